Source: an optimization exercise on an open RTL-to-GDS flow (aim: a short achievable clock period and few clock cycles). Production flows keep margins and buffers that such runs may drop.
Function was checked by simulation only, so behaviour that the tests miss may differ from the original.
Order is by start time. A run may have started before the one above it ended, and the first run may already hold edits.
Some runs may be left out. An edit can pass the tests and still lose a function that they never use.
Power and IR drop assume default switching activity.

==> flow/design.v <==
module prc (
    input  wire         clk,
    input  wire         rst,
    input  wire         req_valid,
    output wire         req_ready,
    input  wire [1:0]   req_op,
    input  wire [2:0]   req_reg,
    input  wire [127:0] req_wdata,
    output reg          rsp_valid,
    output reg  [127:0] rsp_rdata
);
    function [5:0] f_shift(input [3:0] i);
        case (i)
            4'd0:  f_shift = 6'd0;   4'd1:  f_shift = 6'd4;
            4'd2:  f_shift = 6'd8;   4'd3:  f_shift = 6'd12;
            4'd4:  f_shift = 6'd16;  4'd5:  f_shift = 6'd20;
            4'd6:  f_shift = 6'd24;  4'd7:  f_shift = 6'd28;
            4'd8:  f_shift = 6'd32;  4'd9:  f_shift = 6'd35;
            4'd10: f_shift = 6'd38;  4'd11: f_shift = 6'd41;
            4'd12: f_shift = 6'd44;  4'd13: f_shift = 6'd46;
            4'd14: f_shift = 6'd48;  default: f_shift = 6'd49;
        endcase
    endfunction
    function [2:0] f_width(input [3:0] i);
        if (i < 4'd8)       f_width = 3'd4;
        else if (i < 4'd12) f_width = 3'd3;
        else if (i < 4'd14) f_width = 3'd2;
        else if (i < 4'd15) f_width = 3'd1;
        else                f_width = 3'd0;
    endfunction
    function [3:0] f_mask(input [3:0] i);
        case (f_width(i))
            3'd4:    f_mask = 4'hF;
            3'd3:    f_mask = 4'h7;
            3'd2:    f_mask = 4'h3;
            3'd1:    f_mask = 4'h1;
            default: f_mask = 4'h0;
        endcase
    endfunction
    function [3:0] f_field(input [63:0] h, input [3:0] i);
        reg [63:0] t;
        begin
            t = h >> f_shift(i);
            f_field = t[3:0] & f_mask(i);
        end
    endfunction
    reg [63:0]  hash_r;
    reg [127:0] arr_r;
    reg [15:0]  used_r;
    reg [7:0]   val_r;
    reg         st_err, st_ovf;
    reg [3:0]   st_cause, st_pos;
    reg [84:0]  ub_r, zb_r;
    reg [127:0] arr_f;
    reg [63:0]  hash_f;
    reg rst_q;
    reg         ready_q;
    reg         s0_v;
    reg [1:0]   s0_op;
    reg [2:0]   s0_reg;
    reg [127:0] s0_data;
    assign req_ready = ready_q;
    wire [7:0] s0_w   = s0_data[7:0];
    wire       s0_rd  = (s0_op == 2'd0);
    wire       s0_wr  = (s0_op == 2'd1);
    wire       s0_cmd = s0_op[1];
    wire       s0_enc = s0_cmd && (s0_w == 8'hB0);
    wire       s0_dec = s0_cmd && (s0_w == 8'hA0);
    wire       s0_pack = s0_cmd && (s0_w[7:4] == 4'h5);
    reg [3:1] wa, wh;
    reg [3:1] ev;
    wire s0_blk = s0_v && ((s0_enc && (|wa)) || (s0_dec && (|wh)));
    wire s0_iss = s0_v && !s0_blk;
    wire kill_a = s0_iss && s0_wr && (s0_reg == 3'd1);
    wire kill_h = s0_iss && s0_wr && (s0_reg == 3'd0);
    wire pend_a_n = (s0_iss && s0_dec) || ((|wa[2:1]) && !kill_a);
    wire pend_h_n = (s0_iss && (s0_enc || s0_pack)) || ((|wh[2:1]) && !kill_h);
    wire in_enc = req_op[1] && (req_wdata[7:0] == 8'hB0);
    wire in_dec = req_op[1] && (req_wdata[7:0] == 8'hA0);
    wire blk_n  = ready_q ? (req_valid && ((in_enc && pend_a_n) || (in_dec && pend_h_n)))
                          : (s0_blk && ((s0_enc && pend_a_n) || (s0_dec && pend_h_n)));
    always @(posedge clk) begin
        if (ready_q) begin
            s0_op   <= req_op;
            s0_reg  <= req_reg;
            s0_data <= req_wdata;
        end
        if (rst) begin
            s0_v    <= 1'b0;
            ready_q <= 1'b1;
        end else begin
            s0_v    <= ready_q ? req_valid : s0_blk;
            ready_q <= !blk_n;
        end
        rst_q <= rst;
    end
    localparam D_RD = 0, D_WR = 1, D_RH = 2, D_RA = 3, D_RU = 4, D_RV = 5, D_RS = 6,
               D_LC = 7, D_UNP = 8, D_PACK = 9, D_CLRU = 10, D_MARK = 11, D_CUB = 12,
               D_NTHU = 13, D_DEC = 14, D_ENC = 15, D_ILL = 16, D_CONST = 17,
               D_IDX = 25, D_MASK = 41, D_DATA = 45, DW = 173;
    reg [DW-1:0] s0_desc;
    always @(*) begin : mkdesc
        reg [3:0] op, idx;
        reg       i0;
        op  = s0_w[7:4];
        idx = s0_w[3:0];
        i0  = (idx == 4'd0);
        s0_desc = {DW{1'b0}};
        s0_desc[D_RD] = s0_rd;
        s0_desc[D_WR] = s0_wr;
        s0_desc[D_RH] = (s0_reg == 3'd0);
        s0_desc[D_RA] = (s0_reg == 3'd1);
        s0_desc[D_RU] = (s0_reg == 3'd2);
        s0_desc[D_RV] = (s0_reg == 3'd3);
        s0_desc[D_RS] = (s0_reg == 3'd4);
        s0_desc[D_LC]   = s0_cmd && (op == 4'h1 || op == 4'h2 || op == 4'h3);
        s0_desc[D_UNP]  = s0_cmd && (op == 4'h4);
        s0_desc[D_PACK] = s0_cmd && (op == 4'h5);
        s0_desc[D_CLRU] = s0_cmd && (op == 4'h6) && i0;
        s0_desc[D_MARK] = s0_cmd && (op == 4'h7) && i0;
        s0_desc[D_CUB]  = s0_cmd && (op == 4'h8) && i0;
        s0_desc[D_NTHU] = s0_cmd && (op == 4'h9) && i0;
        s0_desc[D_DEC]  = s0_cmd && (op == 4'hA) && i0;
        s0_desc[D_ENC]  = s0_cmd && (op == 4'hB) && i0;
        s0_desc[D_ILL]  = s0_cmd && (op == 4'h0 || op >= 4'hC || (op >= 4'h6 && !i0));
        case (op)
            4'h1:    s0_desc[D_CONST +: 8] = {5'd0, f_width(idx)};
            4'h2:    s0_desc[D_CONST +: 8] = {2'd0, f_shift(idx)};
            default: s0_desc[D_CONST +: 8] = {4'd0, f_mask(idx)};
        endcase
        s0_desc[D_IDX +: 16] = 16'd1 << idx;
        s0_desc[D_MASK +: 4] = f_mask(idx);
        s0_desc[D_DATA +: 128] = s0_data;
    end
    reg [DW-1:0] d1, d2, d3;
    always @(posedge clk) begin
        d1 <= s0_desc;
        d2 <= d1;
        d3 <= d2;
        if (rst) begin
            ev <= 3'b000;
            wa <= 3'b000;
            wh <= 3'b000;
        end else begin
            ev[1] <= s0_iss;
            ev[2] <= ev[1];
            ev[3] <= ev[2];
            wa[1] <= s0_iss && s0_dec;
            wa[2] <= wa[1] && !kill_a;
            wa[3] <= wa[2] && !kill_a;
            wh[1] <= s0_iss && (s0_enc || s0_pack);
            wh[2] <= wh[1] && !kill_h;
            wh[3] <= wh[2] && !kill_h;
        end
    end
    reg [255:0] enc1_u;
    reg [63:0]  enc1_e;
    reg [15:0]  enc1_bad;
    always @(posedge clk) begin : enc_s1
        integer i, j, s;
        reg [7:0] e [0:15];
        reg       dup;
        for (i = 0; i < 16; i = i + 1) e[i] = arr_f[8*i +: 8];
        for (i = 0; i < 16; i = i + 1) begin
            enc1_e[4*i +: 4] <= e[i][3:0];
            dup = 1'b0;
            for (j = 0; j < i; j = j + 1)
                dup = dup | (e[j][3:0] == e[i][3:0]);
            enc1_bad[i] <= (e[i][7:4] != 4'd0) | dup;
            for (s = 0; s < 16; s = s + 1) begin : ub
                reg any;
                any = 1'b0;
                for (j = 0; j < i; j = j + 1)
                    any = any | (e[j][3:0] == s[3:0]);
                enc1_u[16*i + s] <= any;
            end
        end
    end
    reg [63:0] enc2_rank;
    reg        enc2_err;
    reg [3:0]  enc2_pos;
    always @(posedge clk) begin : enc_s2
        integer i, s;
        reg [3:0] lo;
        reg [3:0] pos;
        for (i = 0; i < 16; i = i + 1) begin
            lo = 4'd0;
            for (s = 15; s >= 0; s = s - 1)
                if (!enc1_u[16*i + s]) lo = s[3:0];
            enc2_rank[4*i +: 4] <= enc1_e[4*i +: 4] - lo;
        end
        pos = 4'd0;
        for (i = 15; i >= 0; i = i - 1)
            if (enc1_bad[i]) pos = i[3:0];
        enc2_err <= |enc1_bad;
        enc2_pos <= pos;
    end
    reg [63:0] enc3_h;
    reg        enc3_ovf, enc3_err;
    reg [3:0]  enc3_pos;
    always @(posedge clk) begin : enc_s3
        integer i;
        reg [63:0] h;
        reg        ovf;
        h = 64'd0;
        ovf = 1'b0;
        for (i = 0; i < 16; i = i + 1) begin
            h = h | ({60'd0, enc2_rank[4*i +: 4]} << f_shift(i[3:0]));
            ovf = ovf | ((enc2_rank[4*i +: 4] & ~f_mask(i[3:0])) != 4'd0);
        end
        enc3_h   <= h;
        enc3_ovf <= ovf;
        enc3_err <= enc2_err;
        enc3_pos <= enc2_pos;
    end
    function [63:0] dstep(input [63:0] r, input [15:0] th);
        integer k;
        begin
            for (k = 0; k < 16; k = k + 1)
                dstep[4*k +: 4] = th[k] ? ((k < 15) ? r[4*(k+1) +: 4] : 4'd0) : r[4*k +: 4];
        end
    endfunction
    function [3:0] dsel(input [63:0] r, input [15:0] oh);
        integer k;
        begin
            dsel = 4'd0;
            for (k = 0; k < 16; k = k + 1)
                if (oh[k]) dsel = dsel | r[4*k +: 4];
        end
    endfunction
    localparam DS1 = 6, DS2 = 12;
    reg [255:0] dec_th_c, dec_oh_c;      
    reg         dec_err_c;
    reg [3:0]   dec_pos_c;
    always @(*) begin : dec_pre
        integer i, k;
        reg [3:0] L;
        dec_err_c = 1'b0;
        dec_pos_c = 4'd0;
        for (i = 0; i < 16; i = i + 1) begin
            L = f_field(hash_f, i[3:0]);
            for (k = 0; k < 16; k = k + 1) begin
                dec_th_c[16*i + k] = (k >= L);
                dec_oh_c[16*i + k] = (k == L);
            end
        end
        for (i = 15; i >= 0; i = i - 1) begin
            L = f_field(hash_f, i[3:0]);
            if ({1'b0, L} >= 5'd16 - i[4:0]) begin
                dec_err_c = 1'b1;
                dec_pos_c = i[3:0];
            end
        end
    end
    reg [63:0]  dec1_rem;
    reg [63:0]  dec1_a;
    reg [255:0] dec1_th, dec1_oh;
    reg         dec1_err;
    reg [3:0]   dec1_pos;
    always @(posedge clk) begin : dec_s1
        integer i, k;
        reg [63:0] r, a;
        for (k = 0; k < 16; k = k + 1) r[4*k +: 4] = k[3:0];
        a = 64'd0;
        for (i = 0; i < DS1; i = i + 1) begin
            a[4*i +: 4] = dsel(r, dec_oh_c[16*i +: 16]);
            r = dstep(r, dec_th_c[16*i +: 16]);
        end
        dec1_rem <= r;
        dec1_a   <= a;
        dec1_th  <= dec_th_c;
        dec1_oh  <= dec_oh_c;
        dec1_err <= dec_err_c;
        dec1_pos <= dec_pos_c;
    end
    reg [63:0]  dec2_rem;
    reg [63:0]  dec2_a;
    reg [255:0] dec2_th, dec2_oh;
    reg         dec2_err;
    reg [3:0]   dec2_pos;
    always @(posedge clk) begin : dec_s2
        integer i;
        reg [63:0] r, a;
        r = dec1_rem;
        a = dec1_a;
        for (i = DS1; i < DS2; i = i + 1) begin
            a[4*i +: 4] = dsel(r, dec1_oh[16*i +: 16]);
            r = dstep(r, dec1_th[16*i +: 16]);
        end
        dec2_rem <= r;
        dec2_a   <= a;
        dec2_th  <= dec1_th;
        dec2_oh  <= dec1_oh;
        dec2_err <= dec1_err;
        dec2_pos <= dec1_pos;
    end
    reg [63:0]  dec3_a;
    reg         dec3_err;
    reg [3:0]   dec3_pos;
    always @(posedge clk) begin : dec_s3
        integer i;
        reg [63:0] r, a;
        r = dec2_rem;
        a = dec2_a;
        for (i = DS2; i < 16; i = i + 1) begin
            a[4*i +: 4] = dsel(r, dec2_oh[16*i +: 16]);
            r = dstep(r, dec2_th[16*i +: 16]);
        end
        dec3_a   <= a;
        dec3_err <= dec2_err;
        dec3_pos <= dec2_pos;
    end
    reg [84:0] wu_ub, wu_zb;
    always @(posedge clk) begin : wcnt
        integer p;
        reg [4:0] c;
        c = 5'd0;
        for (p = 0; p <= 16; p = p + 1) begin
            wu_ub[5*p +: 5] <= c;
            wu_zb[5*p +: 5] <= p[4:0] - c;
            if (p < 16) c = c + {4'd0, d2[D_DATA + p]};
        end
    end
    wire         r_v     = ev[3];
    wire         r_rd    = d3[D_RD];
    wire         r_wr    = d3[D_WR];
    wire         r_rh    = d3[D_RH];
    wire         r_ra    = d3[D_RA];
    wire         r_ru    = d3[D_RU];
    wire         r_rv    = d3[D_RV];
    wire         r_rs    = d3[D_RS];
    wire [127:0] r_data  = d3[D_DATA +: 128];
    wire [15:0]  r_idx   = d3[D_IDX +: 16];
    wire [3:0]   r_mask  = d3[D_MASK +: 4];
    wire         c_lc    = d3[D_LC];
    wire         c_unp   = d3[D_UNP];
    wire         c_pack  = d3[D_PACK];
    wire         c_clru  = d3[D_CLRU];
    wire         c_mark  = d3[D_MARK];
    wire         c_cub   = d3[D_CUB];
    wire         c_nthu  = d3[D_NTHU];
    wire         c_dec   = d3[D_DEC];
    wire         c_enc   = d3[D_ENC];
    wire         c_ill   = d3[D_ILL];
    wire         r_cmd   = !r_rd && !r_wr;
    reg [3:0] unp_val;
    reg [63:0] pack_or;
    always @(*) begin : unpack_pack
        integer i;
        unp_val = 4'd0;
        pack_or = 64'd0;
        for (i = 0; i < 16; i = i + 1) begin
            if (r_idx[i]) begin
                unp_val = unp_val | f_field(hash_r, i[3:0]);
                pack_or = pack_or | ({56'd0, val_r} << f_shift(i[3:0]));
            end
        end
    end
    wire pack_ovf = (val_r[7:4] != 4'd0) || ((val_r[3:0] & ~r_mask) != 4'd0);
    wire        mark_bad = (val_r[7:4] != 4'd0);
    wire [15:0] mark_bit = 16'd1 << val_r[3:0];
    wire        mark_new = ((used_r & mark_bit) == 16'd0);
    reg [4:0] cub_val;
    always @(*) begin : cub
        integer p;
        cub_val = 5'd0;
        for (p = 0; p < 16; p = p + 1)
            if (val_r[3:0] == p[3:0]) cub_val = ub_r[5*p +: 5];
        if (val_r[7:4] != 4'd0) cub_val = ub_r[80 +: 5];
    end
    wire      nthu_ok = ({3'd0, zb_r[80 +: 5]} > val_r);
    reg [3:0] nthu_pos;
    always @(*) begin : nthu
        integer p;
        nthu_pos = 4'd0;
        for (p = 0; p < 16; p = p + 1)
            if (!used_r[p] && ({3'd0, zb_r[5*p +: 5]} == val_r))
                nthu_pos = nthu_pos | p[3:0];
    end
    reg [63:0]  hash_n;
    reg [127:0] arr_n;
    always @(*) begin
        hash_n = hash_r;
        if (r_v && r_wr && r_rh) hash_n = r_data[63:0];
        if (r_v && c_pack) hash_n = hash_r | pack_or;
        if (r_v && c_enc && !enc3_err) hash_n = enc3_h;
        arr_n = arr_r;
        if (r_v && r_wr && r_ra) arr_n = r_data;
        if (r_v && c_dec && !dec3_err) begin : da
            integer i;
            for (i = 0; i < 16; i = i + 1) arr_n[8*i +: 8] = {4'd0, dec3_a[4*i +: 4]};
        end
    end
    always @(posedge clk) begin : retire
        integer p;
        if (rst_q) begin
            hash_r   <= 64'd0;
            arr_r    <= 128'd0;
            used_r   <= 16'd0;
            val_r    <= 8'd0;
            st_err   <= 1'b0;
            st_ovf   <= 1'b0;
            st_cause <= 4'd0;
            st_pos   <= 4'd0;
            ub_r     <= 85'd0;
            for (p = 0; p <= 16; p = p + 1) zb_r[5*p +: 5] <= p[4:0];
            arr_f    <= 128'd0;
            hash_f   <= 64'd0;
        end else begin
            hash_r <= hash_n;
            arr_r  <= arr_n;
            if (kill_a) arr_f <= s0_data;
            else if (wa[3]) arr_f <= arr_n;
            if (kill_h) hash_f <= s0_data[63:0];
            else if (wh[3]) hash_f <= hash_n;
            if (r_v) begin
                if (r_wr && r_rv) val_r <= r_data[7:0];
                if (r_wr && r_ru) begin
                    used_r <= r_data[15:0];
                    ub_r   <= wu_ub;
                    zb_r   <= wu_zb;
                end
                if (r_cmd) begin
                    st_err   <= 1'b0;
                    st_ovf   <= 1'b0;
                    st_cause <= 4'd0;
                    st_pos   <= 4'd0;
                    if (c_lc)  val_r <= d3[D_CONST +: 8];
                    if (c_unp) val_r <= {4'd0, unp_val};
                    if (c_pack) st_ovf <= pack_ovf;
                    if (c_clru) begin
                        used_r <= 16'd0;
                        ub_r   <= 85'd0;
                        for (p = 0; p <= 16; p = p + 1) zb_r[5*p +: 5] <= p[4:0];
                    end
                    if (c_mark) begin
                        if (mark_bad) begin
                            st_err   <= 1'b1;
                            st_cause <= 4'd4;
                        end else begin
                            used_r <= used_r | mark_bit;
                            if (mark_new)
                                for (p = 1; p <= 16; p = p + 1)
                                    if (p > val_r[3:0]) begin
                                        ub_r[5*p +: 5] <= ub_r[5*p +: 5] + 5'd1;
                                        zb_r[5*p +: 5] <= zb_r[5*p +: 5] - 5'd1;
                                    end
                        end
                    end
                    if (c_cub) val_r <= {3'd0, cub_val};
                    if (c_nthu) begin
                        if (!nthu_ok) begin
                            st_err   <= 1'b1;
                            st_cause <= 4'd3;
                        end else begin
                            val_r <= {4'd0, nthu_pos};
                        end
                    end
                    if (c_dec && dec3_err) begin
                        st_err   <= 1'b1;
                        st_cause <= 4'd2;
                        st_pos   <= dec3_pos;
                    end
                    if (c_enc) begin
                        if (enc3_err) begin
                            st_err   <= 1'b1;
                            st_cause <= 4'd1;
                            st_pos   <= enc3_pos;
                        end else begin
                            st_ovf <= enc3_ovf;
                        end
                    end
                    if (c_ill) begin
                        st_err   <= 1'b1;
                        st_cause <= 4'd5;
                    end
                end
            end
        end
    end
    wire [31:0] status = {20'd0, st_pos, st_cause, 2'b00, st_ovf, st_err};
    always @(posedge clk) begin
        rsp_valid <= !rst && r_v;
        rsp_rdata <= ({128{r_rh}} & {64'd0, hash_r})
                   | ({128{r_ra}} & arr_r)
                   | ({128{r_ru}} & {112'd0, used_r})
                   | ({128{r_rv}} & {120'd0, val_r})
                   | ({128{r_rs}} & {96'd0, status});
    end
endmodule
==> flow/run.sh <==
#!/bin/bash
# synth_recipe.tcl (not shown) runs the flow's synth.tcl, then flattens the netlist and writes it again
# the make line also repeats each setting of config.mk as NAME=value (left out here)
make -C /OpenROAD-flow-scripts/flow DESIGN_CONFIG=/design/flow/config.mk WORK_HOME=/design/flow/orfs CLKGATE_MAP_FILE= SYNTH_SCRIPT=/design/flow/synth_recipe.tcl finish
==> flow/config.mk <==
export PLATFORM = sky130hd
export DESIGN_NAME = prc
export DESIGN_NICKNAME = prc
export VERILOG_FILES = /design/flow/design.v
export SDC_FILE = /design/flow/constraint.sdc
export NUM_CORES = 4
export LEC_CHECK = 0
export CAP_MARGIN = 20
export CORE_MARGIN = 2
export CORE_UTILIZATION = 40
export SLEW_MARGIN = 20
==> flow/constraint.sdc <==
create_clock -name core_clock -period 12.0 [get_ports {clk}]
set_input_delay 2.4000 -clock core_clock [delete_from_list [all_inputs] [get_ports {clk}]]
set_output_delay 2.4000 -clock core_clock [all_outputs]
set_load 0.01 [all_outputs]
==> out/summary.md, run 1 <==
The floorplan step defined a die boundary enclosing 238000 µm². The detailed-route DRC error count was 0; the number of enable-type register cells in the synthesized netlist was 133. The total track usage is 28.0%, and the sequential fraction of the synthesis area is 50.5%. Setup repair after global routing left no endpoint under its margin. The initial antenna violation count is 25, and the post-cts resize count is 0. The family of cells with the greatest summed delay on the critical path was adder cells.

In the final layout, the share of cells above drive strength 1 is 8.59%. In the final layout, the registers with the most flip-flops are enc1_u: 240 flops, d1: 171 flops, d2: 171 flops. Traced cell by cell, the critical path runs through fa_1 -> ha_1 -> fa_1 -> ha_1 -> ha_1 -> ha_1 -> ha_1 -> ha_1 -> ha_1 -> ha_1 -> ha_1 -> ha_1 -> ha_1 -> xnor2_1 -> xnor2_2 -> and3_1 -> xnor2_1 -> xnor2_2 -> xnor2_1 -> nor3b_1 -> xor2_1.

The tools report the beginning of the worst hold path as d1[9]. Type of destination of the critical path: a flip-flop. STA puts the critical path data arrival time at 8.24 ns.

The tools report the number of global-route vias before repair as 73.8k. For the worst setup path, the data required time is 12.83 ns. The final number of hold-violating endpoints was 0; the depth of the critical timing path with buffers and inverters included was 21.

The prevailing post-synth register cell was sky130_fd_sc_hd__dfxtp_1. The register name with the most flops is enc1_u. Counting flops with an async set or reset pin after synthesis yields a share of 0%. The tools report the global placement routability congestion as 0.953. At the pin with the least slew margin, the transition time is 1.26 ns. Together, buffers and inverters on the worst path number 0. The final critical path takes up 61.7% of the cycle. Static timing analysis puts the maximum clock frequency at 135 MHz.

Count of pins on the block boundary: 266. The warning count from the yosys run is 2. Along the worst hold path, the cell count comes to 0.

The x dimension of the die is 488 µm, and the cell total after placement is 12.9k. The run gives 17.8 mW as the total power consumption of the routed design. The class of the worst hold path is reg2reg. For the total global routing overflow, the log shows 0.

TritonCTS built the clock tree. Number of failing setup endpoints in the final timing report: 0. After detailed routing, the average wire length per cell comes to 25.7 µm.

The synthesized design devotes to its leading area cell type 46.2% of total area. The count of cells in the finished layout, fillers not included, comes to 13.4k. The final setup skew came out at 0.0528 ns. The number of flip-flops under the largest register name was 240; the final non-filler cell area was 107000 µm².

The register clock-pin slew on the reported worst setup and hold paths was 0.06 ns; the delay contributed by the slowest stage of the critical path was 0.54 ns. From synthesis to final layout, the design area changed by 14.7%. The total power density per cell area was 166 nW/µm²; the number of buffers between clock root and the deepest sink was 3. The cell type with the highest occurrence count on the critical path was sky130_fd_sc_hd__ha_1. The clock drives 2296 sinks. The H-tree generated during clock tree synthesis spans 4 levels.

The tools report the number of CTS-inserted buffers as 234. The floorplan has 177 rows. The layout has 21.9k filler cells. The tools report the launch point of the worst reg-to-reg path as d2[45]. The tools report the leakage power of the design as 42.6 nW. Capture instance of the worst register-to-register path: wu_zb[84].

After detailed routing, the total wire length is 344000 µm. The cell with the largest stage delay on the worst path is sky130_fd_sc_hd__fa_1. Area of the core region: 233000 µm². Synthesis handed over a netlist of 10.0k instances. Remaining antenna violation count: 0. By area the synthesized netlist is led by sky130_fd_sc_hd__dfxtp_1, sky130_fd_sc_hd__edfxtp_1, sky130_fd_sc_hd__nor2_1, sky130_fd_sc_hd__xor2_1, sky130_fd_sc_hd__nand2_1. After clock tree synthesis, the setup repair step added 0 buffers. The tools report the startpoint class of the critical path as a flip-flop. For the count of distinct cell types in the synthesized netlist, the log shows 96.

The post-synthesis area per instance came out at 9.32 µm². The flow ran to the end and the layout has no timing, DRC or antenna violations. The clock tree root buffer cell was sky130_fd_sc_hd__clkbuf_16.

The tools report the total number of vias as 77.4k. For the cell area reported after detailed placement, the log shows 99100 µm². By count the netlist is led by sky130_fd_sc_hd__dfxtp_1, sky130_fd_sc_hd__nor2_1, sky130_fd_sc_hd__nand2_1. The synthesized design contains 2296 register bits. The most frequently used cell type in the post-synthesis netlist is sky130_fd_sc_hd__dfxtp_1. After the first detailed-routing iteration, the DRC count stood at 8630.

Cell area after technology mapping: 93700 µm². The most critical setup path has its endpoint at wu_zb[84]. The final standard cell utilization of the core is 46.2%, and the count of final max-slew check failures is 0. Hold timing on the final database bottoms out at a slack of 0.294 ns. The worst pin sits at a relative slew slack of 15.7%. For the finished layout, the period the worst path requires is 7.41 ns. The first detailed-routing pass ran for 8 iterations.

The first global-routing pass estimated 501000 µm of wire. Setup slack on the critical path of the routed design comes to 4.59 ns. Detailed placement ended at an HPWL of 245000 µm.

The category of the critical setup timing path was reg2reg. Buffers inserted to repair hold after CTS numbered 0. Across the run, the number of max-cap violations was 0. The later pin in the worst-skew pair is clocked with a latency of 0.93 ns. Entering global routing, the biggest net connects 110 pins.

Once the floorplan was initialized, standard cells occupied 40.2% of the core. The worst-case IR drop observed on VDD is 173 µV. In this run the worst path has a maximum fanout of 9.

The run gives 4.62 ns as the pre-CTS setup slack. The length in cells of the worst reg-to-reg path is 21. The mean number of vias per cell came out at 5.78. Buffers placed on the I/O ports in this run total 265. Total negative slack: 0 ns. The tools report the timing startpoint of the critical path as d2[45]. sky130_fd_sc_hd__dfxtp_1 takes more of the synthesized area than any other cell.

The final net count is 10.3k. Across all register-to-register paths, the minimum setup slack is 4.59 ns. The height of the chip came out at 488 µm.
==> routing by layer <==
layer / global-route usage, % / vias to the layer above / share of wire (%)
met3: 4.58 / 707 / 7.8
met4: 11.6 / 12 / 4.3
met1: 39.1 / 37900 / 44
met2: 42.8 / 3592 / 44
met5: 0 / - / 0.026
li1: - / 35200 / -
==> where the power goes <==
group          total, mW  internal [mW]  leakage (nW)  switching (mW)
clock               7.81           4.55          4.10            3.26
combinational       1.67          0.668          19.4           0.999
sequential          8.32           8.10          19.1           0.226
==> worst min-delay path by stage <==
| stage | end | slack [ns] |
|---|---|---|
| floorplan | d2[0] | 0.31 |
| global placement | d3[90] | 0.31 |
| detailed placement | d2[117] | 0.31 |
| CTS | d2[9] | 0.31 |
| global route | d2[9] | 0.31 |
| finish | d2[9] | 0.29 |
==> final cells by class <==
type | instances | area, µm² | share of cell area (%)
tap | 3132 | 3920 | 3.65
inverter | 379 | 1430 | 1.33
multi-input combinational | 6707 | 42600 | 39.6
antenna | 15 | 37.5 | 0.0349
sequential | 2296 | 47300 | 44.0
timing repair buffer | 420 | 3830 | 3.56
clock inverter | 112 | 1490 | 1.39
clock buffer | 325 | 6890 | 6.41
==> placed cells by master (no fill, tap or decap), drive strengths merged, types with 167 or more instances in the layout <==
| master | Yosys | final |
|---|---|---|
| a211oi | 225 | 225 |
| a21oi | 583 | 583 |
| a22oi | 171 | 171 |
| and2 | 205 | 205 |
| clkbuf | 572 | 325 |
| clkdlybuf4s50 | 0 | 265 |
| dfxtp | 2163 | 2163 |
| inv | 375 | 402 |
| mux2i | 283 | 283 |
| nand2 | 889 | 889 |
| nand3 | 224 | 224 |
| nor2 | 964 | 964 |
| nor3 | 222 | 222 |
| nor4 | 167 | 167 |
| o21ai | 530 | 530 |
| xnor2 | 275 | 275 |
| xor2 | 403 | 403 |
==> kinds of logic (layout without fill, tap and decap cells) <==
logic type               Yosys count  after routing  share of synthesized area (%)
buffers and inverters           1045           1236                           4.21
AND/OR/NAND/NOR                 3175           3175                           16.0
flip-flops                      2296           2296                           50.5
AO/OA/AOI/OAI                   2263           2263                           15.6
XOR/XNOR                         685            685                           6.62
other                              1             16                        0.00400
multiplexers                     437            437                           5.00
adder cells (fa/ha/maj)          146            146                           2.08
Testbench counts, summed over its fixed seeds: cycles 13,844.
==> inputs of run 2 (changes only) <==
--- a/flow/design.v
+++ b/flow/design.v
@@ -56,16 +56,23 @@
     reg rst_q;
     reg         ready_q;
-    reg         s0_v;
-    reg [1:0]   s0_op;
-    reg [2:0]   s0_reg;
-    reg [127:0] s0_data;
+    reg         n_v;
+    reg [1:0]   n_op;
+    reg [2:0]   n_reg;
+    reg [127:0] n_data;
+    reg         h_v, h_enc;
     assign req_ready = ready_q;
-    wire [7:0] s0_w   = s0_data[7:0];
-    wire       s0_rd  = (s0_op == 2'd0);
-    wire       s0_wr  = (s0_op == 2'd1);
-    wire       s0_cmd = s0_op[1];
-    wire       s0_enc = s0_cmd && (s0_w == 8'hB0);
-    wire       s0_dec = s0_cmd && (s0_w == 8'hA0);
-    wire       s0_pack = s0_cmd && (s0_w[7:4] == 4'h5);
+    wire       n_enc   = n_op[1] && (n_data[7:0] == 8'hB0);
+    wire       n_dec   = n_op[1] && (n_data[7:0] == 8'hA0);
+    wire       s0_v    = n_v || h_v;
+    wire [1:0] s0_op   = h_v ? 2'd2 : n_op;
+    wire [2:0] s0_reg  = n_reg;
+    wire [127:0] s0_data = n_data;
+    wire [7:0] s0_w    = h_v ? (h_enc ? 8'hB0 : 8'hA0) : n_data[7:0];
+    wire       s0_rd   = (s0_op == 2'd0);
+    wire       s0_wr   = (s0_op == 2'd1);
+    wire       s0_cmd  = s0_op[1];
+    wire       s0_enc  = h_v ? h_enc : n_enc;
+    wire       s0_dec  = h_v ? !h_enc : n_dec;
+    wire       s0_pack = !h_v && n_op[1] && (n_data[7:4] == 4'h5);
     reg [3:1] wa, wh;
     reg [3:1] ev;
@@ -81,14 +88,15 @@
                           : (s0_blk && ((s0_enc && pend_a_n) || (s0_dec && pend_h_n)));
     always @(posedge clk) begin
-        if (ready_q) begin
-            s0_op   <= req_op;
-            s0_reg  <= req_reg;
-            s0_data <= req_wdata;
-        end
+        n_op   <= req_op;
+        n_reg  <= req_reg;
+        n_data <= req_wdata;
+        h_enc  <= s0_enc;
         if (rst) begin
-            s0_v    <= 1'b0;
+            n_v     <= 1'b0;
+            h_v     <= 1'b0;
             ready_q <= 1'b1;
         end else begin
-            s0_v    <= ready_q ? req_valid : s0_blk;
+            n_v     <= req_valid && ready_q;
+            h_v     <= s0_blk;
             ready_q <= !blk_n;
         end
@@ -154,11 +162,13 @@
         end
     end
-    reg [255:0] enc1_u;
-    reg [63:0]  enc1_e;
-    reg [15:0]  enc1_bad;
+    reg [63:0] enc1_lo;
+    reg [63:0] enc1_e;
+    reg [15:0] enc1_bad;
     always @(posedge clk) begin : enc_s1
         integer i, j, s;
-        reg [7:0] e [0:15];
-        reg       dup;
+        reg [7:0]  e [0:15];
+        reg        dup;
+        reg [15:0] u;
+        reg [3:0]  lo;
         for (i = 0; i < 16; i = i + 1) e[i] = arr_f[8*i +: 8];
         for (i = 0; i < 16; i = i + 1) begin
@@ -168,11 +178,13 @@
                 dup = dup | (e[j][3:0] == e[i][3:0]);
             enc1_bad[i] <= (e[i][7:4] != 4'd0) | dup;
-            for (s = 0; s < 16; s = s + 1) begin : ub
-                reg any;
-                any = 1'b0;
+            for (s = 0; s < 16; s = s + 1) begin
+                u[s] = 1'b0;
                 for (j = 0; j < i; j = j + 1)
-                    any = any | (e[j][3:0] == s[3:0]);
-                enc1_u[16*i + s] <= any;
+                    u[s] = u[s] | (e[j][3:0] == s[3:0]);
             end
+            lo = 4'd0;
+            for (s = 15; s >= 0; s = s - 1)
+                if (!u[s]) lo = s[3:0];
+            enc1_lo[4*i +: 4] <= lo;
         end
     end
@@ -181,13 +193,8 @@
     reg [3:0]  enc2_pos;
     always @(posedge clk) begin : enc_s2
-        integer i, s;
-        reg [3:0] lo;
+        integer i;
         reg [3:0] pos;
-        for (i = 0; i < 16; i = i + 1) begin
-            lo = 4'd0;
-            for (s = 15; s >= 0; s = s - 1)
-                if (!enc1_u[16*i + s]) lo = s[3:0];
-            enc2_rank[4*i +: 4] <= enc1_e[4*i +: 4] - lo;
-        end
+        for (i = 0; i < 16; i = i + 1)
+            enc2_rank[4*i +: 4] <= enc1_e[4*i +: 4] - enc1_lo[4*i +: 4];
         pos = 4'd0;
         for (i = 15; i >= 0; i = i - 1)
@@ -214,37 +221,32 @@
         enc3_pos <= enc2_pos;
     end
-    function [63:0] dstep(input [63:0] r, input [15:0] th);
+    function [63:0] dstep(input [63:0] r, input [3:0] L);
         integer k;
         begin
             for (k = 0; k < 16; k = k + 1)
-                dstep[4*k +: 4] = th[k] ? ((k < 15) ? r[4*(k+1) +: 4] : 4'd0) : r[4*k +: 4];
+                dstep[4*k +: 4] = (k >= L) ? ((k < 15) ? r[4*(k+1) +: 4] : 4'd0) : r[4*k +: 4];
         end
     endfunction
-    function [3:0] dsel(input [63:0] r, input [15:0] oh);
+    function [3:0] dsel(input [63:0] r, input [3:0] L);
         integer k;
         begin
             dsel = 4'd0;
             for (k = 0; k < 16; k = k + 1)
-                if (oh[k]) dsel = dsel | r[4*k +: 4];
+                if (L == k) dsel = dsel | r[4*k +: 4];
         end
     endfunction
     localparam DS1 = 6, DS2 = 12;
-    reg [255:0] dec_th_c, dec_oh_c;      
-    reg         dec_err_c;
-    reg [3:0]   dec_pos_c;
+    reg [63:0] dec_L_c;
+    reg        dec_err_c;
+    reg [3:0]  dec_pos_c;
     always @(*) begin : dec_pre
-        integer i, k;
+        integer i;
         reg [3:0] L;
         dec_err_c = 1'b0;
         dec_pos_c = 4'd0;
-        for (i = 0; i < 16; i = i + 1) begin
-            L = f_field(hash_f, i[3:0]);
-            for (k = 0; k < 16; k = k + 1) begin
-                dec_th_c[16*i + k] = (k >= L);
-                dec_oh_c[16*i + k] = (k == L);
-            end
-        end
+        for (i = 0; i < 16; i = i + 1)
+            dec_L_c[4*i +: 4] = f_field(hash_f, i[3:0]);
         for (i = 15; i >= 0; i = i - 1) begin
-            L = f_field(hash_f, i[3:0]);
+            L = dec_L_c[4*i +: 4];
             if ({1'b0, L} >= 5'd16 - i[4:0]) begin
                 dec_err_c = 1'b1;
@@ -253,9 +255,7 @@
         end
     end
-    reg [63:0]  dec1_rem;
-    reg [63:0]  dec1_a;
-    reg [255:0] dec1_th, dec1_oh;
-    reg         dec1_err;
-    reg [3:0]   dec1_pos;
+    reg [63:0] dec1_rem, dec1_a, dec1_L;
+    reg        dec1_err;
+    reg [3:0]  dec1_pos;
     always @(posedge clk) begin : dec_s1
         integer i, k;
@@ -264,19 +264,16 @@
         a = 64'd0;
         for (i = 0; i < DS1; i = i + 1) begin
-            a[4*i +: 4] = dsel(r, dec_oh_c[16*i +: 16]);
-            r = dstep(r, dec_th_c[16*i +: 16]);
+            a[4*i +: 4] = dsel(r, dec_L_c[4*i +: 4]);
+            r = dstep(r, dec_L_c[4*i +: 4]);
         end
         dec1_rem <= r;
         dec1_a   <= a;
-        dec1_th  <= dec_th_c;
-        dec1_oh  <= dec_oh_c;
+        dec1_L   <= dec_L_c;
         dec1_err <= dec_err_c;
         dec1_pos <= dec_pos_c;
     end
-    reg [63:0]  dec2_rem;
-    reg [63:0]  dec2_a;
-    reg [255:0] dec2_th, dec2_oh;
-    reg         dec2_err;
-    reg [3:0]   dec2_pos;
+    reg [63:0] dec2_rem, dec2_a, dec2_L;
+    reg        dec2_err;
+    reg [3:0]  dec2_pos;
     always @(posedge clk) begin : dec_s2
         integer i;
@@ -285,17 +282,16 @@
         a = dec1_a;
         for (i = DS1; i < DS2; i = i + 1) begin
-            a[4*i +: 4] = dsel(r, dec1_oh[16*i +: 16]);
-            r = dstep(r, dec1_th[16*i +: 16]);
+            a[4*i +: 4] = dsel(r, dec1_L[4*i +: 4]);
+            r = dstep(r, dec1_L[4*i +: 4]);
         end
         dec2_rem <= r;
         dec2_a   <= a;
-        dec2_th  <= dec1_th;
-        dec2_oh  <= dec1_oh;
+        dec2_L   <= dec1_L;
         dec2_err <= dec1_err;
         dec2_pos <= dec1_pos;
     end
-    reg [63:0]  dec3_a;
-    reg         dec3_err;
-    reg [3:0]   dec3_pos;
+    reg [63:0] dec3_a;
+    reg        dec3_err;
+    reg [3:0]  dec3_pos;
     always @(posedge clk) begin : dec_s3
         integer i;
@@ -304,6 +300,6 @@
         a = dec2_a;
         for (i = DS2; i < 16; i = i + 1) begin
-            a[4*i +: 4] = dsel(r, dec2_oh[16*i +: 16]);
-            r = dstep(r, dec2_th[16*i +: 16]);
+            a[4*i +: 4] = dsel(r, dec2_L[4*i +: 4]);
+            r = dstep(r, dec2_L[4*i +: 4]);
         end
         dec3_a   <= a;
@@ -311,14 +307,56 @@
         dec3_pos <= dec2_pos;
     end
+    reg [15:0] wc1_wu, wc1_wz;       
+    reg [11:0] wc1_tu, wc1_tz;       
+    always @(posedge clk) begin : wc_s1
+        integer n;
+        reg [3:0] b;
+        for (n = 0; n < 4; n = n + 1) begin
+            b = s0_data[4*n +: 4];
+            wc1_wu[4*n +: 4] <= {{1'b0, b[0]} + {1'b0, b[1]}, b[0], 1'b0} ;
+            wc1_wz[4*n +: 4] <= {{1'b0, ~b[0]} + {1'b0, ~b[1]}, ~b[0], 1'b0};
+            wc1_tu[3*n +: 3] <= {2'd0, b[0]} + {2'd0, b[1]} + {2'd0, b[2]} + {2'd0, b[3]};
+            wc1_tz[3*n +: 3] <= {2'd0, ~b[0]} + {2'd0, ~b[1]} + {2'd0, ~b[2]} + {2'd0, ~b[3]};
+        end
+    end
+    reg [19:0] wc2_bu, wc2_bz;       
+    reg [15:0] wc2_wu, wc2_wz;
+    always @(posedge clk) begin : wc_s2
+        reg [4:0] t0, t1, t2, t3;
+        t0 = {2'd0, wc1_tu[0 +: 3]}; t1 = {2'd0, wc1_tu[3 +: 3]};
+        t2 = {2'd0, wc1_tu[6 +: 3]}; t3 = {2'd0, wc1_tu[9 +: 3]};
+        wc2_bu <= {(t0 + t1) + (t2 + t3), (t0 + t1) + t2, t0 + t1, t0};
+        t0 = {2'd0, wc1_tz[0 +: 3]}; t1 = {2'd0, wc1_tz[3 +: 3]};
+        t2 = {2'd0, wc1_tz[6 +: 3]}; t3 = {2'd0, wc1_tz[9 +: 3]};
+        wc2_bz <= {(t0 + t1) + (t2 + t3), (t0 + t1) + t2, t0 + t1, t0};
+        wc2_wu <= wc1_wu;
+        wc2_wz <= wc1_wz;
+    end
     reg [84:0] wu_ub, wu_zb;
-    always @(posedge clk) begin : wcnt
-        integer p;
-        reg [4:0] c;
-        c = 5'd0;
-        for (p = 0; p <= 16; p = p + 1) begin
-            wu_ub[5*p +: 5] <= c;
-            wu_zb[5*p +: 5] <= p[4:0] - c;
-            if (p < 16) c = c + {4'd0, d2[D_DATA + p]};
+    always @(posedge clk) begin : wc_s3
+        integer n, j;
+        reg [4:0] bu, bz;
+        reg [1:0] wu, wz;
+        reg [3:0] b;
+        for (n = 0; n < 4; n = n + 1) begin
+            bu = (n == 0) ? 5'd0 : wc2_bu[5*(n-1) +: 5];
+            bz = (n == 0) ? 5'd0 : wc2_bz[5*(n-1) +: 5];
+            b  = d2[D_DATA + 4*n +: 4];
+            for (j = 0; j < 4; j = j + 1) begin
+                case (j)
+                    0: begin wu = 2'd0; wz = 2'd0; end
+                    1: begin wu = {1'b0, b[0]}; wz = {1'b0, ~b[0]}; end
+                    2: begin wu = wc2_wu[4*n + 2 +: 2]; wz = wc2_wz[4*n + 2 +: 2]; end
+                    default: begin
+                        wu = wc2_wu[4*n + 2 +: 2] + {1'b0, b[2]};
+                        wz = wc2_wz[4*n + 2 +: 2] + {1'b0, ~b[2]};
+                    end
+                endcase
+                wu_ub[5*(4*n + j) +: 5] <= bu + {3'd0, wu};
+                wu_zb[5*(4*n + j) +: 5] <= bz + {3'd0, wz};
+            end
         end
+        wu_ub[80 +: 5] <= wc2_bu[15 +: 5];
+        wu_zb[80 +: 5] <= wc2_bz[15 +: 5];
     end
     wire         r_v     = ev[3];
--- a/flow/config.mk
+++ b/flow/config.mk
@@ -6,4 +6,5 @@
 export NUM_CORES = 4
 export LEC_CHECK = 0
+export ABC_CLOCK_PERIOD_IN_PS = 3000
 export CAP_MARGIN = 20
 export CORE_MARGIN = 2
==> run 2 against run 1 <==
Worst hold slack worse by 0.012 ns. Non-clock buffer count rose by 15. First-iteration DRC count rose by 13%. Clock skew rose by 0.048 ns. Cell area decreased by 2.9%. Sequential power fell by 8.1%. Area after synthesis decreased by 2.2%. Die area down 2.2%. Via count grew 2.3%. Still clean on timing, DRC and antenna. Critical path depth fell by 9.
==> out/summary.md, run 2 <==
The number of global-route vias before repair is 74.7k, and the relative area change from synthesis to final layout is 14.0%. The fraction of registers with async set or reset after synthesis is 0%, and the upper clock frequency limit is 204 MHz. Area taken by multi-input logic gates: 45600 µm².

Number of buffers between clock root and the deepest sink: 3. The number of sinks driven by the clock tree was 2085. In this run the mean area of a mapped cell was 8.98 µm².

The run finished with no timing, DRC or antenna violations. The tools report the post-synthesis instance total as 10.2k. The wire-length estimate of the detail-placed layout is 249000 µm. The layout has 21.5k filler cells. The largest registers in the layout are d3: 170 flops, d1: 167 flops, d2: 167 flops. The logs give 9749 for the number of DRC markers in iteration 0 and 510000 µm for the first-pass GRT wire length. The floorplan has 175 rows. From left edge to right edge, the die measures 483 µm.

For the number of CTS-inserted buffers, the log shows 212. The slowest stage of the critical path belongs to the cell sky130_fd_sc_hd__buf_4. After the last flow step, the layout net total stands at 10.5k. The number of flip-flops under the largest register name came out at 170.

Setup repair after global routing left no endpoint under its margin. Ranked by instance count, the synthesized netlist is headed by sky130_fd_sc_hd__dfxtp_1, sky130_fd_sc_hd__nor2_1, sky130_fd_sc_hd__nand2_1. For this run, global-route usage on met1 was measured as 39.5%. Most frequently used cell type in the post-synthesis netlist: sky130_fd_sc_hd__dfxtp_1. STA classifies the critical path endpoint as a flip-flop. Timing startpoint of the critical path: n_data[1].

In the final layout, flip-flops and latches occupy 41800 µm². The count of hold-fix buffers inserted at cts is 0. The prevailing post-synth register cell was sky130_fd_sc_hd__dfxtp_1.

Across the run, the number of max-cap violations was 0. The run gives 29.2% as the total track usage. Leaving out fill and tap cells, the most frequent cells in the layout are sky130_fd_sc_hd__dfxtp_1, sky130_fd_sc_hd__nor2_1, sky130_fd_sc_hd__nand2_1. d3 holds more flip-flops than any other register.

Most common library cell in the layout ignoring fill and taps: sky130_fd_sc_hd__dfxtp_1. In this run the worst setup path terminates at arr_f[97]. The initial antenna violation count is 40, and the post-route minimum period is 4.90 ns. Sequential cells were found to cover 45.6% of the synthesized design area.

The critical path is of the reg2reg type. The analysis attributes to cell leakage a power of 41.2 nW. The logs give 163 for the pin count of the biggest net entering global routing and 12.9k for the cell total after placement. After synthesis, the cell types taking the most area are sky130_fd_sc_hd__dfxtp_1, sky130_fd_sc_hd__xor2_1, sky130_fd_sc_hd__nor2_1, sky130_fd_sc_hd__nand2_1, sky130_fd_sc_hd__a21oi_1.

The most heavily used metal layer in global routing was met2. Setup violations remaining at the end of the flow were counted as 0. The count of buffers added by post-CTS timing repair for setup was 0; the total negative slack was 0 ns. The worst setup path is launched from a flip-flop. For the tightest slew margin relative to the limit, the log shows 17.8%.

The H-tree was split into 4 levels. The worst register-to-register path ends at arr_f[97]. Across the routed clock network, the largest skew measured is 0.101 ns. Yosys mapped a number of flops with a built-in enable equal to 0.

The count of final max-slew check failures was 0. Measured on the finished design, the core utilization comes to 45.9%. The total area inside the core boundary comes to 227000 µm².

Count of pins on the block boundary: 266. The die footprint is 233000 µm², and the fraction of final layout cells sized beyond drive strength 1 is 8.31%. During synthesis, Yosys emitted a total of 2 warnings. In the routed layout, each cell is associated on average with a via count of 5.94. The top cell type by total area after synthesis was sky130_fd_sc_hd__dfxtp_1. The run gives 45.4% as the met2 usage. Summed over all layers, the routed wires come to 352000 µm. The final route contains 79.2k vias. The number of input and output port buffers inserted was 265.

Across all register-to-register paths, the minimum setup slack is 7.10 ns. The clock tree root buffer cell is sky130_fd_sc_hd__clkbuf_16. The die is 483 µm tall. The length in cells of the worst reg-to-reg path was 12; the insertion delay of the later-clocked pin in the worst-skew pair was 0.92 ns. Final worst-path cycle share: 40.8%. Routability-driven placement finished with a final weighted congestion of 0.975.

The top-area cell type share of the netlist area came out at 45.6%. The initial utilization of the core area, before any placement, comes to 40.3%. TritonCTS built the clock tree. For this run the aggregate overflow at the end of global routing stands at 0. The logs give 5.65 ns for the critical path arrival and 12.75 ns for the required time reported for the critical path endpoint. For this run, global-route usage on met3 was measured as 4.67%. The worst-case IR drop observed on VDD is 146 µV. Number of register bits inferred by synthesis: 2085. The pre-antenna-repair detailed-routing pass consisted of 7 iterations. In the routed design, unresolved DRC markers number 0. Final hold slack: 0.281 ns. The largest driver fanout on the critical path is 81, and the cell area after technology mapping is 91600 µm².

The tightest min-delay check is of the reg2reg type. In this run the remaining antenna-violating nets after routing total 0. The total power density per cell area was 151 nW/µm².

After clock tree synthesis, the clock-pin slew on the worst setup and hold paths is 0.06 ns. The critical path goes through inv_1 -> ha_1 -> nor4b_1 -> a32oi_1 -> o22ai_1 -> or2_2 -> nor2_1 -> nand2_4 -> buf_4 -> buf_4 -> nor2_1 -> a211oi_1. The post-cts resize count came out at 0.

The launch point of the worst reg-to-reg path is n_data[1]. For this run, the slowest stage of the critical path takes 0.84 ns. After detailed routing, the average wire length per cell comes to 26.4 µm.

The actual transition at the worst max-transition pin is 1.22 ns, and the cell count of the worst hold path is 0. The run gives 0 as the final number of hold-violating endpoints. The run gives 113 as the count of distinct cell types in the synthesized netlist. The logs give 15.8 mW for the total power consumption of the routed design and 13.3k for the number of cells in the finished layout apart from fillers.
## run 2: changes by cell type in the layout (fill, tap and decap cells not counted), sizes merged, moves of 50 or more
cell / previous run / this run
a31oi: 31 / 89
a21oi: 583 / 664
edfxtp: 133 / 0
o21ai: 530 / 464
clkbuf: 325 / 275
dfxtp: 2163 / 2085
## run 2: worst min path at each step
stage / startpoint / endpoint / slack (ns)
2_1_floorplan: d1[0] / d2[0] / 0.31
3_3_place_gp: d1[68] / d2[68] / 0.31
3_5_place_dp: d1[103] / d2[103] / 0.31
4_1_cts: d2[62] / d3[62] / 0.29
5_1_grt: d2[62] / d3[62] / 0.29
6_report: dec2_a[2] / dec3_a[2] / 0.28
## run 2: worst max-delay path: cells and delay by family, from the launching register on
family / cells / cell delay [ns]
buffers and inverters: 3 / 1.66
and+or+nand+nor: 5 / 1.48
AOI/OAI and AO/OA: 3 / 0.79
DFF: 1 / 0.42
adders and majority gates: 1 / 0.19
## run 2: cell type report
class,instances,share of cell area [%]
Antenna cell,19,0.0455
Clock buffer,275,5.71
Clock inverter,126,1.83
Inverter,381,1.37
Multi-Input combinational cell,6987,43.6
Sequential cell,2085,40.0
Tap cell,3009,3.61
Timing Repair Buffer,435,3.77
## run 2: layer usage
layer | vias up | routed length (µm)
met5 | - | 92
li1 | 35800 | -
met1 | 38400 | 149000
met2 | 4040 | 156000
met3 | 860 | 28600
met4 | 12 | 17400
## run 2: power by group
part | internal (mW) | total, mW | switching [mW]
clock | 4.29 | 7.30 | 3.01
sequential | 7.33 | 7.65 | 0.318
combinational | 0.339 | 0.807 | 0.468
total | 12.0 | 15.8 | 3.79
## run 2: cells by family (layout without fill, tap and decap cells)
family,count (synthesis),after routing,synth area share [%]
xor+xnor,678,678,6.48
buf+inv,1136,1217,4.87
compound gates,2398,2398,17.3
mux,450,450,5.42
simple gates,3232,3232,17.1
flops,2085,2085,45.6
fa+ha+maj,219,219,3.36
other cells,1,29,0.00409
## run 2: per-stage QoR
step,setup WS [ns],cell area [µm²]
floorplan,8.87,91700
detailed placement,7.25,96500
global route,6.79,104000
global placement,7.39,96500
finish,7.10,104000
CTS,7.12,104000
Testbench counts for the RTL of run 2, summed over its fixed seeds: cycles 13,844.
==> inputs of run 3 (changes only) <==
--- a/flow/design.v
+++ b/flow/design.v
@@ -75,12 +75,13 @@
     wire       s0_dec  = h_v ? !h_enc : n_dec;
     wire       s0_pack = !h_v && n_op[1] && (n_data[7:4] == 4'h5);
-    reg [3:1] wa, wh;
-    reg [3:1] ev;
-    wire s0_blk = s0_v && ((s0_enc && (|wa)) || (s0_dec && (|wh)));
+    reg [2:1] wa, wh;
+    reg [2:1] ev;
+    reg       fr_a, fr_h;
+    wire s0_blk = s0_v && ((s0_enc && ((|wa) || fr_a)) || (s0_dec && ((|wh) || fr_h)));
     wire s0_iss = s0_v && !s0_blk;
     wire kill_a = s0_iss && s0_wr && (s0_reg == 3'd1);
     wire kill_h = s0_iss && s0_wr && (s0_reg == 3'd0);
-    wire pend_a_n = (s0_iss && s0_dec) || ((|wa[2:1]) && !kill_a);
-    wire pend_h_n = (s0_iss && (s0_enc || s0_pack)) || ((|wh[2:1]) && !kill_h);
+    wire pend_a_n = (s0_iss && s0_dec) || ((|wa) && !kill_a) || rst_q;
+    wire pend_h_n = (s0_iss && (s0_enc || s0_pack)) || ((|wh) && !kill_h) || rst_q;
     wire in_enc = req_op[1] && (req_wdata[7:0] == 8'hB0);
     wire in_dec = req_op[1] && (req_wdata[7:0] == 8'hA0);
@@ -141,28 +142,30 @@
         s0_desc[D_DATA +: 128] = s0_data;
     end
-    reg [DW-1:0] d1, d2, d3;
+    reg [DW-1:0] d1, d2;
     always @(posedge clk) begin
         d1 <= s0_desc;
         d2 <= d1;
-        d3 <= d2;
         if (rst) begin
-            ev <= 3'b000;
-            wa <= 3'b000;
-            wh <= 3'b000;
+            ev   <= 2'b00;
+            wa   <= 2'b00;
+            wh   <= 2'b00;
+            fr_a <= 1'b0;
+            fr_h <= 1'b0;
         end else begin
             ev[1] <= s0_iss;
             ev[2] <= ev[1];
-            ev[3] <= ev[2];
             wa[1] <= s0_iss && s0_dec;
             wa[2] <= wa[1] && !kill_a;
-            wa[3] <= wa[2] && !kill_a;
             wh[1] <= s0_iss && (s0_enc || s0_pack);
             wh[2] <= wh[1] && !kill_h;
-            wh[3] <= wh[2] && !kill_h;
+            fr_a  <= (wa[2] && !kill_a) || rst_q;
+            fr_h  <= (wh[2] && !kill_h) || rst_q;
         end
     end
-    reg [63:0] enc1_lo;
-    reg [63:0] enc1_e;
-    reg [15:0] enc1_bad;
+    wire [127:0] arr_fx  = kill_a ? s0_data : arr_f;
+    wire [63:0]  hash_fx = kill_h ? s0_data[63:0] : hash_f;
+    reg [63:0] encp_lo;
+    reg [63:0] encp_e;
+    reg [15:0] encp_bad;
     always @(posedge clk) begin : enc_s1
         integer i, j, s;
@@ -171,11 +174,11 @@
         reg [15:0] u;
         reg [3:0]  lo;
-        for (i = 0; i < 16; i = i + 1) e[i] = arr_f[8*i +: 8];
+        for (i = 0; i < 16; i = i + 1) e[i] = arr_fx[8*i +: 8];
         for (i = 0; i < 16; i = i + 1) begin
-            enc1_e[4*i +: 4] <= e[i][3:0];
+            encp_e[4*i +: 4] <= e[i][3:0];
             dup = 1'b0;
             for (j = 0; j < i; j = j + 1)
                 dup = dup | (e[j][3:0] == e[i][3:0]);
-            enc1_bad[i] <= (e[i][7:4] != 4'd0) | dup;
+            encp_bad[i] <= (e[i][7:4] != 4'd0) | dup;
             for (s = 0; s < 16; s = s + 1) begin
                 u[s] = 1'b0;
@@ -186,24 +189,24 @@
             for (s = 15; s >= 0; s = s - 1)
                 if (!u[s]) lo = s[3:0];
-            enc1_lo[4*i +: 4] <= lo;
+            encp_lo[4*i +: 4] <= lo;
         end
     end
-    reg [63:0] enc2_rank;
-    reg        enc2_err;
-    reg [3:0]  enc2_pos;
+    reg [63:0] enc1_rank;
+    reg        enc1_err;
+    reg [3:0]  enc1_pos;
     always @(posedge clk) begin : enc_s2
         integer i;
         reg [3:0] pos;
         for (i = 0; i < 16; i = i + 1)
-            enc2_rank[4*i +: 4] <= enc1_e[4*i +: 4] - enc1_lo[4*i +: 4];
+            enc1_rank[4*i +: 4] <= encp_e[4*i +: 4] - encp_lo[4*i +: 4];
         pos = 4'd0;
         for (i = 15; i >= 0; i = i - 1)
-            if (enc1_bad[i]) pos = i[3:0];
-        enc2_err <= |enc1_bad;
-        enc2_pos <= pos;
-    end
-    reg [63:0] enc3_h;
-    reg        enc3_ovf, enc3_err;
-    reg [3:0]  enc3_pos;
+            if (encp_bad[i]) pos = i[3:0];
+        enc1_err <= |encp_bad;
+        enc1_pos <= pos;
+    end
+    reg [63:0] enc2_h;
+    reg        enc2_ovf, enc2_err;
+    reg [3:0]  enc2_pos;
     always @(posedge clk) begin : enc_s3
         integer i;
@@ -213,11 +216,11 @@
         ovf = 1'b0;
         for (i = 0; i < 16; i = i + 1) begin
-            h = h | ({60'd0, enc2_rank[4*i +: 4]} << f_shift(i[3:0]));
-            ovf = ovf | ((enc2_rank[4*i +: 4] & ~f_mask(i[3:0])) != 4'd0);
+            h = h | ({60'd0, enc1_rank[4*i +: 4]} << f_shift(i[3:0]));
+            ovf = ovf | ((enc1_rank[4*i +: 4] & ~f_mask(i[3:0])) != 4'd0);
         end
-        enc3_h   <= h;
-        enc3_ovf <= ovf;
-        enc3_err <= enc2_err;
-        enc3_pos <= enc2_pos;
+        enc2_h   <= h;
+        enc2_ovf <= ovf;
+        enc2_err <= enc1_err;
+        enc2_pos <= enc1_pos;
     end
     function [63:0] dstep(input [63:0] r, input [3:0] L);
@@ -246,5 +249,5 @@
         dec_pos_c = 4'd0;
         for (i = 0; i < 16; i = i + 1)
-            dec_L_c[4*i +: 4] = f_field(hash_f, i[3:0]);
+            dec_L_c[4*i +: 4] = f_field(hash_fx, i[3:0]);
         for (i = 15; i >= 0; i = i - 1) begin
             L = dec_L_c[4*i +: 4];
@@ -255,7 +258,7 @@
         end
     end
-    reg [63:0] dec1_rem, dec1_a, dec1_L;
-    reg        dec1_err;
-    reg [3:0]  dec1_pos;
+    reg [63:0] decp_rem, decp_a, decp_L;
+    reg        decp_err;
+    reg [3:0]  decp_pos;
     always @(posedge clk) begin : dec_s1
         integer i, k;
@@ -267,118 +270,115 @@
             r = dstep(r, dec_L_c[4*i +: 4]);
         end
+        decp_rem <= r;
+        decp_a   <= a;
+        decp_L   <= dec_L_c;
+        decp_err <= dec_err_c;
+        decp_pos <= dec_pos_c;
+    end
+    reg [63:0] dec1_rem, dec1_a, dec1_L;
+    reg        dec1_err;
+    reg [3:0]  dec1_pos;
+    always @(posedge clk) begin : dec_s2
+        integer i;
+        reg [63:0] r, a;
+        r = decp_rem;
+        a = decp_a;
+        for (i = DS1; i < DS2; i = i + 1) begin
+            a[4*i +: 4] = dsel(r, decp_L[4*i +: 4]);
+            r = dstep(r, decp_L[4*i +: 4]);
+        end
         dec1_rem <= r;
         dec1_a   <= a;
-        dec1_L   <= dec_L_c;
-        dec1_err <= dec_err_c;
-        dec1_pos <= dec_pos_c;
+        dec1_L   <= decp_L;
+        dec1_err <= decp_err;
+        dec1_pos <= decp_pos;
     end
-    reg [63:0] dec2_rem, dec2_a, dec2_L;
+    reg [63:0] dec2_a;
     reg        dec2_err;
     reg [3:0]  dec2_pos;
-    always @(posedge clk) begin : dec_s2
+    always @(posedge clk) begin : dec_s3
         integer i;
         reg [63:0] r, a;
         r = dec1_rem;
         a = dec1_a;
-        for (i = DS1; i < DS2; i = i + 1) begin
+        for (i = DS2; i < 16; i = i + 1) begin
             a[4*i +: 4] = dsel(r, dec1_L[4*i +: 4]);
             r = dstep(r, dec1_L[4*i +: 4]);
         end
-        dec2_rem <= r;
         dec2_a   <= a;
-        dec2_L   <= dec1_L;
         dec2_err <= dec1_err;
         dec2_pos <= dec1_pos;
     end
-    reg [63:0] dec3_a;
-    reg        dec3_err;
-    reg [3:0]  dec3_pos;
-    always @(posedge clk) begin : dec_s3
-        integer i;
-        reg [63:0] r, a;
-        r = dec2_rem;
-        a = dec2_a;
-        for (i = DS2; i < 16; i = i + 1) begin
-            a[4*i +: 4] = dsel(r, dec2_L[4*i +: 4]);
-            r = dstep(r, dec2_L[4*i +: 4]);
+    function [2:0] pc4(input [3:0] b);
+        case (b)
+            4'b0000: pc4 = 3'd0;
+            4'b0001, 4'b0010, 4'b0100, 4'b1000: pc4 = 3'd1;
+            4'b0111, 4'b1011, 4'b1101, 4'b1110: pc4 = 3'd3;
+            4'b1111: pc4 = 3'd4;
+            default: pc4 = 3'd2;
+        endcase
+    endfunction
+    function [5:0] pw4(input [3:0] b);
+        reg [2:0] c2, c3;
+        begin
+            c2  = pc4({2'b0, b[1:0]});
+            c3  = pc4({1'b0, b[2:0]});
+            pw4 = {c3[1:0], c2[1:0], 1'b0, b[0]};
         end
-        dec3_a   <= a;
-        dec3_err <= dec2_err;
-        dec3_pos <= dec2_pos;
-    end
-    reg [15:0] wc1_wu, wc1_wz;       
-    reg [11:0] wc1_tu, wc1_tz;       
+    endfunction
+    reg [19:0] wc1_bu, wc1_bz;       
+    reg [23:0] wc1_wu, wc1_wz;       
     always @(posedge clk) begin : wc_s1
         integer n;
-        reg [3:0] b;
+        reg [4:0] t0, t1, t2, t3;
+        t0 = {2'd0, pc4(s0_data[3:0])};   t1 = {2'd0, pc4(s0_data[7:4])};
+        t2 = {2'd0, pc4(s0_data[11:8])};  t3 = {2'd0, pc4(s0_data[15:12])};
+        wc1_bu <= {(t0 + t1) + (t2 + t3), (t0 + t1) + t2, t0 + t1, t0};
+        t0 = {2'd0, pc4(~s0_data[3:0])};  t1 = {2'd0, pc4(~s0_data[7:4])};
+        t2 = {2'd0, pc4(~s0_data[11:8])}; t3 = {2'd0, pc4(~s0_data[15:12])};
+        wc1_bz <= {(t0 + t1) + (t2 + t3), (t0 + t1) + t2, t0 + t1, t0};
         for (n = 0; n < 4; n = n + 1) begin
-            b = s0_data[4*n +: 4];
-            wc1_wu[4*n +: 4] <= {{1'b0, b[0]} + {1'b0, b[1]}, b[0], 1'b0} ;
-            wc1_wz[4*n +: 4] <= {{1'b0, ~b[0]} + {1'b0, ~b[1]}, ~b[0], 1'b0};
-            wc1_tu[3*n +: 3] <= {2'd0, b[0]} + {2'd0, b[1]} + {2'd0, b[2]} + {2'd0, b[3]};
-            wc1_tz[3*n +: 3] <= {2'd0, ~b[0]} + {2'd0, ~b[1]} + {2'd0, ~b[2]} + {2'd0, ~b[3]};
+            wc1_wu[6*n +: 6] <= pw4(s0_data[4*n +: 4]);
+            wc1_wz[6*n +: 6] <= pw4(~s0_data[4*n +: 4]);
         end
     end
-    reg [19:0] wc2_bu, wc2_bz;       
-    reg [15:0] wc2_wu, wc2_wz;
-    always @(posedge clk) begin : wc_s2
-        reg [4:0] t0, t1, t2, t3;
-        t0 = {2'd0, wc1_tu[0 +: 3]}; t1 = {2'd0, wc1_tu[3 +: 3]};
-        t2 = {2'd0, wc1_tu[6 +: 3]}; t3 = {2'd0, wc1_tu[9 +: 3]};
-        wc2_bu <= {(t0 + t1) + (t2 + t3), (t0 + t1) + t2, t0 + t1, t0};
-        t0 = {2'd0, wc1_tz[0 +: 3]}; t1 = {2'd0, wc1_tz[3 +: 3]};
-        t2 = {2'd0, wc1_tz[6 +: 3]}; t3 = {2'd0, wc1_tz[9 +: 3]};
-        wc2_bz <= {(t0 + t1) + (t2 + t3), (t0 + t1) + t2, t0 + t1, t0};
-        wc2_wu <= wc1_wu;
-        wc2_wz <= wc1_wz;
-    end
     reg [84:0] wu_ub, wu_zb;
-    always @(posedge clk) begin : wc_s3
+    always @(posedge clk) begin : wc_s2
         integer n, j;
         reg [4:0] bu, bz;
-        reg [1:0] wu, wz;
-        reg [3:0] b;
         for (n = 0; n < 4; n = n + 1) begin
-            bu = (n == 0) ? 5'd0 : wc2_bu[5*(n-1) +: 5];
-            bz = (n == 0) ? 5'd0 : wc2_bz[5*(n-1) +: 5];
-            b  = d2[D_DATA + 4*n +: 4];
-            for (j = 0; j < 4; j = j + 1) begin
-                case (j)
-                    0: begin wu = 2'd0; wz = 2'd0; end
-                    1: begin wu = {1'b0, b[0]}; wz = {1'b0, ~b[0]}; end
-                    2: begin wu = wc2_wu[4*n + 2 +: 2]; wz = wc2_wz[4*n + 2 +: 2]; end
-                    default: begin
-                        wu = wc2_wu[4*n + 2 +: 2] + {1'b0, b[2]};
-                        wz = wc2_wz[4*n + 2 +: 2] + {1'b0, ~b[2]};
-                    end
-                endcase
-                wu_ub[5*(4*n + j) +: 5] <= bu + {3'd0, wu};
-                wu_zb[5*(4*n + j) +: 5] <= bz + {3'd0, wz};
+            bu = (n == 0) ? 5'd0 : wc1_bu[5*(n-1) +: 5];
+            bz = (n == 0) ? 5'd0 : wc1_bz[5*(n-1) +: 5];
+            wu_ub[5*(4*n) +: 5] <= bu;
+            wu_zb[5*(4*n) +: 5] <= bz;
+            for (j = 1; j < 4; j = j + 1) begin
+                wu_ub[5*(4*n + j) +: 5] <= bu + {3'd0, wc1_wu[6*n + 2*(j-1) +: 2]};
+                wu_zb[5*(4*n + j) +: 5] <= bz + {3'd0, wc1_wz[6*n + 2*(j-1) +: 2]};
             end
         end
-        wu_ub[80 +: 5] <= wc2_bu[15 +: 5];
-        wu_zb[80 +: 5] <= wc2_bz[15 +: 5];
+        wu_ub[80 +: 5] <= wc1_bu[15 +: 5];
+        wu_zb[80 +: 5] <= wc1_bz[15 +: 5];
     end
-    wire         r_v     = ev[3];
-    wire         r_rd    = d3[D_RD];
-    wire         r_wr    = d3[D_WR];
-    wire         r_rh    = d3[D_RH];
-    wire         r_ra    = d3[D_RA];
-    wire         r_ru    = d3[D_RU];
-    wire         r_rv    = d3[D_RV];
-    wire         r_rs    = d3[D_RS];
-    wire [127:0] r_data  = d3[D_DATA +: 128];
-    wire [15:0]  r_idx   = d3[D_IDX +: 16];
-    wire [3:0]   r_mask  = d3[D_MASK +: 4];
-    wire         c_lc    = d3[D_LC];
-    wire         c_unp   = d3[D_UNP];
-    wire         c_pack  = d3[D_PACK];
-    wire         c_clru  = d3[D_CLRU];
-    wire         c_mark  = d3[D_MARK];
-    wire         c_cub   = d3[D_CUB];
-    wire         c_nthu  = d3[D_NTHU];
-    wire         c_dec   = d3[D_DEC];
-    wire         c_enc   = d3[D_ENC];
-    wire         c_ill   = d3[D_ILL];
+    wire         r_v     = ev[2];
+    wire         r_rd    = d2[D_RD];
+    wire         r_wr    = d2[D_WR];
+    wire         r_rh    = d2[D_RH];
+    wire         r_ra    = d2[D_RA];
+    wire         r_ru    = d2[D_RU];
+    wire         r_rv    = d2[D_RV];
+    wire         r_rs    = d2[D_RS];
+    wire [127:0] r_data  = d2[D_DATA +: 128];
+    wire [15:0]  r_idx   = d2[D_IDX +: 16];
+    wire [3:0]   r_mask  = d2[D_MASK +: 4];
+    wire         c_lc    = d2[D_LC];
+    wire         c_unp   = d2[D_UNP];
+    wire         c_pack  = d2[D_PACK];
+    wire         c_clru  = d2[D_CLRU];
+    wire         c_mark  = d2[D_MARK];
+    wire         c_cub   = d2[D_CUB];
+    wire         c_nthu  = d2[D_NTHU];
+    wire         c_dec   = d2[D_DEC];
+    wire         c_enc   = d2[D_ENC];
+    wire         c_ill   = d2[D_ILL];
     wire         r_cmd   = !r_rd && !r_wr;
     reg [3:0] unp_val;
@@ -422,10 +422,10 @@
         if (r_v && r_wr && r_rh) hash_n = r_data[63:0];
         if (r_v && c_pack) hash_n = hash_r | pack_or;
-        if (r_v && c_enc && !enc3_err) hash_n = enc3_h;
+        if (r_v && c_enc && !enc2_err) hash_n = enc2_h;
         arr_n = arr_r;
         if (r_v && r_wr && r_ra) arr_n = r_data;
-        if (r_v && c_dec && !dec3_err) begin : da
+        if (r_v && c_dec && !dec2_err) begin : da
             integer i;
-            for (i = 0; i < 16; i = i + 1) arr_n[8*i +: 8] = {4'd0, dec3_a[4*i +: 4]};
+            for (i = 0; i < 16; i = i + 1) arr_n[8*i +: 8] = {4'd0, dec2_a[4*i +: 4]};
         end
     end
@@ -449,7 +449,7 @@
             arr_r  <= arr_n;
             if (kill_a) arr_f <= s0_data;
-            else if (wa[3]) arr_f <= arr_n;
+            else if (wa[2]) arr_f <= arr_n;
             if (kill_h) hash_f <= s0_data[63:0];
-            else if (wh[3]) hash_f <= hash_n;
+            else if (wh[2]) hash_f <= hash_n;
             if (r_v) begin
                 if (r_wr && r_rv) val_r <= r_data[7:0];
@@ -464,5 +464,5 @@
                     st_cause <= 4'd0;
                     st_pos   <= 4'd0;
-                    if (c_lc)  val_r <= d3[D_CONST +: 8];
+                    if (c_lc)  val_r <= d2[D_CONST +: 8];
                     if (c_unp) val_r <= {4'd0, unp_val};
                     if (c_pack) st_ovf <= pack_ovf;
@@ -495,16 +495,16 @@
                         end
                     end
-                    if (c_dec && dec3_err) begin
+                    if (c_dec && dec2_err) begin
                         st_err   <= 1'b1;
                         st_cause <= 4'd2;
-                        st_pos   <= dec3_pos;
+                        st_pos   <= dec2_pos;
                     end
                     if (c_enc) begin
-                        if (enc3_err) begin
+                        if (enc2_err) begin
                             st_err   <= 1'b1;
                             st_cause <= 4'd1;
-                            st_pos   <= enc3_pos;
+                            st_pos   <= enc2_pos;
                         end else begin
-                            st_ovf <= enc3_ovf;
+                            st_ovf <= enc2_ovf;
                         end
                     end
==> flow/flow/run.sh (new file) <==
#!/bin/bash
set -euo pipefail
bash standard.sh SETUP_SLACK_MARGIN=8.6 finish > standard_flow.log 2>&1
==> flow/standard.sh (new file) <==
#!/bin/bash
# synth_recipe.tcl (not shown) runs the flow's synth.tcl, then flattens the netlist and writes it again
# the make line also repeats each setting of config.mk as NAME=value (left out here)
make -C /OpenROAD-flow-scripts/flow DESIGN_CONFIG=/design/flow/config.mk WORK_HOME=/design/flow/orfs CLKGATE_MAP_FILE= SYNTH_SCRIPT=/design/flow/synth_recipe.tcl "${@:-finish}"
--- a/flow/config.mk
+++ b/flow/config.mk
@@ -6,7 +6,8 @@
 export NUM_CORES = 4
 export LEC_CHECK = 0
-export ABC_CLOCK_PERIOD_IN_PS = 3000
 export CAP_MARGIN = 20
 export CORE_MARGIN = 2
-export CORE_UTILIZATION = 40
+export CORE_UTILIZATION = 65
+export CTS_CLUSTER_DIAMETER = 200
+export CTS_CLUSTER_SIZE = 30
 export SLEW_MARGIN = 20
removed: flow/run.sh
==> run 3 against run 2 <==
The run now fails in 5_1_grt. Area after synthesis is 3.4% higher. Synthesized cell count increased by 6.5%.
==> out/summary.md, run 3 <==
In this run the tool buffered the top-level ports with 265 buffer cells. The global placement routability congestion was 1.11. Of the synthesized area, sequential elements account for 40.5%.

Across every metal layer, demand over resource in global routing totals 63.3%. Ranked by total cell area, the synthesized netlist is headed by sky130_fd_sc_hd__dfxtp_1, sky130_fd_sc_hd__nand2_1, sky130_fd_sc_hd__mux2i_1, sky130_fd_sc_hd__xnor2_1, sky130_fd_sc_hd__nor2_1. Measured along the y axis, the die boundary spans 386 µm.

Summed over all nets, the half-perimeter wirelength after detailed placement is 305000 µm. Prevailing post-synth register cell: sky130_fd_sc_hd__dfxtp_1. The most frequently used cell type in the post-synthesis netlist is sky130_fd_sc_hd__dfxtp_1. Averaged over all synthesized cells, the footprint is 8.72 µm².

Number of enable-type register cells in the synthesized netlist: 0. The number of sinks driven by the clock tree came out at 1914. The pin count of the biggest net entering global routing was 87. The tool reported: "[ERROR GRT-0232] Routing congestion too high. Check the congestion heatmap in the GUI". The logs give 0 for the count of hold-fix buffers inserted at cts and 51 for the total global routing overflow.

After synthesis, the share of flip-flops with an asynchronous set or reset is 0%. The end pin of the worst setup path after global-route repair is rsp_rdata[53]. The cell area that synthesis handed to floorplanning was 94700 µm². Number of core rows: 140. The warning count from the yosys run was 2. The clock tree root buffer cell was sky130_fd_sc_hd__clkbuf_16. The top-area cell type share of the netlist area came out at 40.5%. The tools report the stopping stage as 5_1_grt. By count the netlist is led by sky130_fd_sc_hd__dfxtp_1, sky130_fd_sc_hd__nand2_1, sky130_fd_sc_hd__nor2_1.

The type of pin the worst path ends at is a primary output. In this run the horizontal extent of the chip is 386 µm. Number of H-tree branching levels: 3. For the count of distinct cell types in the synthesized netlist, the log shows 133.

Number of CTS-inserted buffers: 73. Timing analysis after detailed placement gives a worst setup slack of 6.36 ns. No sink is reached through more buffers than the 3 on the longest clock path. The top cell type by total area after synthesis is sky130_fd_sc_hd__dfxtp_1. Counting every instance in the synthesized netlist gives 10.9k.

The initial core utilization is 65.2%. The run stopped with a tool error. 266 I/O pins were placed. The number of register bits inferred by synthesis was 1914.
## run 3: what timing repair did
item                                     CTS
setup buffers                            174
gates cloned                              39
resized for setup                       1217
pin swaps                                 74
endpoints found under the setup margin   744
## run 3: metrics by stage
step           power (mW)  cells  utilization, %  cell area [µm²]
2_1_floorplan        7.62  10900               -            94900
3_3_place_gp         8.05  12500            67.5            98000
3_5_place_dp         8.13  12500            67.5            98000
4_1_cts              11.2  12800            72.1           105000
## run 3: how the worst max path moves through the flow
stage	end	slack [ns]
3_3_place_gp	encp_lo[61]	6.52
3_5_place_dp	encp_lo[61]	6.36
4_1_cts	req_ready	8.31
2_1_floorplan	wc1_bz[19]	8.59
## run 3: per-layer routing
layer | global-route usage (%) | overflow
met1 | 69.0 | 4
met2 | 81.8 | 17
met3 | 41.2 | 4
met4 | 54.4 | 25
met5 | 21.1 | 1
## run 3: power by group through the flow
stage	clock network [mW]	registers [mW]	logic [mW]
4_1_cts	3.13	7.00	1.09
3_3_place_gp	0	7.12	0.929
3_5_place_dp	0	7.14	0.986
2_1_floorplan	0	6.96	0.666
## run 3: cells by family after synthesis
group,count (synthesis),synth area share (%)
compound gates,2753,20.0
xor+xnor,682,6.31
fa+ha+maj,215,3.15
buf+inv,1182,5.31
flops,1914,40.5
mux,528,6.07
other cells,1,0.00396
simple gates,3586,18.7
Testbench counts for the RTL of run 3, summed over its fixed seeds: cycles 13,808.
==> inputs of run 4 (changes only) <==
--- a/flow/design.v
+++ b/flow/design.v
@@ -80,6 +80,7 @@
     wire s0_blk = s0_v && ((s0_enc && ((|wa) || fr_a)) || (s0_dec && ((|wh) || fr_h)));
     wire s0_iss = s0_v && !s0_blk;
-    wire kill_a = s0_iss && s0_wr && (s0_reg == 3'd1);
-    wire kill_h = s0_iss && s0_wr && (s0_reg == 3'd0);
+    reg  n_wa, n_wh;
+    wire kill_a = n_wa;
+    wire kill_h = n_wh;
     wire pend_a_n = (s0_iss && s0_dec) || ((|wa) && !kill_a) || rst_q;
     wire pend_h_n = (s0_iss && (s0_enc || s0_pack)) || ((|wh) && !kill_h) || rst_q;
@@ -93,4 +94,6 @@
         n_data <= req_wdata;
         h_enc  <= s0_enc;
+        n_wa   <= !rst && req_valid && ready_q && (req_op == 2'd1) && (req_reg == 3'd1);
+        n_wh   <= !rst && req_valid && ready_q && (req_op == 2'd1) && (req_reg == 3'd0);
         if (rst) begin
             n_v     <= 1'b0;
@@ -163,32 +166,36 @@
         end
     end
-    wire [127:0] arr_fx  = kill_a ? s0_data : arr_f;
-    wire [63:0]  hash_fx = kill_h ? s0_data[63:0] : hash_f;
-    reg [63:0] encp_lo;
-    reg [63:0] encp_e;
-    reg [15:0] encp_bad;
-    always @(posedge clk) begin : enc_s1
+    function [143:0] enc_pre(input [127:0] arr);
         integer i, j, s;
-        reg [7:0]  e [0:15];
+        reg [3:0]  e [0:15];
         reg        dup;
         reg [15:0] u;
         reg [3:0]  lo;
-        for (i = 0; i < 16; i = i + 1) e[i] = arr_fx[8*i +: 8];
-        for (i = 0; i < 16; i = i + 1) begin
-            encp_e[4*i +: 4] <= e[i][3:0];
-            dup = 1'b0;
-            for (j = 0; j < i; j = j + 1)
-                dup = dup | (e[j][3:0] == e[i][3:0]);
-            encp_bad[i] <= (e[i][7:4] != 4'd0) | dup;
-            for (s = 0; s < 16; s = s + 1) begin
-                u[s] = 1'b0;
+        begin
+            for (i = 0; i < 16; i = i + 1) e[i] = arr[8*i +: 4];
+            for (i = 0; i < 16; i = i + 1) begin
+                dup = 1'b0;
                 for (j = 0; j < i; j = j + 1)
-                    u[s] = u[s] | (e[j][3:0] == s[3:0]);
+                    dup = dup | (e[j] == e[i]);
+                for (s = 0; s < 16; s = s + 1) begin
+                    u[s] = 1'b0;
+                    for (j = 0; j < i; j = j + 1)
+                        u[s] = u[s] | (e[j] == s[3:0]);
+                end
+                lo = 4'd0;
+                for (s = 15; s >= 0; s = s - 1)
+                    if (!u[s]) lo = s[3:0];
+                enc_pre[128 + i]    = (arr[8*i+4 +: 4] != 4'd0) | dup;
+                enc_pre[64 + 4*i +: 4] = e[i];
+                enc_pre[4*i +: 4]   = lo;
             end
-            lo = 4'd0;
-            for (s = 15; s >= 0; s = s - 1)
-                if (!u[s]) lo = s[3:0];
-            encp_lo[4*i +: 4] <= lo;
         end
+    endfunction
+    reg [63:0] encp_lo;
+    reg [63:0] encp_e;
+    reg [15:0] encp_bad;
+    always @(posedge clk) begin : enc_s1
+        if (kill_a) {encp_bad, encp_e, encp_lo} <= enc_pre(s0_data);
+        else        {encp_bad, encp_e, encp_lo} <= enc_pre(arr_f);
     end
     reg [63:0] enc1_rank;
@@ -240,39 +247,35 @@
     endfunction
     localparam DS1 = 6, DS2 = 12;
-    reg [63:0] dec_L_c;
-    reg        dec_err_c;
-    reg [3:0]  dec_pos_c;
-    always @(*) begin : dec_pre
-        integer i;
-        reg [3:0] L;
-        dec_err_c = 1'b0;
-        dec_pos_c = 4'd0;
-        for (i = 0; i < 16; i = i + 1)
-            dec_L_c[4*i +: 4] = f_field(hash_fx, i[3:0]);
-        for (i = 15; i >= 0; i = i - 1) begin
-            L = dec_L_c[4*i +: 4];
-            if ({1'b0, L} >= 5'd16 - i[4:0]) begin
-                dec_err_c = 1'b1;
-                dec_pos_c = i[3:0];
+    function [196:0] dec_pre(input [63:0] h);
+        integer i, k;
+        reg [63:0] L, r, a;
+        reg        err;
+        reg [3:0]  pos;
+        begin
+            err = 1'b0;
+            pos = 4'd0;
+            for (i = 0; i < 16; i = i + 1)
+                L[4*i +: 4] = f_field(h, i[3:0]);
+            for (i = 15; i >= 0; i = i - 1) begin
+                if ({1'b0, L[4*i +: 4]} >= 5'd16 - i[4:0]) begin
+                    err = 1'b1;
+                    pos = i[3:0];
+                end
             end
+            for (k = 0; k < 16; k = k + 1) r[4*k +: 4] = k[3:0];
+            a = 64'd0;
+            for (i = 0; i < DS1; i = i + 1) begin
+                a[4*i +: 4] = dsel(r, L[4*i +: 4]);
+                r = dstep(r, L[4*i +: 4]);
+            end
+            dec_pre = {err, pos, L, a, r};
         end
-    end
+    endfunction
     reg [63:0] decp_rem, decp_a, decp_L;
     reg        decp_err;
     reg [3:0]  decp_pos;
     always @(posedge clk) begin : dec_s1
-        integer i, k;
-        reg [63:0] r, a;
-        for (k = 0; k < 16; k = k + 1) r[4*k +: 4] = k[3:0];
-        a = 64'd0;
-        for (i = 0; i < DS1; i = i + 1) begin
-            a[4*i +: 4] = dsel(r, dec_L_c[4*i +: 4]);
-            r = dstep(r, dec_L_c[4*i +: 4]);
-        end
-        decp_rem <= r;
-        decp_a   <= a;
-        decp_L   <= dec_L_c;
-        decp_err <= dec_err_c;
-        decp_pos <= dec_pos_c;
+        if (kill_h) {decp_err, decp_pos, decp_L, decp_a, decp_rem} <= dec_pre(s0_data[63:0]);
+        else        {decp_err, decp_pos, decp_L, decp_a, decp_rem} <= dec_pre(hash_f);
     end
     reg [63:0] dec1_rem, dec1_a, dec1_L;
@@ -327,15 +330,19 @@
         end
     endfunction
+    function [19:0] nb4(input [15:0] b);
+        reg [4:0] t0, t1, t2, t3, s01;
+        begin
+            t0  = {2'd0, pc4(b[3:0])};   t1 = {2'd0, pc4(b[7:4])};
+            t2  = {2'd0, pc4(b[11:8])};  t3 = {2'd0, pc4(b[15:12])};
+            s01 = t0 + t1;
+            nb4 = {s01 + (t2 + t3), s01 + t2, s01, t0};
+        end
+    endfunction
     reg [19:0] wc1_bu, wc1_bz;       
     reg [23:0] wc1_wu, wc1_wz;       
     always @(posedge clk) begin : wc_s1
         integer n;
-        reg [4:0] t0, t1, t2, t3;
-        t0 = {2'd0, pc4(s0_data[3:0])};   t1 = {2'd0, pc4(s0_data[7:4])};
-        t2 = {2'd0, pc4(s0_data[11:8])};  t3 = {2'd0, pc4(s0_data[15:12])};
-        wc1_bu <= {(t0 + t1) + (t2 + t3), (t0 + t1) + t2, t0 + t1, t0};
-        t0 = {2'd0, pc4(~s0_data[3:0])};  t1 = {2'd0, pc4(~s0_data[7:4])};
-        t2 = {2'd0, pc4(~s0_data[11:8])}; t3 = {2'd0, pc4(~s0_data[15:12])};
-        wc1_bz <= {(t0 + t1) + (t2 + t3), (t0 + t1) + t2, t0 + t1, t0};
+        wc1_bu <= nb4(s0_data[15:0]);
+        wc1_bz <= nb4(~s0_data[15:0]);
         for (n = 0; n < 4; n = n + 1) begin
             wc1_wu[6*n +: 6] <= pw4(s0_data[4*n +: 4]);
==> flow/flow/run.sh (replaced) <==
#!/bin/bash
set -euo pipefail
K=(SETUP_SLACK_MARGIN=8.75 "BUFFER_PORTS_ARGS=-buffer_cell sky130_fd_sc_hd__buf_4")
bash standard.sh "${K[@]}" place > flow_place.log 2>&1
RES=orfs/results/sky130hd/prc/base
RES=$RES openroad -no_init -exit flow/outflops.tcl > flow_outflops.log 2>&1
bash standard.sh "${K[@]}" finish > flow_finish.log 2>&1
==> flow/flow/outflops.tcl (new file) <==
# Move each output port's buffer, and the flip-flop that drives it, to the
# port, then legalize. The output paths (clock-to-Q, the buffer, the wires
# to the port) set the period here, and global placement leaves these cells
# far from their ports.
read_db $::env(RES)/3_place.odb
set block [ord::get_db_block]
set core [$block getCoreArea]
set cx0 [expr {[$core xMin] + 2000}]
set cy0 [expr {[$core yMin] + 2000}]
set cx1 [expr {[$core xMax] - 6000}]
set cy1 [expr {[$core yMax] - 4000}]
proc clamp {v lo hi} { expr {$v < $lo ? $lo : ($v > $hi ? $hi : $v)} }
set moved 0
foreach bterm [$block getBTerms] {
  if {[$bterm getIoType] != "OUTPUT"} { continue }
  set net [$bterm getNet]
  set buf ""
  foreach it [$net getITerms] {
    if {[$it isOutputSignal]} { set buf [$it getInst] }
  }
  if {$buf == ""} { continue }
  set bb [$bterm getBBox]
  set px [clamp [expr {([$bb xMin] + [$bb xMax]) / 2}] $cx0 $cx1]
  set py [clamp [expr {([$bb yMin] + [$bb yMax]) / 2}] $cy0 $cy1]
  $buf setLocation $px $py
  set innet ""
  foreach it [$buf getITerms] {
    if {[$it isInputSignal] && [$it getNet] != "NULL"} { set innet [$it getNet] }
  }
  if {$innet == ""} { continue }
  set ff ""
  foreach it [$innet getITerms] {
    if {[$it isOutputSignal]} { set ff [$it getInst] }
  }
  if {$ff == ""} { continue }
  if {![string match "*__df*" [[$ff getMaster] getName]]} { continue }
  $ff setLocation $px $py
  incr moved
}
puts "moved $moved output buffers and flops to their ports"
detailed_placement
check_placement -verbose
write_db $::env(RES)/3_place.odb
--- a/flow/config.mk
+++ b/flow/config.mk
@@ -8,6 +8,4 @@
 export CAP_MARGIN = 20
 export CORE_MARGIN = 2
-export CORE_UTILIZATION = 65
-export CTS_CLUSTER_DIAMETER = 200
-export CTS_CLUSTER_SIZE = 30
+export CORE_UTILIZATION = 45
 export SLEW_MARGIN = 20
==> run 4 against run 3 <==
Now clean on timing, DRC and antenna. Synthesized cell count increased by 18%. Area after synthesis increased by 11%.
==> out/summary.md, run 4 <==
The post-synthesis instance total is 12.8k. For this design the static power due to leakage is 47.7 nW. The tools report the total length of routed wires as 583000 µm.

sky130_fd_sc_hd__dfxtp_1 takes more of the synthesized area than any other cell. Sequential cells were found to cover 36.5% of the synthesized design area. Total track usage: 46.5%.

The tools report the total global routing overflow as 0. The count of buffers added on input and output ports is 265. In the final layout, the registers with the most flip-flops are d2: 170 flops, d1: 167 flops. At the later pin of the worst-skew pair, clock insertion delay measures 0.97 ns. The startpoint class of the critical path is a flip-flop. Summed over its instances, the top area cell type makes up 36.5% of the synthesized netlist area. Summed over all failing endpoints, the final setup total negative slack is 0 ns. The clock passes through at most 3 buffers.

The type of destination of the critical path was a primary output. Broken down by cell family, the worst path's largest delay share belongs to flip-flops. The class of the worst hold path is reg2reg. In the layout the commonest cells are sky130_fd_sc_hd__dfxtp_1, sky130_fd_sc_hd__nand2_1, sky130_fd_sc_hd__nor2_1.

After synthesis the netlist holds a flip-flop and latch count of 1916. The run gives 15.3k as the number of DRC markers in iteration 0. The logs give 0 for the count of final max-slew check failures and 15.7 mW for the total power consumption of the routed design.

The cell with the largest stage delay on the worst path was sky130_fd_sc_hd__dfxtp_2. The tree is rooted in a sky130_fd_sc_hd__clkbuf_16. For the warning count from the yosys run, the log shows 3. The fraction of registers with async set or reset after synthesis is 0%, and the count of pins on the block boundary is 266. Yosys attributes the largest share of cell area to sky130_fd_sc_hd__dfxtp_1, sky130_fd_sc_hd__xnor2_1, sky130_fd_sc_hd__nand2_1, sky130_fd_sc_hd__xor2_1, sky130_fd_sc_hd__a21oi_1.

For this run, the leading register cell type out of synthesis is sky130_fd_sc_hd__dfxtp_1. Dividing the final minimum period by the clock period gives 31.9%. The layout has 21.2k filler cells. Row generation in the floorplan step produced 177 rows. Once the floorplan was initialized, standard cells occupied 45.2% of the core. The worst setup path is of the reg2out kind.

The number of global-route vias before repair is 102k. The number of H-tree branching levels was 4. By count the netlist is led by sky130_fd_sc_hd__dfxtp_1, sky130_fd_sc_hd__nand2_1, sky130_fd_sc_hd__nor2_1. In this run the horizontal extent of the chip is 487 µm.

For this run, the detailed router's first-pass iteration total came to 10. Number of sinks driven by the clock tree: 1916. For the number of failing setup endpoints in the final timing report, the log shows 0.

The relative area change from synthesis to final layout is 18.8%, and the upper clock frequency limit is 261 MHz. Largest driver fanout on the critical path: 1. Among all cell types in the netlist, the one instantiated most often is sky130_fd_sc_hd__dfxtp_1. The register with the most flip-flops in the layout has 170 of them. The run finished with no timing, DRC or antenna violations.

Pin count of the biggest net entering global routing: 125. Ranked by flip-flop count, first place goes to d2. For flop-to-flop paths, the worst setup slack is 8.52 ns. Dividing total power by cell area gives a power density of 126 nW/µm².

The mapped netlist covers 105000 µm². The finished cells cover 125000 µm². Detailed placement finished with a half-perimeter wire length of 419000 µm.

The worst path needs 3.83 ns of the cycle, external delays included. The largest single stage delay on the critical path is 0.37 ns. The remaining antenna violation count was 0; the number of enable-type register cells in the synthesized netlist was 0.

The register clock-pin slew on the reported worst setup and hold paths is 0.07 ns. The die is 487 µm tall. The final route contains 110k vias. The final number of hold-violating endpoints is 0. The maximum ir drop on the vdd rail is 144 µV.

For the final setup skew, the log shows 0.119 ns. The tightest slew margin relative to the limit is 7.87%. TritonCTS built the clock tree. Using the TritonRoute via totals, the vias-per-cell ratio works out to 6.81.

At the worst endpoint, the required time is 9.60 ns. The die covers 237000 µm². The count of distinct cell types in the synthesized netlist came out at 112. The critical path buffer and inverter count works out to 1. The final net count came out at 13.2k. Setup repair after global routing could not meet its margin everywhere. At the end of routability-driven placement, the weighted congestion stood at 1.06.

The first global-routing pass estimated 794000 µm of wire. Actual transition at the worst max-transition pin: 1.37 ns. The run gives 93 as the initial antenna violation count. The post-synthesis area per instance came out at 8.21 µm². For this run, design rule violations remaining after detail routing come to 0. The critical path arrival came out at 1.43 ns. Walking the worst path, the cells encountered are buf_6.

Area of the core region: 232000 µm². The number of max-capacitance violations reported was 0; the fraction of final layout cells sized beyond drive strength 1 was 17.0%. The number of CTS-inserted buffers came out at 200. Most common library cell in the layout ignoring fill and taps: sky130_fd_sc_hd__dfxtp_1.

The placed instances occupy a cell area of 110000 µm². Mean routed wirelength per cell: 36.0 µm.
-- run 4: cell count changes after synthesis, moves of 89 or more --
cell                       previous run  this run
sky130_fd_sc_hd__a211oi_1           198       107
sky130_fd_sc_hd__buf_1               58       203
sky130_fd_sc_hd__o21ai_0            492       726
sky130_fd_sc_hd__nor3_1             210       299
sky130_fd_sc_hd__clkbuf_1           544       743
sky130_fd_sc_hd__o22ai_1            101       194
sky130_fd_sc_hd__mux2i_1            385       280
sky130_fd_sc_hd__xor2_1             246       566
sky130_fd_sc_hd__nor2_1             827       934
sky130_fd_sc_hd__nand2_1           1167      1368
sky130_fd_sc_hd__a21oi_1            595       837
sky130_fd_sc_hd__a32o_1              14       106
sky130_fd_sc_hd__xnor2_1            436       592
-- run 4: layer usage --
metal | GRT usage (%) | up-vias | part of all wire [%]
li1 | - | 46200 | -
met1 | 53.5 | 53300 | 35
met2 | 70.5 | 8288 | 42
met3 | 13.2 | 2452 | 12
met4 | 41.3 | 48 | 11
met5 | 0.347 | - | 0.089
-- run 4: area by class of cell --
type                       instances  area (µm²)  area share, %
clock buffer                     272        5660           4.53
clock inverter                    95        1460           1.17
multi-input combinational       9427       64500           51.7
timing repair buffer             844        8570           6.87
sequential                      1916       38700           31.0
inverter                         441        1720           1.38
tap                             3043        3810           3.05
antenna                          152         380          0.305
-- run 4: worst paths after layout --
check,from,to,depth (start not counted)
worst max-delay path,rsp_rdata[113],rsp_rdata[113],1
worst min-delay path,d1[104],d2[104],0
worst max register to register,n_data[0],encp_lo[9],12
worst min register to register,d1[104],d2[104],0
-- run 4: cell families (layout without fill, tap and decap cells) --
| kind of cell | after synthesis | in the layout | share of synthesized area, % |
|---|---|---|---|
| buf+inv | 1459 | 1652 | 5.31 |
| fa+ha+maj | 218 | 218 | 2.87 |
| xor+xnor | 1158 | 1158 | 9.65 |
| simple gates | 4231 | 4235 | 19.8 |
| compound gates | 3419 | 3419 | 21.7 |
| mux | 395 | 395 | 4.24 |
| flops | 1916 | 1916 | 36.5 |
| other cells | 1 | 154 | 0.00357 |
-- run 4: power breakdown --
| part | total, mW | internal, mW | switching, mW |
|---|---|---|---|
| clock | 6.72 | 3.79 | 2.94 |
| sequential | 6.99 | 6.70 | 0.290 |
| combinational | 2.03 | 0.728 | 1.30 |
-- run 4: repair_timing --
item                       CTS  global route
setup endpoints to repair  643           351
hold buffers                 0             0
setup buffers              119           110
cloned                      10            11
pin swaps                   53            93
resized for setup          806           462
-- run 4: per-stage QoR --
stage | hold slack, ns | utilization, % | std cells | setup WS (ns)
3_3_place_gp | 0.310 | 47.3 | 15400 | 7.18
2_1_floorplan | 0.310 | - | 12800 | 8.59
3_5_place_dp | 0.312 | 47.4 | 15400 | 7.13
6_report | 0.267 | 53.7 | 16200 | 8.17
4_1_cts | 0.283 | 52.3 | 15900 | 8.16
5_1_grt | 0.279 | 53.7 | 16100 | 8.16
Testbench counts for the RTL of run 4, summed over its fixed seeds: cycles 13,808.

==> static timing again, ports no longer ideal <==
In the flow no input, the clock included, has a driving cell. The finished layouts below were timed again as built, in two steps.
Step 1, drivers: a clkbuf_16 drives clk and a buf_2 each remaining input, both assumed.
Step 2 also shifts input and output timing later by t, the mid clock arrival at the registers, as if the neighbouring blocks saw the same clock.
a / b / c = ideal ports / drivers / drivers and shift; a / b = the first two.
run	shift t [ns]	setup WS [ns]	worst setup path after step 2	slew at the worst register clock pin (ns)	worst slew at a driven data input, ns
run 1	1.013	4.594 / 4.594 / 4.594	register to register	0.07 / 0.07	0.06
run 2	0.963	7.098 / 7.098 / 7.098	register to register	0.08 / 0.08	0.12
run 4	1.027	8.170 / 8.054 / 7.949	input to register	0.08 / 0.08	0.15
After both steps every run listed still meets setup and hold. For run 4, which loses most, drivers alone change the setup slack by -0.116 ns; drivers and shift together by -0.221 ns.
